This design comes from an exercise in tuning for small area on the open sky130 flow, not from production work. RTL that was checked went through simulation tests only; none was proved equivalent to the original. The runs stand in the order in which they began. Some may have run side by side, so a run need not build on the results above it, and the first need not be the original design. Not every run is shown, and edits may drop behaviour that the tests do not exercise. For run 1, only the layout was checked, not whether the RTL still works. Power is estimated from default activity; no workload was simulated.

==> design.v <==
module angers_rx #(
    parameter integer BIT_TICKS = 35,
    parameter integer HALF_BIT  = 17
) (
    input  wire       clk,
    input  wire       rst,
    input  wire       ser_rx,
    input  wire       rd_clear,    
    output reg  [7:0] rx_data,
    output reg        rx_avail
);
    localparam [1:0] S_IDLE = 2'd0, S_START = 2'd1, S_DATA = 2'd2, S_STOP = 2'd3;
    reg [1:0] rx_state;
    reg [7:0] rx_shift;
    reg [3:0] rx_bitcnt;
    reg [7:0] rx_timer;
    always @(posedge clk) begin
        if (rst) begin
            rx_state  <= S_IDLE;
            rx_shift  <= 8'd0;
            rx_bitcnt <= 4'd0;
            rx_timer  <= 8'd0;
            rx_data   <= 8'd0;
            rx_avail  <= 1'b0;
        end else begin
            if (rd_clear)
                rx_avail <= 1'b0;
            case (rx_state)
                S_IDLE: begin
                    if (!ser_rx) begin
                        rx_state <= S_START;
                        rx_timer <= 8'd1;
                    end
                end
                S_START: begin
                    if (rx_timer == HALF_BIT) begin
                        if (!ser_rx) begin
                            rx_state  <= S_DATA;
                            rx_bitcnt <= 4'd0;
                            rx_timer  <= 8'd1;
                        end else begin
                            rx_state <= S_IDLE;
                        end
                    end else begin
                        rx_timer <= rx_timer + 8'd1;
                    end
                end
                S_DATA: begin
                    if (rx_timer == BIT_TICKS) begin
                        rx_shift[rx_bitcnt[2:0]] <= ser_rx;
                        rx_timer  <= 8'd1;
                        rx_bitcnt <= rx_bitcnt + 4'd1;
                        if (rx_bitcnt == 4'd7)
                            rx_state <= S_STOP;
                    end else begin
                        rx_timer <= rx_timer + 8'd1;
                    end
                end
                S_STOP: begin
                    if (rx_timer == BIT_TICKS) begin
                        if (ser_rx && !rx_avail) begin
                            rx_data  <= rx_shift;
                            rx_avail <= 1'b1;
                        end
                        rx_state <= S_IDLE;
                    end else begin
                        rx_timer <= rx_timer + 8'd1;
                    end
                end
            endcase
        end
    end
endmodule
module angers_fan #(
    parameter integer TACH_DIV     = 128,
    parameter integer TACH_W       = 16,
    parameter integer TACH_TICK_HZ = 31250,
    parameter integer TEMP_MAX     = 100,
    parameter integer RPM_MIN      = 600,
    parameter integer RPM_MAX      = 3000,
    parameter integer FAN_MID      = 127,
    parameter integer FAN_ERR_MIN  = 125,
    parameter integer FAN_ERR_MAX  = 127
) (
    input  wire              clk,
    input  wire              rst,
    input  wire              tach,
    input  wire              step,        
    input  wire [7:0]        temp,
    output reg  [7:0]        fan_duty,
    output reg  [TACH_W-1:0] fan_ticks,
    output reg               fan_valid,
    output wire [7:0]        duty_next,   
    output wire              fan_pwm
);
    reg [7:0]        tach_pre;
    reg [TACH_W-1:0] tach_cnt;
    reg              tach_ovf;
    reg              tach_last;
    wire tach_edge = step && tach && !tach_last;
    always @(posedge clk) begin
        if (rst) begin
            tach_pre <= 8'd0;
            tach_cnt <= {TACH_W{1'b0}};
            tach_ovf <= 1'b0;
        end else if (tach_edge) begin
            tach_pre <= 8'd0;
            tach_cnt <= {TACH_W{1'b0}};
            tach_ovf <= 1'b0;
        end else if (tach_pre == TACH_DIV - 1) begin
            tach_pre <= 8'd0;
            if (tach_cnt == {TACH_W{1'b1}}) begin
                tach_cnt <= {TACH_W{1'b0}};
                tach_ovf <= 1'b1;
            end else begin
                tach_cnt <= tach_cnt + 1'b1;
            end
        end else begin
            tach_pre <= tach_pre + 8'd1;
        end
    end
    reg              cap_valid;
    reg [TACH_W-1:0] cap_ticks;
    always @(*) begin
        cap_valid = fan_valid;
        cap_ticks = fan_ticks;
        if (tach_edge) begin
            if (tach_ovf) begin
                cap_valid = 1'b0;
            end else begin
                cap_valid = 1'b1;
                cap_ticks = tach_cnt;
            end
        end else if (tach_ovf) begin
            cap_valid = 1'b0;
        end
    end
    localparam integer RPM_K     = 60 * TACH_TICK_HZ;
    localparam integer RPM_SLOPE = (RPM_MAX - RPM_MIN) / TEMP_MAX;
    wire signed [15:0] target_rpm = $signed({8'd0, temp}) * RPM_SLOPE + RPM_MIN;
    wire [23:0] act_q = RPM_K / {8'd0, cap_ticks};
    wire [23:0] act_r = RPM_K % {8'd0, cap_ticks};
    wire signed [24:0] lhs1 = target_rpm - (FAN_ERR_MIN + 1);
    wire signed [24:0] lhs2 = target_rpm - (FAN_ERR_MIN + 2);
    wire signed [24:0] act_qs = $signed({1'b0, act_q});
    reg       ge_lo1, ge_lo2;    
    reg [8:0] duty_sum;
    always @(*) begin
        if (!cap_valid) begin
            ge_lo1 = (lhs1 >= 60);
            ge_lo2 = (lhs2 >= 60);
        end else if (cap_ticks == {TACH_W{1'b0}}) begin
            ge_lo1 = 1'b0;
            ge_lo2 = 1'b0;
        end else begin
            ge_lo1 = (lhs1 > act_qs) || ((lhs1 == act_qs) && (act_r == 24'd0));
            ge_lo2 = (lhs2 > act_qs) || ((lhs2 == act_qs) && (act_r == 24'd0));
        end
        duty_sum = FAN_MID + FAN_ERR_MIN + (ge_lo2 ? 9'd2 : (ge_lo1 ? 9'd1 : 9'd0));
    end
    assign duty_next = duty_sum[7:0];
    always @(posedge clk) begin
        if (rst) begin
            tach_last <= 1'b0;
            fan_valid <= 1'b0;
            fan_ticks <= {TACH_W{1'b0}};
            fan_duty  <= 8'd0;
        end else if (step) begin
            tach_last <= tach;
            fan_valid <= cap_valid;
            fan_ticks <= cap_ticks;
            fan_duty  <= duty_next;
        end
    end
    reg [7:0] pwm_cnt;
    always @(posedge clk) begin
        if (rst)
            pwm_cnt <= 8'd0;
        else
            pwm_cnt <= pwm_cnt + 8'd1;
    end
    assign fan_pwm = (pwm_cnt < fan_duty);
endmodule
module angers_ctrl (
    input  wire        clk,
    input  wire        rst,
    input  wire        cmd_valid,
    input  wire [31:0] cmd,
    output wire        cmd_ready,
    output wire        busy,
    output wire [31:0] result,
    output wire        ser_tx,
    input  wire        ser_rx,
    output wire        pot_dq,
    output wire [1:0]  pot_clk,
    output wire [1:0]  pot_rst,
    output wire        adc_en_o,
    output wire [3:0]  adc_mux,
    output wire        adc_start,
    input  wire        adc_done,
    input  wire [9:0]  adc_value,
    input  wire [3:0]  btn,
    input  wire        tach,
    output wire        fan_pwm
);
    localparam integer US_TICKS     = 1;       
    localparam integer BIT_TICKS    = 26;      
    localparam integer HALF_BIT     = 13;
    localparam integer T_DISP_BOOT  = 2000;
    localparam integer T_DISP_CLEAR = 400;
    localparam integer T_DISP_GOTO  = 100;
    localparam integer POT_T_SETUP  = 1;
    localparam integer TXT_MAX      = 32;
    localparam integer TACH_W       = 13;
    localparam [7:0] DISP_CMD_INIT      = 8'hF0;
    localparam [7:0] DISP_CMD_COMMAND   = 8'hF1;
    localparam [7:0] DISP_CMD_ASCII     = 8'hF2;
    localparam [7:0] DISP_CMD_GOTO      = 8'hF3;
    localparam [7:0] DISP_OP_CLEAR_HOME = 8'h01;
    localparam [7:0] DISP_OP_CURSOR_ON  = 8'h02;
    localparam [7:0] DISP_OP_CURSOR_OFF = 8'h03;
    localparam [7:0] OP_NOP         = 8'h00;
    localparam [7:0] OP_TX_SEND     = 8'h01;
    localparam [7:0] OP_RX_AVAIL    = 8'h02;
    localparam [7:0] OP_RX_READ     = 8'h03;
    localparam [7:0] OP_DISP_INIT   = 8'h10;
    localparam [7:0] OP_DISP_CLEAR  = 8'h11;
    localparam [7:0] OP_DISP_GOTO   = 8'h12;
    localparam [7:0] OP_DISP_PRINT  = 8'h13;
    localparam [7:0] OP_DISP_CURSOR = 8'h14;
    localparam [7:0] OP_POT_SET     = 8'h20;
    localparam [7:0] OP_ADC_READ    = 8'h30;
    localparam [7:0] OP_ADC_ENABLE  = 8'h31;
    localparam [7:0] OP_EDGE_POLL   = 8'h40;
    localparam [7:0] OP_FAN_STEP    = 8'h50;
    localparam [7:0] OP_FAN_PERIOD  = 8'h51;
    localparam [7:0] OP_TXT_PUT     = 8'h60;
    localparam [3:0] S_IDLE     = 4'd0;
    localparam [3:0] S_EXEC     = 4'd1;    
    localparam [3:0] S_FRAME    = 4'd2;    
    localparam [3:0] S_WAIT     = 4'd3;    
    localparam [3:0] S_POT      = 4'd4;    
    localparam [3:0] S_ADC_SEL  = 4'd5;    
    localparam [3:0] S_ADC_WAIT = 4'd6;    
    localparam [3:0] S_RX_WAIT  = 4'd7;    
    reg  [3:0]  state;
    reg  [7:0]  cmd_op, cmd_a, cmd_b, cmd_c;
    reg  [31:0] result_r;
    assign busy      = (state != S_IDLE);
    assign cmd_ready = !busy;
    assign result    = result_r;
    reg [7:0] txt [0:TXT_MAX-1];
    reg        ser_tx_r;
    reg        pot_dq_r;
    reg [1:0]  pot_clk_r, pot_rst_r;
    reg        adc_en;
    reg [3:0]  adc_mux_r;
    reg        adc_start_r;
    reg        adc_flag;
    reg [9:0]  adc_data;
    reg [3:0]  btn_prev;
    assign ser_tx    = ser_tx_r;
    assign pot_dq    = pot_dq_r;
    assign pot_clk   = pot_clk_r;
    assign pot_rst   = pot_rst_r;
    assign adc_en_o  = adc_en;
    assign adc_mux   = adc_mux_r;
    assign adc_start = adc_start_r;
    reg [7:0]  tx_byte;      
    reg [3:0]  tx_cell;      
    reg [15:0] tx_timer;     
    reg [5:0]  seq_step;     
    reg [15:0] pot_frame;
    reg [4:0]  pot_bit;
    reg [1:0]  pot_phase;    
    reg [7:0]  pot_timer;
    reg        pot_ch;
    wire [6:0] pot_vol  = (cmd_b[6:0] > 7'd100) ? 7'd100 : cmd_b[6:0];
    wire [12:0] pot_prod = (13'd100 - {6'd0, pot_vol}) * 13'd63;
    wire [12:0] pot_q    = pot_prod / 13'd100;
    wire [5:0]  pot_step = pot_q[5:0];
    wire [15:0] pot_f    = {1'b0, cmd_c[0], pot_step, 1'b0, cmd_c[0], pot_step};
    wire [7:0] rx_data;
    wire       rx_avail;
    reg        rx_clear;
    angers_rx #(
        .BIT_TICKS(BIT_TICKS),
        .HALF_BIT (HALF_BIT)
    ) u_rx (
        .clk     (clk),
        .rst     (rst),
        .ser_rx  (ser_rx),
        .rd_clear(rx_clear),
        .rx_data (rx_data),
        .rx_avail(rx_avail)
    );
    wire        fan_step = (state == S_EXEC) && (cmd_op == OP_FAN_STEP);
    wire [7:0]  fan_duty;
    wire [TACH_W-1:0] fan_ticks;
    wire        fan_valid;
    wire [7:0]  fan_duty_next;
    angers_fan #(
        .TACH_DIV(US_TICKS * 32),         
        .TACH_W(TACH_W),
        .TACH_TICK_HZ(31250)
    ) u_fan (
        .clk      (clk),
        .rst      (rst),
        .tach     (tach),
        .step     (fan_step),
        .temp     (cmd_a),
        .fan_duty (fan_duty),
        .fan_ticks(fan_ticks),
        .fan_valid(fan_valid),
        .duty_next(fan_duty_next),
        .fan_pwm  (fan_pwm)
    );
    localparam [1:0] IT_BYTE = 2'd0, IT_WAIT = 2'd1, IT_END = 2'd2;
    reg [1:0]  item_kind;
    reg [7:0]  item_byte;
    reg [15:0] item_wait;
    reg [5:0]  item_next;    
    wire        txt_end   = (seq_step > TXT_MAX) || (txt[seq_step - 6'd1] == 8'd0);
    always @(*) begin
        item_kind = IT_END;
        item_byte = 8'd0;
        item_wait = 16'd0;
        item_next = seq_step + 6'd1;
        case (cmd_op)
            OP_TX_SEND: begin
                case (seq_step)
                    6'd0:    begin item_kind = IT_BYTE; item_byte = cmd_a; end
                    default: item_kind = IT_END;
                endcase
            end
            OP_DISP_INIT: begin
                case (seq_step)
                    6'd0:    begin item_kind = IT_BYTE; item_byte = DISP_CMD_INIT; end
                    6'd1:    begin item_kind = IT_WAIT; item_wait = T_DISP_BOOT; end
                    6'd2:    begin item_kind = IT_BYTE; item_byte = DISP_CMD_COMMAND; end
                    6'd3:    begin item_kind = IT_BYTE; item_byte = DISP_OP_CLEAR_HOME; end
                    6'd4:    begin item_kind = IT_WAIT; item_wait = T_DISP_CLEAR; end
                    default: item_kind = IT_END;
                endcase
            end
            OP_DISP_CLEAR: begin
                case (seq_step)
                    6'd0:    begin item_kind = IT_BYTE; item_byte = DISP_CMD_COMMAND; end
                    6'd1:    begin item_kind = IT_BYTE; item_byte = DISP_OP_CLEAR_HOME; end
                    6'd2:    begin item_kind = IT_WAIT; item_wait = T_DISP_CLEAR; end
                    default: item_kind = IT_END;
                endcase
            end
            OP_DISP_GOTO: begin
                case (seq_step)
                    6'd0:    begin item_kind = IT_BYTE; item_byte = DISP_CMD_GOTO; end
                    6'd1:    begin item_kind = IT_BYTE; item_byte = cmd_a; end
                    6'd2:    begin item_kind = IT_BYTE; item_byte = cmd_b; end
                    6'd3:    begin item_kind = IT_WAIT; item_wait = T_DISP_GOTO; end
                    default: item_kind = IT_END;
                endcase
            end
            OP_DISP_PRINT: begin
                if (seq_step == 6'd0) begin
                    item_kind = IT_BYTE;
                    item_byte = DISP_CMD_ASCII;
                end else if (seq_step == 6'd63) begin
                    item_kind = IT_END;
                end else if (txt_end) begin
                    item_kind = IT_BYTE;
                    item_byte = 8'd0;
                    item_next = 6'd63;
                end else begin
                    item_kind = IT_BYTE;
                    item_byte = txt[seq_step - 6'd1];
                end
            end
            OP_DISP_CURSOR: begin
                case (seq_step)
                    6'd0:    begin item_kind = IT_BYTE; item_byte = DISP_CMD_COMMAND; end
                    6'd1:    begin item_kind = IT_BYTE;
                                   item_byte = cmd_a[0] ? DISP_OP_CURSOR_ON : DISP_OP_CURSOR_OFF; end
                    default: item_kind = IT_END;
                endcase
            end
            default: item_kind = IT_END;
        endcase
    end
    integer i;
    always @(posedge clk) begin
        if (rst) begin
            state       <= S_IDLE;
            cmd_op      <= 8'd0;
            cmd_a       <= 8'd0;
            cmd_b       <= 8'd0;
            cmd_c       <= 8'd0;
            result_r    <= 32'd0;
            ser_tx_r    <= 1'b1;
            pot_dq_r    <= 1'b0;
            pot_clk_r   <= 2'b00;
            pot_rst_r   <= 2'b00;
            adc_en      <= 1'b0;
            adc_mux_r   <= 4'd0;
            adc_start_r <= 1'b0;
            adc_flag    <= 1'b0;
            adc_data    <= 10'd0;
            btn_prev    <= 4'd0;
            tx_byte     <= 8'd0;
            tx_cell     <= 4'd0;
            tx_timer    <= 16'd0;
            seq_step    <= 6'd0;
            pot_frame   <= 16'd0;
            pot_bit     <= 5'd0;
            pot_phase   <= 2'd0;
            pot_timer   <= 8'd0;
            pot_ch      <= 1'b0;
            for (i = 0; i < TXT_MAX; i = i + 1)
                txt[i] <= 8'd0;
        end else begin
            if (adc_done) begin
                adc_flag <= 1'b1;
                adc_data <= adc_value;
            end
            case (state)
                S_IDLE: begin
                    if (cmd_valid) begin
                        cmd_op   <= cmd[31:24];
                        cmd_a    <= cmd[23:16];
                        cmd_b    <= cmd[15:8];
                        cmd_c    <= cmd[7:0];
                        seq_step <= 6'd0;
                        state    <= S_EXEC;
                    end
                end
                S_EXEC: begin
                    state <= S_IDLE;    
                    case (cmd_op)
                        OP_TX_SEND, OP_DISP_INIT, OP_DISP_CLEAR, OP_DISP_GOTO,
                        OP_DISP_PRINT, OP_DISP_CURSOR: begin
                            tx_byte  <= item_byte;
                            tx_cell  <= 4'd0;
                            tx_timer <= BIT_TICKS - 1;
                            ser_tx_r <= 1'b0;
                            seq_step <= item_next;
                            state    <= S_FRAME;
                        end
                        OP_RX_AVAIL: begin
                            result_r <= {31'd0, rx_avail};
                        end
                        OP_RX_READ: begin
                            if (rx_avail)
                                result_r <= {24'd0, rx_data};
                            else
                                state <= S_RX_WAIT;
                        end
                        OP_POT_SET: begin
                            pot_ch            <= cmd_a[0];
                            pot_frame         <= pot_f;
                            pot_rst_r[cmd_a[0]] <= 1'b1;
                            pot_dq_r          <= pot_f[0];
                            pot_bit           <= 5'd0;
                            pot_phase         <= 2'd0;
                            pot_timer         <= POT_T_SETUP - 1;
                            state             <= S_POT;
                        end
                        OP_ADC_READ: begin
                            if (adc_en) begin
                                adc_mux_r <= cmd_a[3:0];
                                adc_flag  <= 1'b0;      
                                state     <= S_ADC_SEL;
                            end else begin
                                result_r  <= 32'd0;
                            end
                        end
                        OP_ADC_ENABLE: begin
                            adc_en <= cmd_a[0];
                        end
                        OP_EDGE_POLL: begin
                            result_r <= {28'd0, btn & ~btn_prev};
                            btn_prev <= btn;
                        end
                        OP_FAN_STEP: begin
                            result_r <= {24'd0, fan_duty_next};
                        end
                        OP_FAN_PERIOD: begin
                            result_r <= {15'd0, fan_valid, {(16 - TACH_W){1'b0}}, fan_ticks};
                        end
                        OP_TXT_PUT: begin
                            if (cmd_a < TXT_MAX)
                                txt[cmd_a[4:0]] <= cmd_b;
                        end
                        default: ;    
                    endcase
                end
                S_FRAME: begin
                    if (tx_timer != 16'd0) begin
                        tx_timer <= tx_timer - 16'd1;
                    end else if (tx_cell != 4'd9) begin
                        tx_cell  <= tx_cell + 4'd1;
                        tx_timer <= BIT_TICKS - 1;
                        ser_tx_r <= (tx_cell == 4'd8) ? 1'b1 : tx_byte[tx_cell[2:0]];
                    end else begin
                        case (item_kind)
                            IT_BYTE: begin
                                tx_byte  <= item_byte;
                                tx_cell  <= 4'd0;
                                tx_timer <= BIT_TICKS - 1;
                                ser_tx_r <= 1'b0;
                                seq_step <= item_next;
                            end
                            IT_WAIT: begin
                                tx_timer <= item_wait - 16'd1;
                                seq_step <= item_next;
                                state    <= S_WAIT;
                            end
                            default: state <= S_IDLE;
                        endcase
                    end
                end
                S_WAIT: begin
                    if (tx_timer != 16'd0) begin
                        tx_timer <= tx_timer - 16'd1;
                    end else begin
                        case (item_kind)
                            IT_BYTE: begin
                                tx_byte  <= item_byte;
                                tx_cell  <= 4'd0;
                                tx_timer <= BIT_TICKS - 1;
                                ser_tx_r <= 1'b0;
                                seq_step <= item_next;
                                state    <= S_FRAME;
                            end
                            default: state <= S_IDLE;
                        endcase
                    end
                end
                S_POT: begin
                    if (pot_timer != 8'd0) begin
                        pot_timer <= pot_timer - 8'd1;
                    end else begin
                        case (pot_phase)
                            2'd0: begin    
                                pot_clk_r[pot_ch] <= 1'b1;
                                pot_phase         <= 2'd1;
                                pot_timer         <= US_TICKS - 1;
                            end
                            2'd1: begin    
                                pot_clk_r[pot_ch] <= 1'b0;
                                pot_phase         <= 2'd2;
                                pot_timer         <= US_TICKS - 1;
                            end
                            default: begin    
                                if (pot_bit == 5'd15) begin
                                    pot_rst_r[pot_ch] <= 1'b0;
                                    state             <= S_IDLE;
                                end else begin
                                    pot_dq_r  <= pot_frame[pot_bit[3:0] + 4'd1];
                                    pot_bit   <= pot_bit + 5'd1;
                                    pot_phase <= 2'd0;
                                    pot_timer <= POT_T_SETUP - 1;
                                end
                            end
                        endcase
                    end
                end
                S_ADC_SEL: begin
                    adc_start_r <= 1'b1;
                    state       <= S_ADC_WAIT;
                end
                S_ADC_WAIT: begin
                    adc_start_r <= 1'b0;
                    if (adc_flag) begin
                        result_r <= {22'd0, adc_data};
                        state    <= S_IDLE;
                    end
                end
                S_RX_WAIT: begin
                    if (rx_avail) begin
                        result_r <= {24'd0, rx_data};
                        state    <= S_IDLE;
                    end
                end
                default: state <= S_IDLE;
            endcase
        end
    end
    always @(*) begin
        rx_clear = 1'b0;
        if (state == S_EXEC && cmd_op == OP_RX_READ && rx_avail)
            rx_clear = 1'b1;
        if (state == S_RX_WAIT && rx_avail)
            rx_clear = 1'b1;
    end
endmodule
==> run.sh <==
#!/bin/bash
# synth_recipe.tcl (not shown) runs the flow's synth.tcl, then flattens the netlist and writes it again
# the make line also repeats each setting of config.mk as NAME=value (left out here)
make -C /OpenROAD-flow-scripts/flow DESIGN_CONFIG=/design/flow/config.mk WORK_HOME=/design/flow/orfs CLKGATE_MAP_FILE= SYNTH_SCRIPT=/design/flow/synth_recipe.tcl finish
==> config.mk <==
export PLATFORM = sky130hd
export DESIGN_NAME = angers_ctrl
export DESIGN_NICKNAME = angers_ctrl
export VERILOG_FILES = /design/flow/design.v
export SDC_FILE = /design/flow/constraint.sdc
export NUM_CORES = 4
export LEC_CHECK = 0
export CAP_MARGIN = 20
export CORE_MARGIN = 2
export CORE_UTILIZATION = 40
export SLEW_MARGIN = 20
==> constraint.sdc <==
create_clock -name core_clock -period 1000.0 [get_ports {clk}]
set_input_delay 200.0000 -clock core_clock [delete_from_list [all_inputs] [get_ports {clk}]]
set_output_delay 200.0000 -clock core_clock [all_outputs]
set_load 0.01 [all_outputs]
==> results of run 1 <==
-- worst min-delay path, delay by kind of cell, from the launching register on --
kind	cells	cell delay, ns
flip-flops	1	0.31
AO/OA/AOI/OAI	1	0.05
AND/OR/NAND/NOR	1	0.05
-- sequential cells by signal, indices dropped and copies added (netlist names), 5 cells and up, named ones only --
name,flops
adc_data,10
cmd_a,8
cmd_b,8
cmd_op,8
pot_bit,5
pot_frame,7
pot_timer,8
result_r,32
seq_step,6
tx_byte,8
tx_timer,16
txt,256
u_fan.fan_ticks,13
u_fan.pwm_cnt,8
u_fan.tach_cnt,13
u_fan.tach_pre,8
u_rx.rx_data,8
u_rx.rx_shift,8
u_rx.rx_timer,8
-- layer usage --
| metal | up-vias | routed length [µm] | track usage [%] |
|---|---|---|---|
| li1 | 23000 | - | - |
| met1 | 22400 | 66900 | 29.1 |
| met2 | 1036 | 68300 | 37.2 |
| met3 | 185 | 6020 | 1.95 |
| met4 | 0 | 2590 | 4.18 |
| met5 | - | 0 | 0 |
-- Yosys cell counts, drive strengths merged, types with 61 or more instances --
| cell type | number | share of area (%) |
|---|---|---|
| and2 | 272 | 3.4 |
| inv | 219 | 1.6 |
| xor2 | 114 | 2.0 |
| dfxtp | 223 | 8.8 |
| buf | 63 | 0.89 |
| nand2 | 496 | 3.7 |
| mux2 | 73 | 1.6 |
| mux2i | 90 | 1.8 |
| nor2b | 62 | 0.77 |
| ha | 398 | 9.8 |
| o31ai | 72 | 1.1 |
| o21ai | 311 | 3.1 |
| a31oi | 65 | 0.82 |
| nand4 | 61 | 0.77 |
| o21a | 155 | 2.3 |
| edfxtp | 256 | 15 |
| a211oi | 75 | 1.2 |
| nand2b | 96 | 1.2 |
| nor2 | 697 | 5.2 |
| mux4 | 84 | 3.7 |
| clkbuf | 186 | 1.4 |
| or2 | 84 | 1.0 |
| a21oi | 511 | 5.1 |
| a21o | 115 | 1.7 |
| xnor2 | 195 | 3.4 |
| nor3 | 263 | 2.7 |
| nand3 | 162 | 1.7 |
-- cell families (layout without fill, tap and decap cells) --
| family | after synthesis | count (layout) | synth area share, % |
|---|---|---|---|
| AND/OR/NAND/NOR | 2505 | 2505 | 25.2 |
| buffers and inverters | 476 | 463 | 4.00 |
| adder cells (fa/ha/maj) | 427 | 427 | 10.9 |
| other | 2 | 17 | 0.0148 |
| XOR/XNOR | 309 | 309 | 5.34 |
| AO/OA/AOI/OAI | 1764 | 1764 | 23.3 |
| flip-flops | 479 | 479 | 24.0 |
| multiplexers | 247 | 247 | 7.15 |
-- final timing paths --
kind,startpoint,end,slack [ns],cells past startpoint
worst min register to register,pot_frame[6]$_SDFFE_PP0P_,pot_frame[6]$_SDFFE_PP0P_,0.45,2
worst max register to register,state[0]$_SDFFE_PP0P_,result_r[0]$_SDFFE_PP0P_,896.77,442
worst max-delay path,tach,result_r[0]$_SDFFE_PP0P_,697.80,442
worst min-delay path,pot_frame[6]$_SDFFE_PP0P_,pot_frame[6]$_SDFFE_PP0P_,0.45,2
-- layout make-up --
class	count	area (µm²)	area share, %
multi-input combinational	5268	36700	67.0
tap	1650	2060	3.77
timing repair buffer	155	1410	2.58
clock inverter	25	332	0.605
inverter	226	862	1.57
antenna	1	2.50	0.00457
clock buffer	57	1240	2.27
sequential	479	12200	22.2
-- metrics by stage --
step / util (%) / std cells / cell area, µm² / setup slack (ns) / hold WS [ns]
5_1_grt: 43.6 / 7861 / 54800 / 688.41 / 0.471
6_report: 43.6 / 7861 / 54800 / 697.80 / 0.454
4_1_cts: 43.6 / 7859 / 54800 / 698.39 / 0.456
3_5_place_dp: 42.4 / 7777 / 53200 / 698.26 / 0.444
3_3_place_gp: 42.3 / 7776 / 53200 / 699.00 / 0.440
2_1_floorplan: - / 6223 / 50700 / 713.34 / 0.431
==> run notes, run 1 <==
Route
The total via count after detailed routing is 46600. The count of nets left with antenna violations once routing finished came out at 0. The via density per instance is 5.93. The routed design has 144 mm of wire. The detailed-route wire length per cell is 18.3 µm. The post-route DRC violation count is 0. The first routing iteration left 3435 violations. The first TritonRoute pass finished after 6 iterations.

Finish
The top cell types in the final layout, fill and taps aside, are sky130_fd_sc_hd__nor2_1 (693), sky130_fd_sc_hd__a21oi_1 (504), sky130_fd_sc_hd__nand2_1 (494), sky130_fd_sc_hd__ha_1 (397), sky130_fd_sc_hd__o21ai_0 (283). The most common cell after layout, fill and taps aside is sky130_fd_sc_hd__nor2_1. The fraction of final layout cells with drive strength greater than 1 is 8.50%.

At the end of the flow, the number of nets in the layout was 6651. The layout has 12600 filler cells. The area growth from synthesis to final layout is 8.17%.

Setup path
The worst-path cell with the longest stage delay is sky130_fd_sc_hd__o311ai_1. The critical path is of the in -> reg type. The startpoint class of the critical path is an input port. Of all nets on the critical path, the largest fanout is 35. The required time reported for the critical path endpoint is 1000.52 ns. STA classifies the critical path endpoint as a flop. The critical path's top delay family is compound AO/OA/AOI/OAI gates.

The most repeated library cell on the critical path is sky130_fd_sc_hd__a21oi_1. The data arrival at the endpoint of the critical path is 302.71 ns. The largest single stage delay on the critical path is 0.79 ns. The critical path contains buffers and inverters numbering 27 combined.

Die
For this design the top-level I/O count stands at 99. The die covers 129000 µm². The die is 360 µm tall.

The initial core utilization is 40.3%. The placement row count is 130. The die is 360 µm wide. The core area is 126000 µm².

Run status
The run finished with no timing, DRC or antenna violations.

Min path
The worst hold path belongs to the class reg -> reg.

STA
Timing would allow up to 3.31 MHz. The relative slew slack is 21.1%. The count of final max-slew check failures is 0. The clock arrives with 0.0261 ns of skew. Setup repair after global routing left no endpoint under its margin.

After routing, the total negative slack on setup checks comes to 0 ns. The actual slew at the worst max-slew pin is 1.18 ns. The clock period minus worst slack is 302.20 ns. The final setup violation count is 0. Dividing the final minimum period by the clock period gives 30.2%.

The number of failing hold endpoints at the final stage is 0.

Synthesis
The dominant synthesized flop cell is sky130_fd_sc_hd__edfxtp_1. The synthesized design contains 479 register bits. The share of flip-flops with an asynchronous set or reset after synthesis is 0%. The average footprint of a synthesized cell is 8.16 µm². The area of the mapped netlist is 50600 µm². The register area share after synthesis is 24.0%.

The number of cells produced by synthesis is 6209. Counting flops with a built-in enable in the synthesized netlist gives 256. During synthesis, Yosys emitted a total of 3 warnings.

The number of distinct library cells after synthesis is 161.

Global routing
The global-route wire length before repair is 235 mm. The total overflow left after global routing is 0. The number of global-route vias before repair is 44700. The number of antenna violations at the first check in global routing is 1.

In the global route stage, overall resource usage came out at 21.5%. Entering global routing, the biggest net connects 92 pins.

Clock network
For this design, the CTS-stage hold fixing added 0 buffers. In this run the clock root is driven by a sky130_fd_sc_hd__clkbuf_16. After clock tree synthesis, the setup repair step added 0 buffers. The total number of clock tree sinks is 479.

The number of levels the H-tree was split into is 2. The number of gates resized after CTS was 0. The clock slew seen by the registers of the worst setup and hold paths is 0.07 ns. For the worst-skew pair, the clock arrives at the later sink with an insertion delay of 0.61 ns. The number of buffers created by CTS is 46. The maximum clock path buffer count is 3. TritonCTS built the clock tree.

Place
The estimated wirelength of the detail-placed design is 109 mm. The last weighted congestion value of the routability-driven placer is 0.893. The count of input and output buffers is 91.

Job
The number of violations of the max-capacitance limit is 0.
Power of run 1 is not shown: default switching activity piles up to over one toggle a cycle in this logic, so the estimate is an artifact.
==> inputs of run 2 (changes only) <==
==> design.v (replaced) <==
module angers_rx (
    input  wire       clk,
    input  wire       rst,
    input  wire       ser_rx,
    input  wire       rd_clear,    
    output reg  [7:0] rx_data,
    output reg        rx_avail
);
    reg [3:0] phase;
    reg [4:0] timer;
    reg [7:0] shift;
    wire sample = (timer == 5'd26);
    always @(posedge clk) begin
        if (rst) begin
            phase    <= 4'd0;
            rx_avail <= 1'b0;
        end else begin
            if (rd_clear)
                rx_avail <= 1'b0;
            if (phase == 4'd0) begin
                if (!ser_rx)
                    phase <= 4'd1;
            end else if (sample) begin
                if (phase == 4'd1 && ser_rx)
                    phase <= 4'd0;
                else if (phase == 4'd10) begin
                    phase <= 4'd0;
                    if (ser_rx && !rx_avail)
                        rx_avail <= 1'b1;
                end else
                    phase <= phase + 4'd1;
            end
        end
    end
    always @(posedge clk) begin
        if (phase == 4'd0)
            timer <= 5'd14;
        else if (sample)
            timer <= 5'd1;
        else
            timer <= timer + 5'd1;
        if (sample && phase != 4'd1 && phase != 4'd10)
            shift <= {ser_rx, shift[7:1]};
        if (sample && phase == 4'd10 && ser_rx && !rx_avail)
            rx_data <= shift;
    end
endmodule
module angers_fan (
    input  wire        clk,
    input  wire        rst,
    input  wire        tach,
    input  wire        step,         
    input  wire [7:0]  temp,
    input  wire [7:0]  pwm_cnt,      
    output reg  [12:0] fan_ticks,
    output reg         fan_valid,
    output wire [1:0]  duty_lo,      
    output wire        fan_pwm
);
    reg  [4:0]  pre;
    reg  [12:0] cnt;
    reg         ovf;
    reg         tach_last;
    wire        edge_cap = step & tach & ~tach_last;
    wire        pre_end  = (pre == 5'd31);
    wire [12:0] cnt_inc  = cnt + 13'd1;
    reg  [11:0] rem;
    reg  [4:0]  r24;
    reg  [7:0]  aq;
    reg  [8:0]  live_t1, cap_t1;
    reg         live_f,  cap_f;
    localparam [15:0] N_LO = 16'h1C37;    
    wire [3:0]  it    = pre[3:0] - 4'd3;           
    wire [3:0]  nidx  = 4'd12 - it;
    wire        nbit  = N_LO[nidx];
    wire [12:0] rsh   = {rem, nbit};
    wire [13:0] rsub  = {1'b0, rsh} - {2'b0, cnt_inc[11:0]};
    wire        qbit  = ~rsub[13];
    wire [11:0] rnext = qbit ? rsub[11:0] : rsh[11:0];
    wire [5:0]  rsh24 = {r24, qbit};
    wire        abit  = (rsh24 >= 6'd24);
    wire [4:0]  r24n  = abit ? (rsh24[4:0] - 5'd24) : rsh24[4:0];
    wire [8:0]  a_fin  = {aq, abit};
    wire [9:0]  t1x    = {1'b0, a_fin} + {9'd0, (r24n >= 5'd18)} - 10'd19;
    wire        short_t  = (cnt_inc[12:8] == 5'd0);       
    wire        long_t    = cnt_inc[12];                   
    wire [8:0]  new_t1 = short_t ? 9'h1FF : (long_t | t1x[9]) ? 9'd0 : t1x[8:0];
    wire        new_f  = ~short_t & ~long_t & ~t1x[9] & (r24n == 5'd17);
    always @(posedge clk) begin
        if (pre == 5'd18) begin
            rem <= 12'd228;
            r24 <= 5'd0;
        end else begin
            rem <= rnext;
            r24 <= r24n;
        end
        aq <= {aq[6:0], abit};
    end
    always @(posedge clk) begin
        if (rst) begin
            pre     <= 5'd0;
            cnt     <= 13'd0;
            ovf     <= 1'b0;
            live_t1 <= 9'h1FF;
            live_f  <= 1'b0;
        end else if (edge_cap) begin
            pre     <= 5'd0;
            cnt     <= 13'd0;
            ovf     <= 1'b0;
            live_t1 <= 9'h1FF;
            live_f  <= 1'b0;
        end else begin
            pre <= pre + 5'd1;
            if (pre_end) begin
                cnt     <= cnt_inc;
                live_t1 <= new_t1;
                live_f  <= new_f;
                if (cnt == 13'h1FFF)
                    ovf <= 1'b1;
            end
        end
    end
    wire       cap_valid = ~ovf & (edge_cap | fan_valid);
    wire [8:0] t1 = edge_cap ? live_t1 : cap_t1;
    wire       f  = edge_cap ? live_f  : cap_f;
    wire       gt = ({1'b0, temp} > t1);
    wire       eq = ({1'b0, temp} == t1);
    assign duty_lo = {~cap_valid | gt | (eq & ~f), cap_valid & eq & f};
    reg [1:0] duty;      
    always @(posedge clk) begin
        if (rst) begin
            tach_last <= 1'b0;
            fan_valid <= 1'b0;
            fan_ticks <= 13'd0;
            duty      <= 2'b11;
        end else if (step) begin
            tach_last <= tach;
            fan_valid <= cap_valid;
            if (edge_cap & ~ovf)
                fan_ticks <= cnt;
            duty      <= duty_lo;
        end
    end
    always @(posedge clk) begin
        if (step & edge_cap) begin
            cap_t1 <= live_t1;
            cap_f  <= live_f;
        end
    end
    assign fan_pwm = ~(duty[1] & duty[0]) &
                     (~(&pwm_cnt[7:2]) | (pwm_cnt[1:0] < duty));
endmodule
module angers_ctrl (
    input  wire        clk,
    input  wire        rst,
    input  wire        cmd_valid,
    input  wire [31:0] cmd,
    output wire        cmd_ready,
    output wire        busy,
    output wire [31:0] result,
    output wire        ser_tx,
    input  wire        ser_rx,
    output wire        pot_dq,
    output wire [1:0]  pot_clk,
    output wire [1:0]  pot_rst,
    output wire        adc_en_o,
    output wire [3:0]  adc_mux,
    output wire        adc_start,
    input  wire        adc_done,
    input  wire [9:0]  adc_value,
    input  wire [3:0]  btn,
    input  wire        tach,
    output wire        fan_pwm
);
    localparam [3:0] O_NOP   = 4'd0,  O_TX    = 4'd1,  O_RXAV  = 4'd2,  O_RXRD  = 4'd3,
                     O_INIT  = 4'd4,  O_CLEAR = 4'd5,  O_GOTO  = 4'd6,  O_PRINT = 4'd7,
                     O_CUR   = 4'd8,  O_POT   = 4'd9,  O_ADC   = 4'd10, O_ADCEN = 4'd11,
                     O_EDGE  = 4'd12, O_FSTEP = 4'd13, O_FPER  = 4'd14, O_TXT   = 4'd15;
    localparam [2:0] S_IDLE = 3'd0, S_EXEC = 3'd1, S_SEQ = 3'd2, S_POT = 3'd3,
                     S_ADC1 = 3'd4, S_ADC2 = 3'd5, S_ADC3 = 3'd6, S_RXW = 3'd7;
    reg  [2:0] st;
    reg  [3:0] op;
    reg  [7:0] cmd_a, cmd_b;
    reg        cmd_c0;
    assign busy      = (st != S_IDLE);
    assign cmd_ready = ~busy;
    reg  [3:0] op_dec;
    always @(*) begin
        case (cmd[31:24])
            8'h01: op_dec = O_TX;
            8'h02: op_dec = O_RXAV;
            8'h03: op_dec = O_RXRD;
            8'h10: op_dec = O_INIT;
            8'h11: op_dec = O_CLEAR;
            8'h12: op_dec = O_GOTO;
            8'h13: op_dec = O_PRINT;
            8'h14: op_dec = O_CUR;
            8'h20: op_dec = O_POT;
            8'h30: op_dec = O_ADC;
            8'h31: op_dec = O_ADCEN;
            8'h40: op_dec = O_EDGE;
            8'h50: op_dec = O_FSTEP;
            8'h51: op_dec = O_FPER;
            8'h60: op_dec = O_TXT;
            default: op_dec = O_NOP;
        endcase
    end
    reg [7:0] pwm_cnt;
    always @(posedge clk) begin
        if (rst) pwm_cnt <= 8'd0;
        else     pwm_cnt <= pwm_cnt + 8'd1;
    end
    reg  [7:0] ring [0:31];
    reg        clr_r;
    wire       clr    = rst | clr_r;
    wire [3:0] wport  = cmd_a[4:1] + pwm_cnt[4:1] + {3'd0, cmd_a[0]};
    wire       wr_txt = (op == O_TXT) && (cmd_a[7:5] == 3'd0) && (cmd_a[0] == pwm_cnt[0]);
    wire [7:0] wdata  = clr ? 8'd0 : cmd_b;
    integer s;
    always @(posedge clk) begin
        clr_r <= rst;
        for (s = 0; s < 32; s = s + 1) begin
            if ((s % 2 == 1) && (clr || (wr_txt && wport == s / 2)))
                ring[s] <= wdata;
            else
                ring[s] <= ring[(s + 31) % 32];
        end
    end
    wire [7:0] rx_data;
    wire       rx_avail;
    wire       rx_clear = ((st == S_EXEC && op == O_RXRD) || st == S_RXW) && rx_avail;
    angers_rx u_rx (
        .clk     (clk),
        .rst     (rst),
        .ser_rx  (ser_rx),
        .rd_clear(rx_clear),
        .rx_data (rx_data),
        .rx_avail(rx_avail)
    );
    wire        fan_step = (st == S_EXEC) && (op == O_FSTEP);
    wire [12:0] fan_ticks;
    wire        fan_valid;
    wire [1:0]  duty_lo;
    angers_fan u_fan (
        .clk      (clk),
        .rst      (rst),
        .tach     (tach),
        .step     (fan_step),
        .temp     (cmd_a),
        .pwm_cnt  (pwm_cnt),
        .fan_ticks(fan_ticks),
        .fan_valid(fan_valid),
        .duty_lo  (duty_lo),
        .fan_pwm  (fan_pwm)
    );
    reg  [7:0] byte_r;
    reg  [4:0] tick;
    reg  [6:0] cel;
    reg  [5:0] pc;
    reg        in_wait;
    reg        last;
    reg        ser_tx_r;
    assign ser_tx = ser_tx_r;
    localparam [1:0] IT_END = 2'd0, IT_BYTE = 2'd1, IT_WAIT = 2'd2;
    reg [1:0] it_kind;
    reg [7:0] it_byte;
    reg [4:0] it_tick;
    reg [6:0] it_cell;
    always @(*) begin
        it_kind = IT_END;
        it_byte = 8'hxx;
        it_tick = 5'bxxxxx;
        it_cell = 7'bxxxxxxx;
        case (pc[3:0])
            4'd1:  begin it_kind = IT_WAIT; it_tick = 5'd2;  it_cell = 7'd51;  end  
            4'd2:  begin it_kind = IT_BYTE; it_byte = 8'hF1; end
            4'd3:  begin it_kind = IT_BYTE; it_byte = 8'h01; end
            4'd4:  begin it_kind = IT_WAIT; it_tick = 5'd16; it_cell = 7'd112; end  
            4'd7:  begin it_kind = IT_BYTE; it_byte = cmd_a[0] ? 8'h02 : 8'h03; end
            4'd10: begin it_kind = IT_BYTE; it_byte = cmd_a; end
            4'd11: begin it_kind = IT_BYTE; it_byte = cmd_b; end
            4'd12: begin it_kind = IT_WAIT; it_tick = 5'd4;  it_cell = 7'd124; end  
            default: ;
        endcase
    end
    reg [7:0] first_byte;
    reg [5:0] first_pc;
    always @(*) begin
        first_byte = 8'hxx;
        first_pc   = 6'bxxxxxx;
        case (op)
            O_TX:    begin first_byte = cmd_a; first_pc = 6'd15; end
            O_INIT:  begin first_byte = 8'hF0; first_pc = 6'd1;  end
            O_CLEAR: begin first_byte = 8'hF1; first_pc = 6'd3;  end
            O_GOTO:  begin first_byte = 8'hF3; first_pc = 6'd10; end
            O_PRINT: begin first_byte = 8'hF2; first_pc = 6'd32; end
            O_CUR:   begin first_byte = 8'hF1; first_pc = 6'd7;  end
            default: ;
        endcase
    end
    wire print    = (op == O_PRINT);
    wire cell_end = (tick == 5'd25);
    wire pot_ph2  = (tick == 5'd2);
    wire [6:0]  pot_vol  = (cmd_b[6:0] > 7'd100) ? 7'd100 : cmd_b[6:0];
    wire [12:0] pot_prod = (13'd100 - {6'd0, pot_vol}) * 13'd63;
    wire [12:0] pot_q    = pot_prod / 13'd100;
    reg        adc_en;
    reg  [3:0] adc_mux_r;
    reg        adc_flag;
    reg  [9:0] adc_data;
    reg  [3:0] btn_prev;
    reg  [12:0] res_lo;
    reg        res16;
    assign adc_en_o  = adc_en;
    assign adc_mux   = adc_mux_r;
    assign adc_start = (st == S_ADC2);
    assign result    = {15'd0, res16, 3'd0, res_lo};
    assign pot_dq  = (st == S_POT) & byte_r[0];
    assign pot_rst = (st == S_POT) ? (cmd_a[0] ? 2'b10 : 2'b01) : 2'b00;
    assign pot_clk = (tick == 5'd1) ? pot_rst : 2'b00;
    always @(posedge clk) begin
        if (adc_done)
            adc_data <= adc_value;
    end
    reg        res_we;
    reg [13:0] res_d;     
    always @(*) begin
        res_we = 1'b1;
        res_d  = 14'd0;
        case (st)
            S_EXEC: begin
                case (op)
                    O_RXAV:  res_d = {13'd0, rx_avail};
                    O_RXRD:  begin res_d = {6'd0, rx_data}; res_we = rx_avail; end
                    O_ADC:   res_we = ~adc_en;
                    O_EDGE:  res_d = {10'd0, btn & ~btn_prev};
                    O_FSTEP: res_d = {6'd0, 6'b111111, duty_lo};
                    O_FPER:  res_d = {fan_valid, fan_ticks};
                    default: res_we = 1'b0;
                endcase
            end
            S_ADC2, S_ADC3: begin res_d = {4'd0, adc_data}; res_we = adc_flag; end
            S_RXW:          begin res_d = {6'd0, rx_data};  res_we = rx_avail; end
            default: res_we = 1'b0;
        endcase
    end
    always @(posedge clk) begin
        if (rst) begin
            res_lo <= 13'd0;
            res16  <= 1'b0;
        end else if (res_we) begin
            res_lo <= res_d[12:0];
            res16  <= res_d[13];
        end
    end
    always @(posedge clk) begin
        if (rst) begin
            st       <= S_IDLE;
            op       <= O_NOP;
            ser_tx_r <= 1'b1;
            adc_en   <= 1'b0;
            adc_mux_r <= 4'd0;
            adc_flag <= 1'b0;
            btn_prev <= 4'd0;
        end else begin
            if (st == S_EXEC)
                adc_flag <= 1'b0;           
            else if (adc_done)
                adc_flag <= 1'b1;
            case (st)
                S_IDLE: begin
                    if (cmd_valid) begin
                        op     <= op_dec;
                        cmd_a  <= cmd[23:16];
                        cmd_b  <= cmd[15:8];
                        cmd_c0 <= cmd[0];
                        st     <= S_EXEC;
                    end
                end
                S_EXEC: begin
                    st <= S_IDLE;
                    case (op)
                        O_TX, O_INIT, O_CLEAR, O_GOTO, O_PRINT, O_CUR: begin
                            byte_r   <= first_byte;
                            pc       <= first_pc;
                            tick     <= 5'd0;
                            cel     <= 7'd0;
                            in_wait  <= 1'b0;
                            last     <= 1'b0;
                            ser_tx_r <= 1'b0;
                            st       <= S_SEQ;
                        end
                        O_RXRD: if (!rx_avail) st <= S_RXW;
                        O_POT: begin
                            byte_r <= {1'b0, cmd_c0, pot_q[5:0]};
                            tick   <= 5'd0;
                            cel   <= 7'd0;
                            st     <= S_POT;
                        end
                        O_ADC: begin
                            if (adc_en) begin
                                adc_mux_r <= cmd_a[3:0];
                                st        <= S_ADC1;
                            end
                        end
                        O_ADCEN: adc_en <= cmd_a[0];
                        O_EDGE:  btn_prev <= btn;
                        default: ;
                    endcase
                end
                S_SEQ: begin
                    if (!cell_end) begin
                        tick <= tick + 5'd1;
                    end else begin
                        tick <= 5'd0;
                        cel <= cel + 7'd1;
                        if (!in_wait && cel != 7'd9) begin
                            ser_tx_r <= (cel == 7'd8) ? 1'b1 : byte_r[cel[2:0]];
                        end else if (in_wait ? (cel == 7'd127) : 1'b1) begin
                            if (print) begin
                                if (last)
                                    st <= S_IDLE;
                                else begin
                                    cel     <= 7'd0;
                                    ser_tx_r <= 1'b0;
                                    last     <= (byte_r == 8'd0);
                                    pc       <= pc - 6'd1;
                                end
                            end else begin
                                pc <= pc + 6'd1;
                                case (it_kind)
                                    IT_BYTE: begin
                                        byte_r   <= it_byte;
                                        cel     <= 7'd0;
                                        in_wait  <= 1'b0;
                                        ser_tx_r <= 1'b0;
                                    end
                                    IT_WAIT: begin
                                        tick    <= it_tick;
                                        cel    <= it_cell;
                                        in_wait <= 1'b1;
                                    end
                                    default: st <= S_IDLE;
                                endcase
                            end
                        end
                    end
                    if (print && cel[3] && pwm_cnt[4:0] == pc[4:0])
                        byte_r <= (pc == 6'd0) ? 8'd0 : ring[0];
                end
                S_POT: begin
                    if (pot_ph2) begin
                        tick   <= 5'd0;
                        byte_r <= {byte_r[0], byte_r[7:1]};
                        cel   <= cel + 7'd1;
                        if (cel[3:0] == 4'd15)
                            st <= S_IDLE;
                    end else
                        tick <= tick + 5'd1;
                end
                S_ADC1: st <= S_ADC2;
                S_ADC2, S_ADC3: st <= adc_flag ? S_IDLE : S_ADC3;
                S_RXW: if (rx_avail) st <= S_IDLE;
                default: st <= S_IDLE;
            endcase
        end
    end
endmodule
--- a/config.mk
+++ b/config.mk
@@ -5,6 +5,7 @@
 export SDC_FILE = /design/flow/constraint.sdc
 export NUM_CORES = 4
 export LEC_CHECK = 0
+export ABC_AREA = 1
 export CAP_MARGIN = 20
 export CORE_MARGIN = 2
 export CORE_UTILIZATION = 40
==> run 2 against run 1 <==
  * Still clean
  * Via count is 68% lower
  * Final cell count shrank 62%
  * Non-clock buffer count decreased by 70
  * Synthesized cell count is 63% lower
  * Worst setup slack gained 99 ns
  * Core utilization up 3.2 points
  * Sequential cell count down 20
  * Critical endpoint is now pot_clk[1]
  * Largest cell class is now flip-flops and latches
==> run notes, run 2 <==
Finish
The register containing the most flip-flops in the final layout is ring. The area growth from synthesis to final layout is 15.1%. The register with the most flip-flops in the layout has 256 of them. The most common cell after layout, fill and taps aside is sky130_fd_sc_hd__nand2_1. The multi-input combinational cells in the finished layout cover a total of 8060 µm². The number of antenna diodes in the final layout is 0. In the layout the commonest cells are sky130_fd_sc_hd__nand2_1 (434), sky130_fd_sc_hd__dfxtp_1 (378), sky130_fd_sc_hd__inv_1 (298), sky130_fd_sc_hd__o21ai_0 (236), sky130_fd_sc_hd__nor2_1 (159). The number of fill cells is 4602. The net count of the finished layout is 2509. Registers take 10000 µm². The fraction of final layout cells with drive strength greater than 1 is 5.72%.

Clock network
The count of instances resized after the clock tree is built is 0. The clock root buffer is sky130_fd_sc_hd__clkbuf_16. The maximum clock path buffer count is 3. After clock tree synthesis, the clock-pin slew on the worst setup and hold paths is 0.06 ns. The number of hold buffers added after CTS was 0. The number of buffers created by CTS is 47. CTS built an H-tree with a depth of 2.

In this run the post-CTS setup repair buffer count came out at 0. The total number of clock tree sinks is 459. The later pin in the worst-skew pair is clocked with a latency of 0.57 ns. TritonCTS built the clock tree.

Route
In this run, the number of DRC markers left after iteration 0 of detailed routing was 881. The residual antenna-violating net count after detailed routing is 0. Dividing the detail-routed via count by the number of cells gives 5.00. For this run, design rule violations remaining after detail routing come to 0. The post-detailed-routing wire length is 43.7 mm. The detailed-route wire length per cell is 14.5 µm.

The first TritonRoute pass finished after 7 iterations. The total via count after detailed routing is 15000.

Synthesis
The number of distinct library cells after synthesis is 52. The commonest cells after synthesis are sky130_fd_sc_hd__nand2_1 (434), sky130_fd_sc_hd__dfxtp_1 (378), sky130_fd_sc_hd__inv_1 (298). The number of cells produced by synthesis is 2274. The number of flops mapped to enable cells by yosys is 81. In the post-synthesis netlist, the biggest area contributors are sky130_fd_sc_hd__dfxtp_1 (39%), sky130_fd_sc_hd__edfxtp_1 (13%), sky130_fd_sc_hd__nand2_1 (8.4%).

Among all flip-flop cells after synthesis, the most frequent one is sky130_fd_sc_hd__dfxtp_1. The most numerous cell in the Yosys netlist is sky130_fd_sc_hd__nand2_1. The share of the Yosys chip area taken by registers is 51.4%. The largest area contributor in the netlist is sky130_fd_sc_hd__dfxtp_1. The average footprint of a synthesized cell is 8.56 µm². The share of flip-flops with an asynchronous set or reset after synthesis is 0%. The synthesis-stage register bit count is 459. The Yosys warning count is 4. The cell area that synthesis handed to floorplanning was 19500 µm². The area share of the largest cell type after synthesis is 38.9%.

Global routing
The number of antenna violations at the first check in global routing is 0. The number of global-route vias before repair was 14500. The global-route wire length before repair is 71.5 mm. The pin count of the biggest net entering global routing is 41. The total global-route track usage is 17.3%. The aggregate global routing overflow is 0.

Setup path
Counting cells, the worst reg-to-reg path comes to 52. At the worst endpoint, the arrival time is 2.97 ns. The critical path class is reg -> out. The reg-to-reg critical path endpoint is byte_r[0]$_DFFE_PP_.

The worst setup path is captured at a primary output. Across all register-to-register paths, the minimum setup slack is 990.68 ns. The largest driver fanout on the critical path is 12. The startpoint class of the critical path is a flop. The origin of the critical flop-to-flop path is cmd_b[0]$_DFFE_PP_. Data on the critical path is required at its endpoint by 800.00 ns.

STA
Setup repair after global routing left no endpoint under its margin. The count of final max-slew check failures was 0. Setup violations remaining at the end of the flow were counted as 0. The actual slew at the worst max-slew pin is 1.02 ns. In the finished design, the share of the clock period the worst path needs comes to 20.3%. The setup TNS is 0 ns. Clock skew on the completed layout was measured at 0.0228 ns.

The worst path needs 202.97 ns of the cycle, external delays included. The relative slew slack is 32.2%. The upper clock frequency limit is 4.93 MHz. The number of failing hold endpoints at the final stage came to 0.

Place
The estimated wirelength of the detail-placed design is 31.5 mm. Routability-driven placement finished with a final weighted congestion of 0.863. Input and output buffers added on the ports amount to 73.

Min path
The capture endpoint of the worst hold path is ring[2][3]$_DFF_P_. In this run the most critical hold path is launched from ring[1][3]$_DFF_P_. The hold-critical path depth is 0.

The worst hold path class is reg -> reg.

Job
The number of violations of the max-capacitance limit is 0.

Run status
The flow ran to the end and the layout has no timing, DRC or antenna violations.

Die
The core area is 47800 µm². The die is 225 µm wide. For this configuration, the core starts out at a cell density of 40.7%. The I/O pin count is 99. The die area is 50400 µm².

In this run the vertical extent of the chip is 225 µm. The placement row count is 80.
==> run 2: worst max path at each step <==
stage                             end               start  slack, ns  cells after the start
6_report                   pot_clk[1]  st[1]$_SDFFE_PP0P_     797.03                      5
3_5_place_dp   res_lo[1]$_SDFFE_PP0P_                tach     797.06                     17
5_1_grt                    pot_clk[0]  st[1]$_SDFFE_PP0P_     796.73                      5
3_3_place_gp   res_lo[1]$_SDFFE_PP0P_                tach     797.13                     17
4_1_cts                    pot_clk[1]  st[1]$_SDFFE_PP0P_     797.03                      5
2_1_floorplan  res_lo[1]$_SDFFE_PP0P_                tach     797.16                     17
==> run 2: layout make-up <==
cell class / instances / area share, %
Sequential cell: 459 / 44.6
Clock inverter: 22 / 1.05
Tap cell: 615 / 3.43
Clock buffer: 63 / 6.07
Multi-Input combinational cell: 1457 / 36.0
Timing Repair Buffer: 85 / 3.64
Inverter: 310 / 5.19
==> run 2: logic make-up (layout without fill, tap and decap cells) <==
logic type               Yosys count  after routing  synth area share (%)
buffers and inverters            382            480                  7.74
AO/OA/AOI/OAI                    473            473                  13.4
AND/OR/NAND/NOR                  806            806                  17.6
flip-flops                       459            459                  51.4
multiplexers                       9              9                 0.463
other                              2             26                0.0386
XOR/XNOR                          46             46                  2.07
adder cells (fa/ha/maj)           97             97                  7.28
==> run 2: worst max-delay path, cell delays in order, from the launching register on <==
cell and delay, ns:
sky130_fd_sc_hd__dfxtp_1 0.41, sky130_fd_sc_hd__nand2_1 0.12, sky130_fd_sc_hd__nor2_1 0.61, sky130_fd_sc_hd__inv_1 0.43, sky130_fd_sc_hd__nor3_1 0.27, sky130_fd_sc_hd__clkdlybuf4s50_1 0.56
==> run 2: routing by layer <==
| layer | track usage (%) | wire, µm | share of wire (%) | vias to the layer above |
|---|---|---|---|---|
| met5 | 0 | 0 | 0 | - |
| li1 | - | - | - | 7635 |
| met1 | 23.8 | 21000 | 48 | 7082 |
| met3 | 2.59 | 1910 | 4.4 | 72 |
| met4 | 5.26 | 958 | 2.2 | 0 |
| met2 | 28.2 | 19800 | 45 | 259 |
==> run 2: stage by stage <==
stage,util (%),cell area (µm²),worst slack (ns),std cells,hold WS [ns]
5_1_grt,46.8,22400,796.73,3011,0.315
2_1_floorplan,-,19500,797.16,2298,0.310
6_report,46.8,22400,797.03,3011,0.310
3_5_place_dp,43.4,20800,797.06,2925,0.312
4_1_cts,46.8,22400,797.03,3010,0.308
3_3_place_gp,43.4,20800,797.13,2925,0.310
Power of run 2 is left out for the same reason.
==> inputs of run 3 (changes only) <==
--- a/design.v
+++ b/design.v
@@ -301,9 +301,140 @@
     wire print    = (op == O_PRINT);
     wire cell_end = (tick == 5'd25);
     wire pot_ph2  = (tick == 5'd2);
-    wire [6:0]  pot_vol  = (cmd_b[6:0] > 7'd100) ? 7'd100 : cmd_b[6:0];
-    wire [12:0] pot_prod = (13'd100 - {6'd0, pot_vol}) * 13'd63;
-    wire [12:0] pot_q    = pot_prod / 13'd100;
+    reg [5:0] pot_step;
+    always @(*) begin
+        case (cmd_b[6:0])
+            7'd0: pot_step = 6'd63;
+            7'd1: pot_step = 6'd62;
+            7'd2: pot_step = 6'd61;
+            7'd3: pot_step = 6'd61;
+            7'd4: pot_step = 6'd60;
+            7'd5: pot_step = 6'd59;
+            7'd6: pot_step = 6'd59;
+            7'd7: pot_step = 6'd58;
+            7'd8: pot_step = 6'd57;
+            7'd9: pot_step = 6'd57;
+            7'd10: pot_step = 6'd56;
+            7'd11: pot_step = 6'd56;
+            7'd12: pot_step = 6'd55;
+            7'd13: pot_step = 6'd54;
+            7'd14: pot_step = 6'd54;
+            7'd15: pot_step = 6'd53;
+            7'd16: pot_step = 6'd52;
+            7'd17: pot_step = 6'd52;
+            7'd18: pot_step = 6'd51;
+            7'd19: pot_step = 6'd51;
+            7'd20: pot_step = 6'd50;
+            7'd21: pot_step = 6'd49;
+            7'd22: pot_step = 6'd49;
+            7'd23: pot_step = 6'd48;
+            7'd24: pot_step = 6'd47;
+            7'd25: pot_step = 6'd47;
+            7'd26: pot_step = 6'd46;
+            7'd27: pot_step = 6'd45;
+            7'd28: pot_step = 6'd45;
+            7'd29: pot_step = 6'd44;
+            7'd30: pot_step = 6'd44;
+            7'd31: pot_step = 6'd43;
+            7'd32: pot_step = 6'd42;
+            7'd33: pot_step = 6'd42;
+            7'd34: pot_step = 6'd41;
+            7'd35: pot_step = 6'd40;
+            7'd36: pot_step = 6'd40;
+            7'd37: pot_step = 6'd39;
+            7'd38: pot_step = 6'd39;
+            7'd39: pot_step = 6'd38;
+            7'd40: pot_step = 6'd37;
+            7'd41: pot_step = 6'd37;
+            7'd42: pot_step = 6'd36;
+            7'd43: pot_step = 6'd35;
+            7'd44: pot_step = 6'd35;
+            7'd45: pot_step = 6'd34;
+            7'd46: pot_step = 6'd34;
+            7'd47: pot_step = 6'd33;
+            7'd48: pot_step = 6'd32;
+            7'd49: pot_step = 6'd32;
+            7'd50: pot_step = 6'd31;
+            7'd51: pot_step = 6'd30;
+            7'd52: pot_step = 6'd30;
+            7'd53: pot_step = 6'd29;
+            7'd54: pot_step = 6'd28;
+            7'd55: pot_step = 6'd28;
+            7'd56: pot_step = 6'd27;
+            7'd57: pot_step = 6'd27;
+            7'd58: pot_step = 6'd26;
+            7'd59: pot_step = 6'd25;
+            7'd60: pot_step = 6'd25;
+            7'd61: pot_step = 6'd24;
+            7'd62: pot_step = 6'd23;
+            7'd63: pot_step = 6'd23;
+            7'd64: pot_step = 6'd22;
+            7'd65: pot_step = 6'd22;
+            7'd66: pot_step = 6'd21;
+            7'd67: pot_step = 6'd20;
+            7'd68: pot_step = 6'd20;
+            7'd69: pot_step = 6'd19;
+            7'd70: pot_step = 6'd18;
+            7'd71: pot_step = 6'd18;
+            7'd72: pot_step = 6'd17;
+            7'd73: pot_step = 6'd17;
+            7'd74: pot_step = 6'd16;
+            7'd75: pot_step = 6'd15;
+            7'd76: pot_step = 6'd15;
+            7'd77: pot_step = 6'd14;
+            7'd78: pot_step = 6'd13;
+            7'd79: pot_step = 6'd13;
+            7'd80: pot_step = 6'd12;
+            7'd81: pot_step = 6'd11;
+            7'd82: pot_step = 6'd11;
+            7'd83: pot_step = 6'd10;
+            7'd84: pot_step = 6'd10;
+            7'd85: pot_step = 6'd9;
+            7'd86: pot_step = 6'd8;
+            7'd87: pot_step = 6'd8;
+            7'd88: pot_step = 6'd7;
+            7'd89: pot_step = 6'd6;
+            7'd90: pot_step = 6'd6;
+            7'd91: pot_step = 6'd5;
+            7'd92: pot_step = 6'd5;
+            7'd93: pot_step = 6'd4;
+            7'd94: pot_step = 6'd3;
+            7'd95: pot_step = 6'd3;
+            7'd96: pot_step = 6'd2;
+            7'd97: pot_step = 6'd1;
+            7'd98: pot_step = 6'd1;
+            7'd99: pot_step = 6'd0;
+            7'd100: pot_step = 6'd0;
+            7'd101: pot_step = 6'd0;
+            7'd102: pot_step = 6'd0;
+            7'd103: pot_step = 6'd0;
+            7'd104: pot_step = 6'd0;
+            7'd105: pot_step = 6'd0;
+            7'd106: pot_step = 6'd0;
+            7'd107: pot_step = 6'd0;
+            7'd108: pot_step = 6'd0;
+            7'd109: pot_step = 6'd0;
+            7'd110: pot_step = 6'd0;
+            7'd111: pot_step = 6'd0;
+            7'd112: pot_step = 6'd0;
+            7'd113: pot_step = 6'd0;
+            7'd114: pot_step = 6'd0;
+            7'd115: pot_step = 6'd0;
+            7'd116: pot_step = 6'd0;
+            7'd117: pot_step = 6'd0;
+            7'd118: pot_step = 6'd0;
+            7'd119: pot_step = 6'd0;
+            7'd120: pot_step = 6'd0;
+            7'd121: pot_step = 6'd0;
+            7'd122: pot_step = 6'd0;
+            7'd123: pot_step = 6'd0;
+            7'd124: pot_step = 6'd0;
+            7'd125: pot_step = 6'd0;
+            7'd126: pot_step = 6'd0;
+            7'd127: pot_step = 6'd0;
+            default: pot_step = 6'd0;
+        endcase
+    end
     reg        adc_en;
     reg  [3:0] adc_mux_r;
     reg        adc_flag;
@@ -318,10 +449,7 @@
     assign pot_dq  = (st == S_POT) & byte_r[0];
     assign pot_rst = (st == S_POT) ? (cmd_a[0] ? 2'b10 : 2'b01) : 2'b00;
     assign pot_clk = (tick == 5'd1) ? pot_rst : 2'b00;
-    always @(posedge clk) begin
-        if (adc_done)
-            adc_data <= adc_value;
-    end
+    always @(*) adc_data = {cmd_c0, last, byte_r};
     reg        res_we;
     reg [13:0] res_d;     
     always @(*) begin
@@ -392,7 +520,7 @@
                         end
                         O_RXRD: if (!rx_avail) st <= S_RXW;
                         O_POT: begin
-                            byte_r <= {1'b0, cmd_c0, pot_q[5:0]};
+                            byte_r <= {1'b0, cmd_c0, pot_step};
                             tick   <= 5'd0;
                             cel   <= 7'd0;
                             st     <= S_POT;
@@ -415,7 +543,9 @@
                         tick <= 5'd0;
                         cel <= cel + 7'd1;
                         if (!in_wait && cel != 7'd9) begin
-                            ser_tx_r <= (cel == 7'd8) ? 1'b1 : byte_r[cel[2:0]];
+                            ser_tx_r <= cel[3] | byte_r[0];
+                            if (!cel[3])
+                                byte_r <= {byte_r[0], byte_r[7:1]};
                         end else if (in_wait ? (cel == 7'd127) : 1'b1) begin
                             if (print) begin
                                 if (last)
@@ -458,8 +588,11 @@
                     end else
                         tick <= tick + 5'd1;
                 end
-                S_ADC1: st <= S_ADC2;
-                S_ADC2, S_ADC3: st <= adc_flag ? S_IDLE : S_ADC3;
+                S_ADC1, S_ADC2, S_ADC3: begin
+                    st <= (st == S_ADC1) ? S_ADC2 : adc_flag ? S_IDLE : S_ADC3;
+                    if (adc_done)
+                        {cmd_c0, last, byte_r} <= adc_value;
+                end
                 S_RXW: if (rx_avail) st <= S_IDLE;
                 default: st <= S_IDLE;
             endcase
--- a/config.mk
+++ b/config.mk
@@ -9,4 +9,7 @@
 export CAP_MARGIN = 20
 export CORE_MARGIN = 2
 export CORE_UTILIZATION = 40
+export CTS_BUF_LIST = sky130_fd_sc_hd__clkbuf_8
+export CTS_CLUSTER_DIAMETER = 80
+export CTS_CLUSTER_SIZE = 18
 export SLEW_MARGIN = 20
==> run 3 against run 2 <==
  * Still clean on timing, DRC and antenna
  * Synthesized cell count shrank 9.0%
  * Final cell count shrank 9.4%
  * First-iteration DRC count grew 18%
  * Critical path depth is the same
  * Sequential share of layout area grew 4.8 points
  * Clock skew shrank 0.0042 ns
  * Die area shrank 6.9%
  * Via count shrank 7.7%
  * Synthesized area shrank 7.0%
  * Non-clock buffer count shrank 5
  * Core utilization shrank 2.1 points
  * Highest routed layer unchanged
==> run notes, run 3 <==
Run status
The flow ran to the end and the layout has no timing, DRC or antenna violations.

Synthesis
Yosys mapped a number of flops with a built-in enable equal to 71. After synthesis, the netlist uses 58 different library cells. Ranked by total cell area, the synthesized netlist is headed by sky130_fd_sc_hd__dfxtp_1 (42%), sky130_fd_sc_hd__edfxtp_1 (12%), sky130_fd_sc_hd__nand2_1 (7.9%). The synthesis-stage register bit count is 455. The main combinational cell family by area after synthesis is simple AND/OR/NAND/NOR gates. The largest area contributor in the netlist is sky130_fd_sc_hd__dfxtp_1. The multiplexer share of the synthesized area is 0.387%. The simple logic cell fraction of the synthesized area is 17.5%.

The share of flip-flops with an asynchronous set or reset after synthesis is 0%. Sequential cells were found to cover 54.3% of the synthesized design area. The Yosys warning count is 4. The most numerous cell in the Yosys netlist is sky130_fd_sc_hd__dfxtp_1. After Yosys synthesis, full adders, half adders and majority gates account for 3.90% of the synthesized area. The area share of xor/xnor cells in the synthesized design is 1.79%. Dividing the synthesized area by the synthesized cell count gives 8.74 µm². For this run, the leading register cell type out of synthesis is sky130_fd_sc_hd__dfxtp_1.

After technology mapping, the gate count stands at 2070. The synthesized design devotes to its leading area cell type 42.5% of total area. The synthesized-area fraction occupied by ao, oa, aoi and oai cells is 15.2%. The cell area that synthesis handed to floorplanning was 18100 µm². After synthesis, the most frequently instantiated cells are sky130_fd_sc_hd__dfxtp_1 (384), sky130_fd_sc_hd__nand2_1 (382), sky130_fd_sc_hd__o21ai_0 (237).

STA
Of the available clock period, the critical path in the final layout requires 20.3%. Setup repair after global routing left no endpoint under its margin. The relative slew slack is 36.0%. The actual slew at the worst max-slew pin is 0.960 ns. After layout, the worst setup slack is 797.00 ns. The clock period minus worst slack is 203.00 ns. The setup skew after layout is 0.0186 ns.

The setup TNS is 0 ns. The count of final max-slew check failures was 0. The number of failing hold endpoints at the final stage was 0.

Derived from the worst setup path, the maximum achievable clock frequency is 4.93 MHz. Setup violations remaining at the end of the flow were counted as 0.

Finish
In the final layout, flip-flops and latches occupy 9820 µm². The area growth from synthesis to final layout is 9.73%. In the layout the commonest cells are sky130_fd_sc_hd__dfxtp_1 (384), sky130_fd_sc_hd__nand2_1 (382), sky130_fd_sc_hd__o21ai_0 (237), sky130_fd_sc_hd__inv_1 (213), sky130_fd_sc_hd__nor2_1 (147).

The post-layout net count is 2228. The layout has 4330 filler cells. The final cell utilization of the core is 44.7%.

The library cell used most frequently in the layout, excluding fill and tap cells, is sky130_fd_sc_hd__dfxtp_1. In the final layout, the multi-input gates occupy 7140 µm². The register with the most flip-flops in the layout has 256 of them. Cells with a size suffix above 1 make up 5.76% of the layout. The register containing the most flip-flops in the final layout is ring. The number of antenna diodes is 0.

Route
The routed layout has 13900 vias. The residual antenna-violating net count after detailed routing is 0. Using the TritonRoute via totals, the vias-per-cell ratio works out to 5.09. The number of iterations in the first detailed-routing pass is 6.

For this run, design rule violations remaining after detail routing come to 0. After the first detailed-routing iteration, the DRC count stood at 1039. The post-detailed-routing wire length is 43.0 mm. After detailed routing, the average wire length per cell comes to 15.8 µm.

Clock network
The maximum clock path buffer count is 3. The CTS tree is done. Clock latency on the worst-skew pair, taken at its later pin, is 0.65 ns.

Clock tree synthesis found a total of 455 sinks. Clock tree synthesis selected as its root buffer the cell sky130_fd_sc_hd__clkbuf_8. In this run the number of H-tree levels came out at 1. Counting the buffers created by CTS gives 30. After clock tree synthesis, the clock-pin slew on the worst setup and hold paths is 0.11 ns. After clock tree synthesis, the flow added hold-fix buffers numbering 0.

Post-CTS timing repair inserted 0 buffers for setup. The count of instances resized after the clock tree is built is 0.

Place
The count of input and output buffers is 73. The last weighted congestion value of the routability-driven placer is 0.924. The worst-case setup slack after placement is 796.43 ns. Detailed placement finished with a half-perimeter wire length of 31.0 mm.

Setup path
At the worst endpoint, the required time is 800.00 ns. The first element of the critical path is st[0]$_SDFFE_PP0P_. Measured in cells, the most critical reg-to-reg path has a length of 27. The critical path capture point type is a primary output. The reg-to-reg critical path endpoint is u_fan.live_f$_SDFFE_PP0P_. STA puts the critical path data arrival time at 3.00 ns. The largest driver fanout on the critical path is 17. The startpoint class of the critical path is a flop. The origin of the critical flop-to-flop path is u_fan.cnt[0]$_SDFFE_PP0P_.

The critical path class is reg -> out. The worst setup slack for register-to-register paths is 995.74 ns.

Global routing
The number of antenna violations at the first check in global routing came to 0. The number of global-route vias before repair is 13000. The aggregate global routing overflow is 0.

Entering global routing, the biggest net connects 39 pins. Across every metal layer, demand over resource in global routing totals 18.1%. The global-route wire length before repair is 68.7 mm.

Die
The placement row count is 77. The I/O pin count is 99. The die area is 47000 µm². The initial core utilization is 40.7%. The die is 217 µm tall. The region available for standard cell placement spans 44400 µm². The die span in x is 217 µm.

Min path
The tightest min-delay check is of the reg -> reg type. Counting instances, the worst hold path has a depth of 0. The source of the worst hold timing path is ring[29][5]$_DFF_P_. The capture endpoint of the worst hold path is ring[30][5]$_DFF_P_.

Job
The number of violations of the max-capacitance limit is 0.

Power and ir drop
Combinational logic burns 23.4% of the power. Of the total power, the share spent switching nets is 32.3%. The ratio of total power to cell area is 2.03 nW/µm². The design draws 40.4 µW. The leakage power of the design is 0.00781 µW.

The portion of total power attributed to sequential cells is 54.6%. The share of total power dissipated in the clock network is 22.0%. In this run the power spent charging and discharging nets is 13.0 µW.

The internal power of the cells is 27.4 µW. The worst-case vdd ir drop is 0.00101 mV.
## run 3: power groups by stage
stage	clock network [µW]	logic (µW)	registers [µW]
floorplan	0	7.07	21.9
global placement	0	9.17	22.4
detailed placement	0	9.33	22.4
CTS	9.23	9.40	22.0
global route	9.85	10.8	22.2
finish	8.89	9.46	22.0
## run 3: routing by layer
metal / routed length, µm / GRT usage [%]
met5: 0 / 0
met2: 19600 / 29.6
met4: 596 / 4.04
met1: 20400 / 25.3
met3: 2370 / 2.55
## run 3: cell type report
| class | instances | share of cell area (%) |
|---|---|---|
| Multi-Input combinational cell | 1332 | 35.9 |
| Inverter | 223 | 4.22 |
| Sequential cell | 455 | 49.4 |
| Tap cell | 592 | 3.73 |
| Clock buffer | 31 | 2.15 |
| Clock inverter | 14 | 0.567 |
| Timing Repair Buffer | 80 | 3.94 |
## run 3: worst max path at each step
stage	cells after the start	to	slack (ns)
2_1_floorplan	20	res_lo[1]$_SDFFE_PP0P_	797.89
3_3_place_gp	15	pot_step[0]$_DFF_P_	796.48
3_5_place_dp	14	pot_step[0]$_DFF_P_	796.43
4_1_cts	5	pot_dq	796.99
5_1_grt	15	pot_step[0]$_DFF_P_	796.76
6_report	5	pot_dq	797.00
## run 3: cells by family after synthesis
family / Yosys count
other: 1
muxes: 7
and+or+nand+nor: 730
buffers and inverters: 300
DFF: 455
adders and majority gates: 54
xor gates and xnor gates: 37
AOI/OAI and AO/OA: 486
## run 3: critical path: stages (launching register included)
cell and delay, ns:
sky130_fd_sc_hd__dfxtp_1 0.46, sky130_fd_sc_hd__nand2_1 0.17, sky130_fd_sc_hd__nor2_1 0.16, sky130_fd_sc_hd__clkinv_1 0.48
sky130_fd_sc_hd__nor2_1 0.45, sky130_fd_sc_hd__clkdlybuf4s50_1 0.61
## run 3: stage by stage
| stage | std cells | cell area, µm² | hold WS, ns |
|---|---|---|---|
| after floorplan | 2087 | 18200 | 0.310 |
| after global placement | 2681 | 19300 | 0.310 |
| after detailed placement | 2681 | 19300 | 0.312 |
| after CTS | 2726 | 19800 | 0.329 |
| after global routing | 2727 | 19900 | 0.335 |
| final | 2727 | 19900 | 0.325 |
==> inputs of run 4 (changes only) <==
--- a/config.mk
+++ b/config.mk
@@ -9,7 +9,7 @@
 export CAP_MARGIN = 20
 export CORE_MARGIN = 2
 export CORE_UTILIZATION = 40
-export CTS_BUF_LIST = sky130_fd_sc_hd__clkbuf_8
+export CTS_BUF_LIST = sky130_fd_sc_hd__clkbuf_16
 export CTS_CLUSTER_DIAMETER = 80
-export CTS_CLUSTER_SIZE = 18
+export CTS_CLUSTER_SIZE = 28
 export SLEW_MARGIN = 20
==> run 4 against run 3 <==
  * Power rose by 7.2%
  * First-iteration DRC count fell by 9.5%
  * Non-clock buffer count did not move
  * Via count fell by 0.37%
  * Critical path type is now in -> reg
  * Sequential cell count did not move
  * Critical endpoint is now pot_step[0]$_DFF_P_
  * Clock power rose by 33%
  * Worst setup slack improved by 0.020 ns
  * Still clean
  * Global-route usage barely moved
==> run notes, run 4 <==
Finish
The number of fill cells is 4303. Counting flops per register, the top entry is ring. The register with the most flip-flops in the layout has 256 of them. In the layout the commonest cells are sky130_fd_sc_hd__dfxtp_1 (384), sky130_fd_sc_hd__nand2_1 (382), sky130_fd_sc_hd__o21ai_0 (237), sky130_fd_sc_hd__inv_1 (206), sky130_fd_sc_hd__nor2_1 (147). The fraction of final layout cells with drive strength greater than 1 is 5.78%. The area growth from synthesis to final layout is 11.4%.

The number of antenna diodes is 0. The post-layout net count is 2222. The most common cell after layout, fill and taps aside is sky130_fd_sc_hd__dfxtp_1. Cells fill 45.4% of the core in the end.

Synthesis
The Yosys warning count is 4. After synthesis, the share of flip-flops with an asynchronous set or reset is 0%. The number of flops mapped to enable cells by yosys is 71. Sorting the synthesized cells by how often they occur yields sky130_fd_sc_hd__dfxtp_1 (384), sky130_fd_sc_hd__nand2_1 (382), sky130_fd_sc_hd__o21ai_0 (237). The synthesis-stage register bit count is 455. By area the synthesized netlist is led by sky130_fd_sc_hd__dfxtp_1 (42%), sky130_fd_sc_hd__edfxtp_1 (12%), sky130_fd_sc_hd__nand2_1 (7.9%). The area share of the largest cell type after synthesis is 42.5%.

The largest area contributor in the netlist is sky130_fd_sc_hd__dfxtp_1. Among all flip-flop cells after synthesis, the most frequent one is sky130_fd_sc_hd__dfxtp_1. The register area share after synthesis is 54.3%. By instance count, the leading cell after synthesis is sky130_fd_sc_hd__dfxtp_1.

After synthesis, the mean cell area works out to 8.74 µm². The synthesized netlist contains 58 unique library cells. The area of the mapped netlist is 18100 µm².

The number of cells produced by synthesis is 2070.

STA
Static timing analysis puts the maximum clock frequency at 4.93 MHz. The number of failing hold endpoints at the final stage is 0. The clock period minus worst slack is 202.98 ns.

The final setup violation count is 0. Setup repair after global routing left no endpoint under its margin. The part of the cycle the worst path needs is 20.3%. After routing, the total negative slack on setup checks comes to 0 ns. The setup skew after layout is 0.0261 ns.

The count of final max-slew check failures is 0. Setup slack on the critical path of the routed design comes to 797.02 ns. The actual slew at the worst max-slew pin is 0.969 ns. The tightest hold path in the finished design has a slack of 0.325 ns. The relative slew slack is 35.4%.

Clock network
The clock slew seen by the registers of the worst setup and hold paths is 0.10 ns. The clock passes through at most 3 buffers. The total number of clock tree sinks is 455. The clock root buffer is sky130_fd_sc_hd__clkbuf_16. The later pin in the worst-skew pair is clocked with a latency of 0.58 ns. Post-CTS repair changed the size of 0 cells.

After clock tree synthesis, the flow added hold-fix buffers numbering 0. TritonCTS built the clock tree. The number of buffers created by CTS is 24. In this run the post-CTS setup repair buffer count came out at 0. In this run the number of H-tree levels came out at 1.

Run status
The run finished with no timing, DRC or antenna violations.

Setup path
STA classifies the critical path startpoint as an input port. The critical path class is in -> reg. The slowest stage of the critical path belongs to the cell sky130_fd_sc_hd__inv_2. The critical path's top delay family is buffers and inverters. The worst setup slack for register-to-register paths is 995.71 ns.

The origin of the critical flop-to-flop path is u_fan.cnt[0]$_SDFFE_PP0P_. The critical path capture point type is a flop. For this run, the slowest stage of the critical path takes 0.42 ns.

For the worst setup path, the data required time is 1000.44 ns. Of all nets on the critical path, the largest fanout is 38. The data arrival at the endpoint of the critical path is 203.43 ns. The most numerous cell type found on the critical path is sky130_fd_sc_hd__nand2_1. Walking the worst path, the cells encountered are clkdlybuf4s50_1, buf_4, inv_1, buf_4, nand2_4, inv_2, nand2_1, o21ai_2, inv_1, ha_1, o211ai_1, o21ai_0, nand2_1, o21ai_0, nand2_1, o2111ai_1. Measured in cells, the most critical reg-to-reg path has a length of 27. The buffering stage count on the worst path with inverters included is 6. The first element of the critical path is rst.

The worst register-to-register path ends at u_fan.live_f$_SDFFE_PP0P_.

Min path
The capture endpoint of the worst hold path is ring[4][2]$_DFF_P_. The startpoint identified for the worst hold timing path is ring[3][2]$_DFF_P_. The worst hold path class is reg -> reg.

The hold-critical path depth is 0.

Die
The floorplan has 77 rows. For this design the top-level I/O count stands at 99. Once the floorplan was initialized, standard cells occupied 40.7% of the core. From bottom edge to top edge, the die measures 217 µm. From left edge to right edge, the die measures 217 µm.

The core region is 44400 µm². The die covers 47000 µm².

Power and ir drop
In this run the static leakage power is 0.00792 µW. Dividing total power by cell area gives a power density of 2.15 nW/µm². The worst-case IR drop observed on VDD is 0.00126 mV.

The power after layout is 43.3 µW.

Route
The routed layout has 13800 vias. For this block, the routed nets add up to 43.0 mm of wire. For this run, design rule violations remaining after detail routing come to 0. Using the TritonRoute via totals, the vias-per-cell ratio works out to 5.09. The residual antenna-violating net count after detailed routing is 0. Dividing the detail-routed wire length by the instance count gives 15.8 µm. The first routing iteration left 940 violations.

The number of iterations in the first detailed-routing pass is 5.

Global routing
The aggregate global routing overflow is 0. The number of antenna violations at the first check in global routing is 0. The global-route wire length before repair is 68.8 mm. Entering global routing, the biggest net connects 39 pins.

The number of global-route vias before repair is 13100. The total global-route track usage is 18.1%.

Place
The count of input and output buffers is 73. The last weighted congestion value of the routability-driven placer is 0.924. The estimated wirelength of the detail-placed design is 31.0 mm. Timing analysis after detailed placement gives a worst setup slack of 796.43 ns.

Job
Max-cap violations in this run came to 0.
-- run 4: final cells by class --
class	instances	area [µm²]	share of cell area (%)
repair buffers	80	783	3.88
inverters	223	837	4.15
well taps	592	741	3.67
clock buffers	25	626	3.10
clock inverters	13	220	1.09
multi-input cells	1332	7140	35.4
flip-flops and latches	455	9820	48.7
-- run 4: kinds of logic (layout without fill, tap and decap cells) --
family,count (synthesis),in the layout,synth area share [%]
compound gates,486,486,15.2
mux,7,7,0.387
xor+xnor,37,37,1.79
other cells,1,18,0.0207
buf+inv,300,341,6.88
flops,455,455,54.3
simple gates,730,730,17.5
fa+ha+maj,54,54,3.90
-- run 4: worst register-to-register path, stage by stage, from the launching register on --
cell and delay, ns:
sky130_fd_sc_hd__dfxtp_1 0.44, sky130_fd_sc_hd__ha_1 0.25, sky130_fd_sc_hd__nand2_2 0.10, sky130_fd_sc_hd__nor2_4 0.15, sky130_fd_sc_hd__nand2_1 0.13, sky130_fd_sc_hd__nor2_1 0.21, sky130_fd_sc_hd__xnor2_1 0.24, sky130_fd_sc_hd__ha_1 0.35
sky130_fd_sc_hd__a21oi_1 0.19, sky130_fd_sc_hd__nand2_2 0.10, sky130_fd_sc_hd__nand2_1 0.11, sky130_fd_sc_hd__nand3_2 0.11, sky130_fd_sc_hd__nand2_2 0.10, sky130_fd_sc_hd__nand2_1 0.07, sky130_fd_sc_hd__nand3_1 0.10, sky130_fd_sc_hd__nand3_1 0.08
sky130_fd_sc_hd__ha_1 0.18, sky130_fd_sc_hd__inv_1 0.07, sky130_fd_sc_hd__a21oi_1 0.09, sky130_fd_sc_hd__a21oi_1 0.27, sky130_fd_sc_hd__nor4_1 0.10, sky130_fd_sc_hd__nor2_2 0.21, sky130_fd_sc_hd__nand2_1 0.09, sky130_fd_sc_hd__nor2_1 0.11
sky130_fd_sc_hd__nand3_1 0.08, sky130_fd_sc_hd__nor2_1 0.16, sky130_fd_sc_hd__nor2_1 0.06, sky130_fd_sc_hd__nor2_1 0.07
-- run 4: routing by layer --
| metal | global-route usage [%] | vias up | wire, µm | part of all wire (%) |
|---|---|---|---|---|
| met3 | 2.23 | 51 | 2370 | 5.5 |
| met2 | 29.7 | 334 | 19300 | 45 |
| met1 | 25.4 | 6468 | 20500 | 48 |
| met5 | 0 | - | 0 | 0 |
| met4 | 4.32 | 0 | 775 | 1.8 |
| li1 | - | 6985 | - | - |
-- run 4: how the worst max path moves through the flow --
stage / depth (start not counted) / endpoint / slack, ns
global placement: 15 / pot_step[0]$_DFF_P_ / 796.48
detailed placement: 14 / pot_step[0]$_DFF_P_ / 796.43
CTS: 15 / pot_step[0]$_DFF_P_ / 797.04
floorplan: 20 / res_lo[1]$_SDFFE_PP0P_ / 797.89
finish: 16 / pot_step[0]$_DFF_P_ / 797.02
global route: 15 / pot_step[0]$_DFF_P_ / 796.64
-- run 4: through the flow --
stage,cells,cell area (µm²)
4_1_cts,2719,20100
3_5_place_dp,2681,19300
5_1_grt,2720,20200
2_1_floorplan,2087,18200
3_3_place_gp,2681,19300
6_report,2720,20200
-- run 4: report_power, final --
group	switching, µW	internal, µW
sequential	1.35	20.7
clock	6.40	5.39
combinational	5.98	3.48
==> inputs of run 5 (changes only) <==
==> flow/run.sh (new file) <==
#!/bin/bash
# Own layout flow: the standard flow, with two changes.
#  1. Synthesis is the standard synthesis, except that ABC maps the logic
#     with an area script (flow/abc_area.script) that does no buffering or
#     sizing; the registers are untouched.
#  2. Port buffers are the smallest buffer, sky130_fd_sc_hd__buf_1.
# Each tool's output goes to a log file of its own in this folder.
set -euo pipefail
W=$(pwd)
rm -rf "$W/flow_scripts"
cp -r "$FLOW_HOME/scripts" "$W/flow_scripts"
cp "$W/flow/abc_area.script" "$W/flow_scripts/abc_area.script"
SCRIPTS_DIR="$W/flow_scripts" bash "$W/standard.sh" synth > "$W/synth.log" 2>&1
BUFFER_PORTS_ARGS="-buffer_cell sky130_fd_sc_hd__buf_1" bash "$W/standard.sh" > "$W/layout.log" 2>&1
==> flow/abc_area.script (new file) <==
strash
dch
map -a
mfs2
strash
dch
map -a
topo
==> standard.sh (new file) <==
#!/bin/bash
# synth_recipe.tcl (not shown) runs the flow's synth.tcl, then flattens the netlist and writes it again
# the make line also repeats each setting of config.mk as NAME=value (left out here)
make -C /OpenROAD-flow-scripts/flow DESIGN_CONFIG=/design/flow/config.mk WORK_HOME=/design/flow/orfs CLKGATE_MAP_FILE= SYNTH_SCRIPT=/design/flow/synth_recipe.tcl "${@:-finish}"
removed: run.sh
==> run 5 against run 4 <==
  * Still clean
  * Via count fell by 2.7%
  * Critical path depth stayed put
  * Final cell count shrank 3.3%
  * Sequential power barely moved
  * Sequential share of layout area rose by 2.4 points
  * Clock skew up 0.0045 ns
  * Wire length fell by 3.6%
  * Fmax fell by 0.31%
  * Synthesized area is 4.5% lower
  * Non-clock buffer count increased by 11
  * Global-route usage up 0.54 points
  * First-iteration DRC count grew 9.1%
  * Largest power group unchanged
==> run notes, run 5 <==
Die
The floorplan has 76 rows. The floorplan step set the die height to 212 µm. The die area is 44900 µm².

Once the floorplan was initialized, standard cells occupied 40.3% of the core. In this run the count of I/O pins placed on the die edge is 99. The core area is 42900 µm². The die span in x is 212 µm.

Setup path
The origin of the critical flop-to-flop path is u_fan.cnt[0]$_SDFFE_PP0P_. STA classifies the critical path startpoint as an input port. STA puts the critical path data required time at 1000.46 ns. Along the worst path, the maximum fanout reaches 19. By startpoint and endpoint, the worst setup path is classified as in -> reg. The first element of the critical path is cmd_valid. STA classifies the critical path endpoint as a flop. The timing endpoint of the critical path is pot_step[0]$_DFF_P_. The worst setup slack for register-to-register paths is 993.35 ns.

The reg-to-reg critical path endpoint is u_fan.live_t1[5]$_SDFFE_PP1P_. Data arrives at the worst endpoint at 204.08 ns. Counting cells, the worst reg-to-reg path comes to 33.

Clock network
The worst-skew pair later-pin latency is 0.57 ns. The clock root buffer is sky130_fd_sc_hd__clkbuf_16. The CTS tree is done. The count of instances resized after the clock tree is built is 0. Counting the buffers created by CTS gives 24. The hold buffer count at cts is 0. The maximum clock path buffer count is 3. Post-CTS timing repair inserted 0 buffers for setup. Clock-pin slew was measured on the worst setup and hold paths at 0.10 ns. For this design, the sink count on the clock tree is 455. The number of levels the H-tree was split into is 1.

Synthesis
The commonest cells after synthesis are sky130_fd_sc_hd__dfxtp_1 (384), sky130_fd_sc_hd__nand2_1 (287), sky130_fd_sc_hd__o21ai_0 (260). The average footprint of a synthesized cell is 9.01 µm². Sorting the synthesized cells by area gives the leading types as sky130_fd_sc_hd__dfxtp_1 (44%), sky130_fd_sc_hd__edfxtp_1 (12%), sky130_fd_sc_hd__o21ai_0 (7.5%).

After synthesis the netlist holds a flip-flop and latch count of 455. sky130_fd_sc_hd__dfxtp_1 is the most common cell in the netlist. After synthesis the cells add up to 17300 µm². The synthesized netlist contains 45 unique library cells. Counting every instance in the synthesized netlist gives 1919. Yosys printed 4 warnings.

The area share of the largest cell type after synthesis is 44.5%. For this run, the register share of the synthesized area comes to 56.8%. The number of flops mapped to enable cells by yosys is 71. The share of flip-flops with an asynchronous set or reset after synthesis is 0%. The largest area contributor in the netlist is sky130_fd_sc_hd__dfxtp_1.

The dominant synthesized flop cell is sky130_fd_sc_hd__dfxtp_1.

Place
Summed over all nets, the half-perimeter wirelength after detailed placement is 29.8 mm. The number of placed instances with taps included is 2593. At the end of routability-driven placement, the weighted congestion stood at 0.907. The count of input and output buffers is 73.

Run status
The run finished with no timing, DRC or antenna violations.

Finish
After the flow finishes, the layout carries non-filler instances totaling 2631. In the final layout, flip-flops and latches occupy 9820 µm². The multi-input combinational cell area is 6610 µm². The post-layout net count is 2140. The flip-flop count of the largest register after layout is 256.

The register containing the most flip-flops in the final layout is ring. The fraction of final layout cells with drive strength greater than 1 is 4.11%. The most common cell after layout, fill and taps aside is sky130_fd_sc_hd__dfxtp_1. After filler insertion, the fill cell instance count of the layout stands at 4116.

The repair_antennas step left the layout with diodes totalling 0. Relative to the synthesized area, the layout overhead comes to 11.2%. The top cell types in the final layout, fill and taps aside, are sky130_fd_sc_hd__dfxtp_1 (384), sky130_fd_sc_hd__nand2_1 (287), sky130_fd_sc_hd__o21ai_0 (260), sky130_fd_sc_hd__clkinv_1 (226), sky130_fd_sc_hd__nor2_1 (206).

STA
Setup repair after global routing left no endpoint under its margin. Setup violations remaining at the end of the flow were counted as 0. The setup skew after layout is 0.0305 ns. The setup TNS is 0 ns. The count of final max-slew check failures was 0. The clock period minus worst slack is 203.62 ns.

The upper clock frequency limit is 4.91 MHz. The relative slew slack is 28.7%. The number of failing hold endpoints at the final stage was 0. The actual slew at the worst max-slew pin is 1.04 ns.

Dividing the final minimum period by the clock period gives 20.4%. Hold is met by 0.319 ns.

Global routing
The number of global-route vias before repair is 12800. The total global-route track usage is 18.6%. The global-route wire length before repair is 66.9 mm. The number of antenna violations at the first check in global routing is 0. The pin count of the biggest net entering global routing is 44. Summed over all layers, the global routing overflow is 0.

Min path
The hold-critical path depth is 0. The worst hold path class is reg -> reg.

Route
After the first detailed-routing iteration, the DRC count stood at 1026. After detailed routing, the number of vias per cell comes to 5.12. The number of iterations in the first detailed-routing pass is 5. After detailed routing, the number of remaining DRC violations is 0. Once detail routing completed, the nets flagged for antenna violations numbered 0. The detailed-route wire length per cell is 15.7 µm. After detailed routing, the total wire length is 41.4 mm. The total via count after detailed routing is 13500.

Power and ir drop
IR analysis of the VDD net gives a maximum drop of 0.00208 mV. The leakage power of the design is 0.00693 µW. The design draws 42.2 µW.

For this design the ratio of total power to cell area is 2.20 nW/µm².

Job
The number of violations of the max-capacitance limit is 0.
-- run 5: cell count changes in the layout (fill, tap and decap cells not counted), sizes merged, moves of 47 or more --
cell           before  now
clkinv             10  230
inv               224    7
nand2             402  287
buf                 6   91
clkdlybuf4s50      73    0
nor2              161  208
-- run 5: cell type report --
type	instances	area share [%]
Sequential cell	455	51.1
Multi-Input combinational cell	1237	34.4
Timing Repair Buffer	91	2.13
Clock inverter	13	0.976
Inverter	225	4.39
Clock buffer	25	3.25
Tap cell	585	3.81
-- run 5: cell families (layout without fill, tap and decap cells) --
family	Yosys count	after routing	share of synthesized area (%)
AOI/OAI and AO/OA	519	519	17.0
xor gates and xnor gates	32	32	1.62
adders and majority gates	54	54	4.08
buffers and inverters	244	354	5.71
DFF	455	455	56.8
muxes	7	7	0.405
other	1	18	0.0217
and+or+nand+nor	607	607	14.4
-- run 5: report_power, final --
group / switching (µW) / total [µW] / leakage [µW] / internal [µW]
registers: 1.44 / 22.2 / 0.00377 / 20.7
logic: 5.49 / 8.63 / 0.00276 / 3.13
clock network: 6.32 / 11.4 / 0.000399 / 5.12
-- run 5: through the flow --
step / instance area (µm²) / setup WS (ns) / utilization [%]
final: 19200 / 796.38 / 44.8
after global routing: 19200 / 796.00 / 44.8
after CTS: 19200 / 796.40 / 44.7
after detailed placement: 18400 / 795.87 / 42.8
after global placement: 18400 / 795.61 / 42.8
after floorplan: 17400 / 796.13 / -
-- run 5: metal layers --
| metal | part of all wire [%] | track usage, % | vias to the layer above |
|---|---|---|---|
| met5 | 0 | 0 | - |
| met3 | 4.7 | 2.79 | 72 |
| li1 | - | - | 6751 |
| met2 | 47 | 31.6 | 330 |
| met4 | 3.0 | 5.54 | 0 |
| met1 | 46 | 24.5 | 6313 |
-- run 5: worst min path at each step --
stage                   startpoint                  end  slack, ns
2_1_floorplan  ring[31][0]$_DFF_P_   ring[0][0]$_DFF_P_       0.31
3_3_place_gp   ring[11][7]$_DFF_P_  ring[12][7]$_DFF_P_       0.31
3_5_place_dp   ring[31][0]$_DFF_P_   ring[0][0]$_DFF_P_       0.31
4_1_cts        ring[11][5]$_DFF_P_  ring[12][5]$_DFF_P_       0.32
5_1_grt         ring[1][2]$_DFF_P_   ring[2][2]$_DFF_P_       0.33
6_report       ring[11][5]$_DFF_P_  ring[12][5]$_DFF_P_       0.32
-- run 5: worst max-delay path, cell delays in order --
cell	delay, ns
sky130_fd_sc_hd__buf_1	0.12
sky130_fd_sc_hd__clkinv_1	0.10
sky130_fd_sc_hd__nor2_1	0.26
sky130_fd_sc_hd__clkinv_1	0.19
sky130_fd_sc_hd__nor2_2	0.11
sky130_fd_sc_hd__buf_4	0.32
sky130_fd_sc_hd__clkinv_1	0.37
sky130_fd_sc_hd__o21ai_0	0.82
sky130_fd_sc_hd__clkinv_1	0.38
sky130_fd_sc_hd__ha_1	0.41
sky130_fd_sc_hd__clkinv_1	0.09
sky130_fd_sc_hd__nor2_1	0.19
sky130_fd_sc_hd__nor2_1	0.08
sky130_fd_sc_hd__a21oi_1	0.16
sky130_fd_sc_hd__o22ai_1	0.10
sky130_fd_sc_hd__a221o_2	0.35
==> inputs of run 6 (changes only) <==
--- a/design.v
+++ b/design.v
@@ -257,7 +257,7 @@
     reg  [4:0] tick;
     reg  [6:0] cel;
     reg  [5:0] pc;
-    reg        in_wait;
+    wire       in_wait;
     reg        last;
     reg        ser_tx_r;
     assign ser_tx = ser_tx_r;
@@ -272,14 +272,14 @@
         it_tick = 5'bxxxxx;
         it_cell = 7'bxxxxxxx;
         case (pc[3:0])
-            4'd1:  begin it_kind = IT_WAIT; it_tick = 5'd2;  it_cell = 7'd51;  end  
-            4'd2:  begin it_kind = IT_BYTE; it_byte = 8'hF1; end
-            4'd3:  begin it_kind = IT_BYTE; it_byte = 8'h01; end
-            4'd4:  begin it_kind = IT_WAIT; it_tick = 5'd16; it_cell = 7'd112; end  
-            4'd7:  begin it_kind = IT_BYTE; it_byte = cmd_a[0] ? 8'h02 : 8'h03; end
-            4'd10: begin it_kind = IT_BYTE; it_byte = cmd_a; end
-            4'd11: begin it_kind = IT_BYTE; it_byte = cmd_b; end
-            4'd12: begin it_kind = IT_WAIT; it_tick = 5'd4;  it_cell = 7'd124; end  
+            4'd15: begin it_kind = IT_WAIT; it_tick = 5'd2;  it_cell = 7'd51;  end  
+            4'd14: begin it_kind = IT_BYTE; it_byte = 8'hF1; end
+            4'd13: begin it_kind = IT_BYTE; it_byte = 8'h01; end
+            4'd12: begin it_kind = IT_WAIT; it_tick = 5'd16; it_cell = 7'd112; end  
+            4'd10: begin it_kind = IT_BYTE; it_byte = cmd_a[0] ? 8'h02 : 8'h03; end
+            4'd8:  begin it_kind = IT_BYTE; it_byte = cmd_a; end
+            4'd7:  begin it_kind = IT_BYTE; it_byte = cmd_b; end
+            4'd6:  begin it_kind = IT_WAIT; it_tick = 5'd4;  it_cell = 7'd124; end  
             default: ;
         endcase
     end
@@ -289,16 +289,17 @@
         first_byte = 8'hxx;
         first_pc   = 6'bxxxxxx;
         case (op)
-            O_TX:    begin first_byte = cmd_a; first_pc = 6'd15; end
-            O_INIT:  begin first_byte = 8'hF0; first_pc = 6'd1;  end
-            O_CLEAR: begin first_byte = 8'hF1; first_pc = 6'd3;  end
-            O_GOTO:  begin first_byte = 8'hF3; first_pc = 6'd10; end
+            O_TX:    begin first_byte = cmd_a; first_pc = 6'd4;  end
+            O_INIT:  begin first_byte = 8'hF0; first_pc = 6'd15; end
+            O_CLEAR: begin first_byte = 8'hF1; first_pc = 6'd13; end
+            O_GOTO:  begin first_byte = 8'hF3; first_pc = 6'd8;  end
             O_PRINT: begin first_byte = 8'hF2; first_pc = 6'd32; end
-            O_CUR:   begin first_byte = 8'hF1; first_pc = 6'd7;  end
+            O_CUR:   begin first_byte = 8'hF1; first_pc = 6'd10; end
             default: ;
         endcase
     end
     wire print    = (op == O_PRINT);
+    assign in_wait = ~print && (pc[3:0] == 4'd14 || pc[3:0] == 4'd11 || pc[3:0] == 4'd5);
     wire cell_end = (tick == 5'd25);
     wire pot_ph2  = (tick == 5'd2);
     reg [5:0] pot_step;
@@ -513,7 +514,6 @@
                             pc       <= first_pc;
                             tick     <= 5'd0;
                             cel     <= 7'd0;
-                            in_wait  <= 1'b0;
                             last     <= 1'b0;
                             ser_tx_r <= 1'b0;
                             st       <= S_SEQ;
@@ -547,6 +547,7 @@
                             if (!cel[3])
                                 byte_r <= {byte_r[0], byte_r[7:1]};
                         end else if (in_wait ? (cel == 7'd127) : 1'b1) begin
+                            pc <= pc - 6'd1;
                             if (print) begin
                                 if (last)
                                     st <= S_IDLE;
@@ -554,21 +555,17 @@
                                     cel     <= 7'd0;
                                     ser_tx_r <= 1'b0;
                                     last     <= (byte_r == 8'd0);
-                                    pc       <= pc - 6'd1;
                                 end
                             end else begin
-                                pc <= pc + 6'd1;
                                 case (it_kind)
                                     IT_BYTE: begin
                                         byte_r   <= it_byte;
                                         cel     <= 7'd0;
-                                        in_wait  <= 1'b0;
                                         ser_tx_r <= 1'b0;
                                     end
                                     IT_WAIT: begin
                                         tick    <= it_tick;
                                         cel    <= it_cell;
-                                        in_wait <= 1'b1;
                                     end
                                     default: st <= S_IDLE;
                                 endcase
==> flow/abc_area.script (replaced) <==
strash
&get -n
&dch -f
&nf -a -R 1000
&put
mfs2
strash
&get -n
&dch -f
&nf -a -R 1000
&put
topo
--- a/config.mk
+++ b/config.mk
@@ -9,7 +9,7 @@
 export CAP_MARGIN = 20
 export CORE_MARGIN = 2
 export CORE_UTILIZATION = 40
-export CTS_BUF_LIST = sky130_fd_sc_hd__clkbuf_16
+export CTS_BUF_LIST = sky130_fd_sc_hd__clkbuf_8
 export CTS_CLUSTER_DIAMETER = 80
-export CTS_CLUSTER_SIZE = 28
+export CTS_CLUSTER_SIZE = 16
 export SLEW_MARGIN = 20
==> run 6 against run 5 <==
  * Still clean
  * Clock-buffer cell count increased by 10
  * Die area decreased by 1.4%
  * Wire length decreased by 1.9%
  * Synthesized area decreased by 1.4%
  * Clock power decreased by 18%
  * Sequential power about the same
  * Fmax increased by 0.38%
  * Critical path depth decreased by 3
  * Via count decreased by 4.4%
  * Sequential share of layout area increased by 1.5 points
  * Highest routed layer unchanged
==> run notes, run 6 <==
Clock network
The number of buffers created by CTS is 34. Clock tree synthesis found a total of 454 sinks. The number of setup buffers added after CTS is 0.

The clock slew seen by the registers of the worst setup and hold paths is 0.11 ns. The maximum clock path buffer count is 3. TritonCTS built the clock tree. The clock root buffer is sky130_fd_sc_hd__clkbuf_8.

The H-tree generated during clock tree synthesis spans 2 levels. Buffers inserted to repair hold after CTS numbered 0. The count of instances resized after the clock tree is built is 0. The later pin in the worst-skew pair is clocked with a latency of 0.59 ns.

STA
The count of final max-slew check failures is 0. The hold slack is 0.329 ns. The actual slew at the worst max-slew pin is 1.05 ns. The worst pin sits at a relative slew slack of 29.7%.

Setup repair after global routing left no endpoint under its margin. Subtracting the final worst setup slack from the clock period gives 202.86 ns. The upper clock frequency limit is 4.93 MHz.

Adding up every negative setup slack in the final design gives 0 ns. The setup skew after layout is 0.0285 ns. The number of failing hold endpoints at the final stage came to 0.

The final setup violation count is 0. In the finished design, the share of the clock period the worst path needs comes to 20.3%.

Setup path
The data arrival at the endpoint of the critical path is 203.33 ns. The delay contributed by the slowest stage of the critical path is 0.72 ns. The reg-to-reg critical path endpoint is u_fan.live_t1[8]$_SDFFE_PP1P_. The critical path capture point type is a flop. The critical path's top delay family is buffers and inverters. The origin of the critical flop-to-flop path is u_fan.cnt[0]$_SDFFE_PP0P_.

The first element of the critical path is cmd_valid. Measured in cells, the most critical reg-to-reg path has a length of 27. The signal on the critical path passes through buf_1, nand2_1, nor2_2, buf_4, mux2i_1, clkinv_1, ha_1, o21ai_0, a211oi_1, o32ai_1, nand3_1, nor2_1, nor3_1.

The number of buffers and inverters on the critical path is 3. For this design, the slowest cell found on the critical path is sky130_fd_sc_hd__mux2i_1. The startpoint class of the critical path is an input port. Counting buffers and inverters, the worst setup path is 13 cells deep. At the worst endpoint, the required time is 1000.48 ns. The timing endpoint of the critical path is pot_step[1]$_DFF_P_. The critical path class is in -> reg. In this run the worst path has a maximum fanout of 27. The worst setup slack for register-to-register paths is 993.57 ns.

Global routing
The number of global-route vias before repair was 12300. The number of antenna violations at the first check in global routing is 2. The pin count of the biggest net entering global routing is 63.

Summed over all layers, the global routing overflow is 0. The total global-route track usage is 18.4%. The first global-routing pass estimated 65.1 mm of wire.

Power and ir drop
The net switching power is 12.2 µW. The leakage power of the design is 0.00683 µW. Of the total power, the share spent switching nets is 30.9%. The combinational share of power is 20.6%. Power spread over the standard cell area amounts to 2.12 nW/µm². IR analysis of the VDD net gives a maximum drop of 0.00146 mV.

The internal power of the cells is 27.3 µW. The share of total power dissipated in the clock network is 23.8%. Power comes to 39.5 µW. The share of total power dissipated in sequential elements is 55.6%.

Finish
Of the cells placed in the final design, the portion with a size suffix greater than 1 is 3.20%. The post-layout net count is 1967. Cells fill 44.3% of the core in the end.

Counting flops per register, the top entry is ring. The flip-flop count of the largest register after layout is 256. Fill cells in the final layout number 4091.

In the layout the commonest cells are sky130_fd_sc_hd__dfxtp_1 (384), sky130_fd_sc_hd__nand2_1 (264), sky130_fd_sc_hd__o21ai_0 (220), sky130_fd_sc_hd__nor2_1 (165), sky130_fd_sc_hd__a21oi_1 (109). The library cell used most frequently in the layout, excluding fill and tap cells, is sky130_fd_sc_hd__dfxtp_1. The number of standard cells in the layout, taps in and fillers out is 2417. The area growth from synthesis to final layout is 9.34%.

Route
The residual antenna-violating net count after detailed routing is 0. After the first detailed-routing iteration, the DRC count stood at 913. The number of iterations in the first detailed-routing pass is 5. After detailed routing, the average wire length per cell comes to 16.8 µm. The total via count after detailed routing is 12900. Dividing the detail-routed via count by the number of cells gives 5.33. The final layout contains routed wiring with a total length of 40.6 mm. The post-route DRC violation count is 0.

Min path
The worst hold path belongs to the class reg -> reg.

Run status
The run finished with no timing, DRC or antenna violations.

Place
The last weighted congestion value of the routability-driven placer is 0.908. The estimated wirelength of the detail-placed design is 28.9 mm. The count of input and output buffers is 73. Once placement completed, the tool counted placed cells totaling 2364.

Die
In this run the vertical extent of the chip is 210 µm. The initial core utilization is 40.6%. The placement row count is 75. Pin placement for this block handled 99 I/O pins. The core area is 42000 µm². The die span in x is 210 µm. The die area is 44300 µm².

Synthesis
Yosys mapped a number of flops with a built-in enable equal to 70. Ranked by total cell area, the synthesized netlist is headed by sky130_fd_sc_hd__dfxtp_1 (45%), sky130_fd_sc_hd__edfxtp_1 (12%), sky130_fd_sc_hd__o21ai_0 (6.5%). After synthesis, the largest area contributor takes up 45.1% of total cell area.

After synthesis, the share of flip-flops with an asynchronous set or reset is 0%. The average footprint of a synthesized cell is 9.80 µm². The cell area that synthesis handed to floorplanning was 17000 µm². The netlist uses 60 different library cells. The number of cells produced by synthesis is 1739.

The synthesis-stage register bit count is 454. The register area share after synthesis is 57.4%. Among all flip-flop cells after synthesis, the most frequent one is sky130_fd_sc_hd__dfxtp_1. The Yosys warning count is 4. The most numerous cell in the Yosys netlist is sky130_fd_sc_hd__dfxtp_1.

The largest area contributor in the netlist is sky130_fd_sc_hd__dfxtp_1. Sorting the synthesized cells by how often they occur yields sky130_fd_sc_hd__dfxtp_1 (384), sky130_fd_sc_hd__nand2_1 (264), sky130_fd_sc_hd__o21ai_0 (220).

Job
Max-cap violations in this run came to 0.
==> run 6: area by class of cell <==
cell class	count	area, µm²	share of cell area (%)
Sequential cell	454	9790	52.5
Multi-Input combinational cell	1250	7070	37.9
Tap cell	539	674	3.62
Clock buffer	35	482	2.58
Timing Repair Buffer	88	388	2.08
Inverter	33	124	0.665
Clock inverter	16	108	0.577
Antenna cell	2	5.00	0.0268
==> run 6: cell families after synthesis <==
| logic type | count (synthesis) | share of synthesized area (%) |
|---|---|---|
| fa+ha+maj | 56 | 4.21 |
| other cells | 1 | 0.0220 |
| xor+xnor | 55 | 2.83 |
| buf+inv | 52 | 1.56 |
| mux | 28 | 1.70 |
| simple gates | 636 | 16.6 |
| compound gates | 457 | 15.7 |
| flops | 454 | 57.4 |
==> run 6: worst min-delay path by stage <==
stage	start	to	slack (ns)	depth (start not counted)
after global placement	ring[9][4]$_DFF_P_	ring[10][4]$_DFF_P_	0.31	0
final	ring[13][1]$_DFF_P_	ring[14][1]$_DFF_P_	0.33	0
after global routing	ring[5][6]$_DFF_P_	ring[6][6]$_DFF_P_	0.33	0
after detailed placement	ring[31][4]$_DFF_P_	ring[0][4]$_DFF_P_	0.31	0
after CTS	ring[5][6]$_DFF_P_	ring[6][6]$_DFF_P_	0.32	0
after floorplan	ring[31][0]$_DFF_P_	ring[0][0]$_DFF_P_	0.31	0
==> run 6: layer usage <==
metal	vias to the layer above	global-route usage (%)	part of all wire (%)
met4	0	7.09	3.4
li1	6400	-	-
met3	85	3.16	5.7
met1	6046	24.7	46
met2	347	29.6	45
met5	-	0	0
==> run 6: power groups by stage <==
stage | clock, µW | combinational [µW] | sequential, µW
6_report | 9.39 | 8.14 | 21.9
5_1_grt | 10.5 | 9.24 | 22.2
4_1_cts | 9.76 | 8.11 | 21.9
3_5_place_dp | 0 | 8.05 | 22.3
3_3_place_gp | 0 | 7.86 | 22.3
2_1_floorplan | 0 | 6.16 | 21.8
==> run 6: per-stage QoR <==
stage,area (µm²),setup slack (ns)
floorplan,17100,796.51
global placement,18000,796.61
detailed placement,18000,796.60
CTS,18600,797.20
global route,18600,796.96
finish,18600,797.14
==> inputs of run 7 (changes only) <==
--- a/config.mk
+++ b/config.mk
@@ -9,7 +9,7 @@
 export CAP_MARGIN = 20
 export CORE_MARGIN = 2
 export CORE_UTILIZATION = 40
-export CTS_BUF_LIST = sky130_fd_sc_hd__clkbuf_8
-export CTS_CLUSTER_DIAMETER = 80
-export CTS_CLUSTER_SIZE = 16
+export CTS_BUF_LIST = sky130_fd_sc_hd__clkbuf_4
+export CTS_CLUSTER_DIAMETER = 60
+export CTS_CLUSTER_SIZE = 8
 export SLEW_MARGIN = 20
==> run 7 against run 6 <==
  * Combinational power hardly changed
  * Still clean
  * Global-route usage up 0.28 points
  * Worst hold slack got worse by 0.024 ns
  * Clock-buffer cell count is 55 higher
  * Via count up 2.4%
  * Core utilization is 0.30 points higher
  * Non-clock buffer count unchanged
  * First-iteration DRC count is 24% higher
  * Power up 2.3%
  * Critical path type unchanged
  * Clock skew grew 0.041 ns
  * Final cell count rose by 1.9%
==> run notes, run 7 <==
Synthesis
The average footprint of a synthesized cell is 9.80 µm². The synthesis-stage register bit count is 454. The most common cell in the synthesized netlist is sky130_fd_sc_hd__dfxtp_1.

The largest area contributor in the netlist is sky130_fd_sc_hd__dfxtp_1. The number of distinct library cells after synthesis is 60. The number of flops mapped to enable cells by yosys is 70. By area the synthesized netlist is led by sky130_fd_sc_hd__dfxtp_1 (45%), sky130_fd_sc_hd__edfxtp_1 (12%), sky130_fd_sc_hd__o21ai_0 (6.5%). The area of the mapped netlist is 17000 µm². The number of cells produced by synthesis is 1739. Ranked by instance count, the synthesized netlist is headed by sky130_fd_sc_hd__dfxtp_1 (384), sky130_fd_sc_hd__nand2_1 (264), sky130_fd_sc_hd__o21ai_0 (220). Sequential cells were found to cover 57.4% of the synthesized design area. For this run, the number of Yosys warnings is 4. Of the post-synthesis cell area, the dominant cell type holds 45.1%. After synthesis, the share of flip-flops with an asynchronous set or reset is 0%. The dominant synthesized flop cell is sky130_fd_sc_hd__dfxtp_1.

Setup path
For this run, the slowest stage of the critical path takes 0.74 ns. Along the worst path, the maximum fanout reaches 27. The reg-to-reg critical path endpoint is u_fan.live_t1[8]$_SDFFE_PP1P_. In this run the worst setup path begins at cmd_valid. Data on the critical path is required at its endpoint by 1000.59 ns.

The buffering stage count on the worst path with inverters included is 3. In this run the critical register-to-register path is launched from u_fan.cnt[0]$_SDFFE_PP0P_. The data arrival at the endpoint of the critical path is 203.38 ns.

Walking the worst path, the cells encountered are buf_1, nand2_1, nor2_2, buf_4, mux2i_1, clkinv_1, ha_1, o21ai_0, a211oi_1, o32ai_1, nand3_1, nor2_1, nor3_1. The critical path capture point type is a flop. The kind of cell with the highest combined delay along the critical path is buffers and inverters. On the critical path, the stage with the largest delay is an instance of sky130_fd_sc_hd__mux2i_1.

STA classifies the critical path startpoint as an input port. The cell depth of the worst flop-to-flop path is 27. The worst setup path is of the in -> reg kind. The worst setup slack for register-to-register paths is 993.52 ns.

Route
The detailed-route wire length per cell is 16.6 µm. For this run, the detailed router's first-pass iteration total came to 6. The DRC marker count from the first detailed-route iteration is 1133. The total via count after detailed routing is 13200.

Using the TritonRoute via totals, the vias-per-cell ratio works out to 5.35. In the routed design, unresolved DRC markers number 0. Wires add up to 41.0 mm.

The residual antenna-violating net count after detailed routing is 0.

STA
The worst path needs 202.80 ns of the cycle, external delays included. The final setup violation count is 0. In this run the tightest slew margin relative to its limit is 31.7%. The actual slew at the worst max-slew pin is 1.02 ns. Setup repair after global routing left no endpoint under its margin.

Between clock sinks in the finished design, the worst skew comes to 0.0698 ns. Derived from the worst setup path, the maximum achievable clock frequency is 4.93 MHz. The count of final max-slew check failures is 0. The final critical path takes up 20.3% of the cycle. The setup TNS is 0 ns. The number of failing hold endpoints at the final stage came to 0.

Global routing
The number of antenna violations at the first check in global routing was 2. Entering global routing, the biggest net connects 63 pins. In the global route stage, met3 resource usage came out at 3.87%. The global-route wire length before repair is 65.8 mm.

The highest-utilization routing layer at the global route stage is met2. The number of global-route vias before repair is 12600. For met2 alone, demand over resource in global routing was 29.6%.

The total global-route track usage is 18.6%. After global routing the overflow that remains totals 0. In the global route stage, met1 resource usage came out at 24.6%.

Power and ir drop
Summed over all nets, the switching power comes to 12.5 µW. The combinational share of power is 20.2%. The ratio of total power to cell area is 2.15 nW/µm². The portion of total power attributed to sequential cells is 54.4%. In this run the static leakage power is 0.00692 µW. The worst-case vdd ir drop is 0.00134 mV. Net switching is 31.0% of the power. Cell internal power was estimated by the tool at 27.8 µW. In this run, the clock network consumes 25.5% of the power.

Die
The floorplan step set the die width to 210 µm. The floorplan step defined a core boundary enclosing 42000 µm². The placement row count is 75.

For this design the top-level I/O count stands at 99. For this configuration, the core starts out at a cell density of 40.6%. The die covers 44300 µm². The die is 210 µm tall.

Clock network
The clock passes through at most 3 buffers. The clock net in this run drives a total of 454 sinks. The hold buffer count at cts is 0. The count of instances resized after the clock tree is built is 0. CTS built an H-tree with a depth of 3. Clock tree synthesis selected as its root buffer the cell sky130_fd_sc_hd__clkbuf_4. Clock-pin slew was measured on the worst setup and hold paths at 0.10 ns. In this run the post-CTS setup repair buffer count came out at 0. The number of clock buffers added by TritonCTS is 66. The worst-skew pair later-pin latency is 0.75 ns. TritonCTS built the clock tree.

Finish
The finished cells cover 18800 µm². ring holds more flip-flops than any other register. Cells with a size suffix above 1 make up 5.99% of the layout. Leaving out fill and tap cells, the most frequent cell in the layout is sky130_fd_sc_hd__dfxtp_1. The flip-flop count of the largest register after layout is 256. The net count of the finished layout is 1999. The area growth from synthesis to final layout is 10.1%. In the layout the commonest cells are sky130_fd_sc_hd__dfxtp_1 (384), sky130_fd_sc_hd__nand2_1 (264), sky130_fd_sc_hd__o21ai_0 (220), sky130_fd_sc_hd__nor2_1 (165), sky130_fd_sc_hd__a21oi_1 (109).

Place
Once detailed placement completed, the half-perimeter wirelength came to 28.9 mm. The last weighted congestion value of the routability-driven placer is 0.908. The count of input and output buffers is 73.

In this run the cell area measured after placement is 18000 µm².

Run status
The run finished with no timing, DRC or antenna violations.

Min path
The hold-critical path depth is 0. The startpoint identified for the worst hold timing path is ring[1][7]$_DFF_P_. The tightest min-delay check is of the reg -> reg type. The capture endpoint of the worst hold path is ring[2][7]$_DFF_P_.

Job
Max-cap violations in this run came to 0.
==> run 7: cell counts after synthesis <==
Identical to the previous run, type by type.
==> run 7: cells by family after synthesis <==
logic type | count (synthesis) | share of synthesized area, %
compound gates | 457 | 15.7
xor+xnor | 55 | 2.83
fa+ha+maj | 56 | 4.21
buf+inv | 52 | 1.56
flops | 454 | 57.4
mux | 28 | 1.70
other cells | 1 | 0.0220
simple gates | 636 | 16.6
==> run 7: per-stage QoR <==
stage / power, µW / std cells / hold WS, ns / worst slack (ns) / util (%)
4_1_cts: 40.7 / 2459 / 0.297 / 797.34 / 44.6
2_1_floorplan: 28.0 / 1756 / 0.310 / 796.51 / -
6_report: 40.4 / 2462 / 0.304 / 797.20 / 44.6
5_1_grt: 42.9 / 2461 / 0.302 / 797.09 / 44.6
3_5_place_dp: 30.4 / 2364 / 0.312 / 796.60 / 42.9
3_3_place_gp: 30.1 / 2364 / 0.310 / 796.61 / 42.9
==> run 7: layout make-up <==
cell class | count | area, µm²
fill | 4087 | 23300
clock inverter | 5 | 37.5
antenna | 3 | 7.51
multi-input combinational | 1250 | 7070
clock buffer | 90 | 676
sequential | 454 | 9790
inverter | 33 | 124
tap | 539 | 674
timing repair buffer | 88 | 388
==> run 7: power groups by stage <==
stage | clock, µW | combinational, µW | sequential [µW]
after floorplan | 0 | 6.16 | 21.8
after global placement | 0 | 7.86 | 22.3
after detailed placement | 0 | 8.05 | 22.3
after CTS | 10.7 | 8.10 | 21.9
after global routing | 11.5 | 9.23 | 22.2
final | 10.3 | 8.14 | 21.9
==> run 7: per-layer routing <==
layer  vias up  routed length (µm)  share of wire [%]
li1       6495                   -                  -
met1      6173               18400                 45
met2       407               18400                 45
met3       107                2500                6.1
met4         0                1650                4.0
met5         -                   0                  0
==> run 7: worst max path at each step <==
stage / to / slack, ns / depth (start not counted)
3_5_place_dp: pot_step[1]$_DFF_P_ / 796.60 / 13
3_3_place_gp: pot_step[1]$_DFF_P_ / 796.61 / 13
6_report: pot_step[1]$_DFF_P_ / 797.20 / 13
4_1_cts: pot_step[1]$_DFF_P_ / 797.34 / 13
5_1_grt: pot_step[1]$_DFF_P_ / 797.09 / 13
2_1_floorplan: pot_step[1]$_DFF_P_ / 796.51 / 11
==> inputs of run 8 (changes only) <==
--- a/config.mk
+++ b/config.mk
@@ -9,7 +9,7 @@
 export CAP_MARGIN = 20
 export CORE_MARGIN = 2
 export CORE_UTILIZATION = 40
-export CTS_BUF_LIST = sky130_fd_sc_hd__clkbuf_4
+export CTS_BUF_LIST = sky130_fd_sc_hd__clkbuf_8
 export CTS_CLUSTER_DIAMETER = 60
-export CTS_CLUSTER_SIZE = 8
+export CTS_CLUSTER_SIZE = 14
 export SLEW_MARGIN = 20
==> run 8 against run 7 <==
  * Largest power group unchanged
  * Clock-buffer cell count shrank 48
  * Via count shrank 1.6%
  * Critical path type unchanged
  * Die area is the same
  * Non-clock buffer count is the same
  * Highest routed layer unchanged
==> run notes, run 8 <==
STA
Of the available clock period, the critical path in the final layout requires 20.3%. The setup TNS is 0 ns. The count of final max-slew check failures is 0.

The final setup violation count is 0. The number of failing hold endpoints at the final stage came to 0. The upper clock frequency limit is 4.93 MHz. The setup skew after layout is 0.0238 ns. At the pin with the least slew margin, the transition time is 1.04 ns. Across all setup checks in the final design, the least slack found is 797.16 ns. The relative slew slack is 30.6%. Setup repair after global routing left no endpoint under its margin.

Counting I/O delays and the setup requirement, the final critical path takes 202.84 ns.

Route
Dividing the detail-routed via count by the number of cells gives 5.34. In this run, the number of DRC markers left after iteration 0 of detailed routing was 947. After detailed routing, no signal wire sits above met4. The routed design uses 2.55 mm of met3 wire. The total via count after detailed routing is 13000.

For this run, design rule violations remaining after detail routing come to 0. The final layout contains routed wiring with a total length of 40.5 mm. The first TritonRoute pass finished after 7 iterations. The residual antenna-violating net count after detailed routing is 0. Summed over all nets, wire length on met2 after detailed routing comes to 18.3 mm.

The routed metal-1 wirelength is 18.3 mm. The detailed-route wire length per cell is 16.7 µm.

Power and ir drop
The worst-case vdd ir drop is 0.00118 mV. The switching power as a share of total power is 30.5%. The clock network burns 26.7% of the power. The ratio of total power to cell area is 2.18 nW/µm². The internal power of the cells is 28.5 µW. The leakage power of the design is 0.00693 µW. The combinational share of power is 19.8%. The net switching power is 12.5 µW. Sequential cells account for 53.5% of the total power.

Finish
The register with the most flip-flops in the layout has 256 of them. Cells with a size suffix above 1 make up 3.81% of the layout. The top cell types in the final layout, fill and taps aside, are sky130_fd_sc_hd__dfxtp_1 (384), sky130_fd_sc_hd__nand2_1 (264), sky130_fd_sc_hd__o21ai_0 (220), sky130_fd_sc_hd__nor2_1 (165), sky130_fd_sc_hd__a21oi_1 (109). Leaving out fill and tap cells, the most frequent cell in the layout is sky130_fd_sc_hd__dfxtp_1. The final cell utilization of the core is 44.8%. ring holds more flip-flops than any other register. The area growth from synthesis to final layout is 10.5%.

The net count of the finished layout is 1974.

Die
The floorplan step defined a die boundary enclosing 44300 µm². The initial utilization of the core area, before any placement, comes to 40.6%. Row generation in the floorplan step produced 75 rows. The die span in x is 210 µm. The core area is 42000 µm².

The I/O pin count is 99. The floorplan step set the die height to 210 µm.

Setup path
The critical path capture point type is a flop. The startpoint class of the critical path is an input port. The required time reported for the critical path endpoint is 1000.49 ns. The critical path is of the in -> reg type. Along the worst path, the maximum fanout reaches 27. The data arrival at the endpoint of the critical path is 203.33 ns.

Global routing
The number of antenna violations at the first check in global routing was 2. The first global-routing pass estimated 64.9 mm of wire. Summed over all layers, the global routing overflow is 0. The total global-route track usage is 18.4%.

The number of global-route vias before repair is 12400. The pin count of the biggest net entering global routing is 63.

Clock network
The CTS tree is done. At the later pin of the worst-skew pair, clock insertion delay measures 0.60 ns. The clock root buffer is sky130_fd_sc_hd__clkbuf_8. After clock tree synthesis, the flow added hold-fix buffers numbering 0. The number of buffers created by CTS is 41. The number of buffers inserted to repair setup after CTS is 0. The total number of clock tree sinks is 454. The count of instances resized after the clock tree is built is 0. The number of levels the H-tree was split into is 2. The clock passes through at most 3 buffers.

After clock tree synthesis, the clock-pin slew on the worst setup and hold paths is 0.09 ns.

Place
At the placement stage, the worst setup path has a slack of 796.60 ns. The count of input and output buffers is 73. The last weighted congestion value of the routability-driven placer is 0.908. The estimated wirelength of the detail-placed design is 28.9 mm.

Synthesis
Sorting the synthesized cells by how often they occur yields sky130_fd_sc_hd__dfxtp_1 (384), sky130_fd_sc_hd__nand2_1 (264), sky130_fd_sc_hd__o21ai_0 (220). The Yosys warning count is 4. The register area share after synthesis is 57.4%. The most numerous cell in the Yosys netlist is sky130_fd_sc_hd__dfxtp_1. The synthesis-stage register bit count is 454. After synthesis, the cell types taking the most area are sky130_fd_sc_hd__dfxtp_1 (45%), sky130_fd_sc_hd__edfxtp_1 (12%), sky130_fd_sc_hd__o21ai_0 (6.5%). Of the post-synthesis cell area, the dominant cell type holds 45.1%.

Counting every instance in the synthesized netlist gives 1739. The number of distinct library cells after synthesis is 60. The number of flops mapped to enable cells by yosys is 70. Among all flip-flop cells after synthesis, the most frequent one is sky130_fd_sc_hd__dfxtp_1. The largest area contributor in the netlist is sky130_fd_sc_hd__dfxtp_1. Of all flip-flops after synthesis, the portion carrying an async set or reset was 0%.

The area of the mapped netlist is 17000 µm². Dividing the synthesized area by the synthesized cell count gives 9.80 µm².

Min path
The worst hold path class is reg -> reg.

Job
The number of violations of the max-capacitance limit is 0.

Run status
The flow ran to the end and the layout has no timing, DRC or antenna violations.
==> run 8: cell types whose count changed in the layout (fill, tap and decap cells not counted), sizes merged <==
cell / change
clkbuf: -48
inv: +16
clkinv: -1
bufinv: +3
diode: -1
clkinvlp: -1
==> run 8: worst paths after layout <==
check | from | end | slack [ns] | cells past startpoint
worst max-delay path | cmd_valid | pot_step[1]$_DFF_P_ | 797.16 | 13
worst min register to register | ring[21][6]$_DFF_P_ | ring[22][6]$_DFF_P_ | 0.33 | 0
worst min-delay path | ring[21][6]$_DFF_P_ | ring[22][6]$_DFF_P_ | 0.33 | 0
worst max register to register | u_fan.cnt[0]$_SDFFE_PP0P_ | u_fan.live_t1[8]$_SDFFE_PP1P_ | 993.54 | 27
==> run 8: per-stage QoR <==
step	std cells	power [µW]	hold WS, ns	cell area [µm²]
3_5_place_dp	2364	30.4	0.312	18000
3_3_place_gp	2364	30.1	0.310	18000
6_report	2430	41.0	0.325	18800
5_1_grt	2429	43.5	0.336	18800
4_1_cts	2428	41.3	0.326	18800
2_1_floorplan	1756	28.0	0.310	17100
==> run 8: power by group through the flow <==
stage	Clock [µW]	Sequential, µW	Combinational [µW]
2_1_floorplan	0	21.8	6.16
3_3_place_gp	0	22.3	7.86
6_report	10.9	21.9	8.13
5_1_grt	12.1	22.2	9.23
4_1_cts	11.3	21.9	8.10
3_5_place_dp	0	22.3	8.05
==> run 8: worst max-delay path, stage by stage <==
cell and delay, ns:
sky130_fd_sc_hd__buf_1 0.12, sky130_fd_sc_hd__nand2_1 0.23, sky130_fd_sc_hd__nor2_2 0.14, sky130_fd_sc_hd__buf_4 0.35, sky130_fd_sc_hd__mux2i_1 0.71, sky130_fd_sc_hd__clkinv_1 0.37
sky130_fd_sc_hd__ha_1 0.31, sky130_fd_sc_hd__o21ai_0 0.41, sky130_fd_sc_hd__a211oi_1 0.09, sky130_fd_sc_hd__o32ai_1 0.29, sky130_fd_sc_hd__nand3_1 0.12, sky130_fd_sc_hd__nor2_1 0.11
sky130_fd_sc_hd__nor3_1 0.07
==> run 8: layer usage <==
layer | global-route usage, % | up-vias
li1 | - | 6418
met1 | 24.1 | 6110
met2 | 29.3 | 358
met3 | 4.25 | 90
met4 | 7.29 | 0
met5 | 0 | -
==> run 8: cell type report <==
| class | count | area (µm²) |
|---|---|---|
| well taps | 539 | 674 |
| diodes | 2 | 5.00 |
| inverters | 33 | 124 |
| fillers | 4083 | 23200 |
| clock buffers | 42 | 578 |
| repair buffers | 88 | 388 |
| multi-input cells | 1250 | 7070 |
| flip-flops and latches | 454 | 9790 |
| clock inverters | 22 | 204 |
==> run 8: cells by family (layout without fill, tap and decap cells) <==
logic type / Yosys count / in the layout / synth area share, %
buffers and inverters: 52 / 185 / 1.56
other: 1 / 20 / 0.0220
AO/OA/AOI/OAI: 457 / 457 / 15.7
adder cells (fa/ha/maj): 56 / 56 / 4.21
AND/OR/NAND/NOR: 636 / 636 / 16.6
flip-flops: 454 / 454 / 57.4
multiplexers: 28 / 28 / 1.70
XOR/XNOR: 55 / 55 / 2.83
==> inputs of run 9 (changes only) <==
--- a/config.mk
+++ b/config.mk
@@ -6,10 +6,10 @@
 export NUM_CORES = 4
 export LEC_CHECK = 0
 export ABC_AREA = 1
-export CAP_MARGIN = 20
+export CAP_MARGIN = 0
 export CORE_MARGIN = 2
 export CORE_UTILIZATION = 40
 export CTS_BUF_LIST = sky130_fd_sc_hd__clkbuf_8
-export CTS_CLUSTER_DIAMETER = 60
-export CTS_CLUSTER_SIZE = 14
-export SLEW_MARGIN = 20
+export CTS_CLUSTER_DIAMETER = 80
+export CTS_CLUSTER_SIZE = 16
+export SLEW_MARGIN = 0
==> run 9 against run 8 <==
  * Still clean
  * Power shrank 3.7%
  * Register-to-register slack worse by 0.23 ns
  * Clock power decreased by 14%
  * Wire length about the same
  * Synthesized area unchanged
  * Critical endpoint unchanged
  * Largest cell class unchanged
  * Largest power group unchanged
==> run notes, run 9 <==
Clock network
The count of instances resized after the clock tree is built is 0. After clock tree synthesis, the clock-pin slew on the worst setup and hold paths is 0.11 ns. Buffers inserted during clock tree synthesis total 34. The worst-skew pair later-pin latency is 0.59 ns.

The number of levels the H-tree was split into is 2. Post-CTS timing repair inserted 0 buffers for setup. The CTS tree is done. Counting every sink on the clock net gives 454. In this run the clock root is driven by a sky130_fd_sc_hd__clkbuf_8.

The maximum clock path buffer count is 3. Buffers inserted to repair hold after CTS numbered 0.

Route
The number of iterations in the first detailed-routing pass is 6. In the detailed route, the total length drawn on met3 is 2.34 mm. For this block, wires on met1 add up to 18.5 mm.

The detailed router placed 12900 vias in this run. The top routing layer in use is met4. The detailed-route wire length per cell is 16.8 µm. The DRC marker count from the first detailed-route iteration is 950. The post-detailed-routing wire length is 40.5 mm. The sum of met2 wire segment lengths after detailed routing is 18.4 mm. In the routed layout, each cell is associated on average with a via count of 5.33. In this run the remaining antenna-violating nets after routing total 0. The post-route DRC violation count is 0.

Die
The die is 210 µm wide. The core area is 42000 µm². The die extent in y is 210 µm.

The placement row count is 75. During I/O placement, the number of pins put on the boundary was 99. The floorplan step defined a die boundary enclosing 44300 µm². The initial utilization of the core area, before any placement, comes to 40.6%.

Synthesis
In this run, synthesis produced a sequential element count of 454. The synthesized design contains 70 enable-type register cells. The share of synthesized area in the top cell type comes to 45.1%. A synthesized cell averages 9.80 µm². The largest area contributor in the netlist is sky130_fd_sc_hd__dfxtp_1.

The number of distinct library cells after synthesis is 60. In the post-synthesis netlist, the biggest area contributors are sky130_fd_sc_hd__dfxtp_1 (45%), sky130_fd_sc_hd__edfxtp_1 (12%), sky130_fd_sc_hd__o21ai_0 (6.5%). For this run, asynchronously set or reset flops after synthesis account for 0%. The most numerous cell in the Yosys netlist is sky130_fd_sc_hd__dfxtp_1.

For this run, the register share of the synthesized area comes to 57.4%. For this run, the leading register cell type out of synthesis is sky130_fd_sc_hd__dfxtp_1. In the synthesized netlist, the cells that appear most often are sky130_fd_sc_hd__dfxtp_1 (384), sky130_fd_sc_hd__nand2_1 (264), sky130_fd_sc_hd__o21ai_0 (220). The Yosys warning count is 4. The area of the mapped netlist is 17000 µm².

The number of cells produced by synthesis is 1739.

Global routing
Global routing used 18.4% of the available tracks. The aggregate global routing overflow is 0. The number of global-route vias before repair was 12300. The number of antenna violations at the first check in global routing is 2. The global-route wire length before repair is 65.1 mm. Entering global routing, the biggest net connects 63 pins.

Min path
The tightest min-delay check is of the reg -> reg type.

Run status
The run finished with no timing, DRC or antenna violations.

Setup path
The delay contributed by the slowest stage of the critical path is 0.72 ns. Of all nets on the critical path, the largest fanout is 27. The critical path capture point type is a flop. Data on the critical path arrives at its endpoint at 203.37 ns. Walking the worst path, the cells encountered are buf_1, nand2_1, nor2_2, buf_4, mux2i_1, clkinv_1, ha_1, o21ai_0, a211oi_1, o32ai_1, nand3_1, nor2_1, nor3_1.

The worst setup path is launched from an input port. The critical path class is in -> reg. The required time reported for the critical path endpoint is 1000.48 ns. For this design, the slowest cell found on the critical path is sky130_fd_sc_hd__mux2i_1.

STA
The actual slew at the worst max-slew pin is 1.07 ns. For the final database, setup skew stands at 0.0248 ns. The upper clock frequency limit is 4.93 MHz. The clock period minus worst slack is 202.89 ns.

Setup repair after global routing left no endpoint under its margin. Headroom to the max-slew limit came out at 28.2%. The final setup violation count is 0.

The count of final max-slew check failures is 0. The setup TNS is 0 ns. The number of failing hold endpoints at the final stage is 0.

The part of the cycle the worst path needs is 20.3%.

Finish
The area growth from synthesis to final layout is 9.28%. In the final design database the tool counted 1967 nets. Of the cells placed in the final design, the portion with a size suffix greater than 1 is 3.09%. The multi-input combinational cell area is 7060 µm². Registers take 9790 µm². The register containing the most flip-flops in the final layout is ring. In the layout the commonest cells are sky130_fd_sc_hd__dfxtp_1 (384), sky130_fd_sc_hd__nand2_1 (264), sky130_fd_sc_hd__o21ai_0 (220), sky130_fd_sc_hd__nor2_1 (165), sky130_fd_sc_hd__a21oi_1 (109). The register with the most flip-flops in the layout has 256 of them. The filler cells instantiated in the layout total 4092. The most common cell after layout, fill and taps aside is sky130_fd_sc_hd__dfxtp_1.

Place
The last weighted congestion value of the routability-driven placer is 0.908. The count of input and output buffers is 73. Detailed placement ended at an HPWL of 28.9 mm.

Power and ir drop
In this run the static leakage power is 0.00683 µW. The worst-case vdd ir drop is 0.00146 mV. The ratio of total power to cell area is 2.12 nW/µm². The power after layout is 39.5 µW.

Job
The tool flagged a number of max-cap violations equal to 0.
-- run 9: through the flow --
step | utilization (%) | hold slack [ns] | setup slack (ns) | instance area (µm²) | instances
2_1_floorplan | - | 0.310 | 796.51 | 17100 | 1756
3_3_place_gp | 42.9 | 0.310 | 796.61 | 18000 | 2364
3_5_place_dp | 42.9 | 0.312 | 796.60 | 18000 | 2364
4_1_cts | 44.3 | 0.322 | 797.20 | 18600 | 2415
5_1_grt | 44.3 | 0.330 | 796.96 | 18600 | 2416
6_report | 44.3 | 0.328 | 797.11 | 18600 | 2417
-- run 9: logic make-up (layout without fill, tap and decap cells) --
| logic type | after synthesis | in the layout | share of synthesized area [%] |
|---|---|---|---|
| mux | 28 | 28 | 1.70 |
| flops | 454 | 454 | 57.4 |
| other cells | 1 | 20 | 0.0220 |
| compound gates | 457 | 457 | 15.7 |
| fa+ha+maj | 56 | 56 | 4.21 |
| simple gates | 636 | 636 | 16.6 |
| xor+xnor | 55 | 55 | 2.83 |
| buf+inv | 52 | 172 | 1.56 |
-- run 9: area by class of cell --
type	instances	share of cell area (%)
Multi-Input combinational cell	1250	37.9
Sequential cell	454	52.5
Antenna cell	2	0.0269
Clock buffer	35	2.59
Inverter	33	0.665
Tap cell	539	3.62
Timing Repair Buffer	88	2.08
Clock inverter	16	0.578
-- run 9: worst max-delay path: cells and delay by family --
family / cells / cell delay, ns
muxes: 1 / 0.72
adders and majority gates: 1 / 0.31
buffers and inverters: 3 / 0.84
AOI/OAI and AO/OA: 3 / 0.81
and+or+nand+nor: 5 / 0.67
-- run 9: final timing paths --
kind	cells after the start	start	slack, ns	endpoint
setup / recovery	13	cmd_valid	797.11	pot_step[1]$_DFF_P_
hold / removal	0	ring[13][1]$_DFF_P_	0.33	ring[14][1]$_DFF_P_
setup reg to reg	27	u_fan.cnt[0]$_SDFFE_PP0P_	993.31	u_fan.live_t1[8]$_SDFFE_PP1P_
hold reg to reg	0	ring[13][1]$_DFF_P_	0.33	ring[14][1]$_DFF_P_
-- run 9: power by group --
part,total [µW],internal (µW),switching (µW)
logic,8.14,3.21,4.92
registers,21.9,20.5,1.42
clock network,9.41,3.57,5.84
-- run 9: metal layers --
layer  vias to the layer above  track usage [%]
met5                         -                0
met4                         0             7.09
met2                       357             29.6
met3                        85             3.16
met1                      6046             24.7
li1                       6399                -

## re-timing with driven ports
Ports are ideal in the flow. The routed layouts listed here were re-timed in OpenROAD. Step 1, drivers: a clkbuf_16 drives clk and a buf_2 each remaining input, both assumed. Step 2 adds t to the input delays and takes it off the output delays; t is the mean of the earliest and latest rising clock arrival at the registers after step 1. Input paths then give back, and output paths get back, about the clock's delay inside the block. Three values: no drivers, after step 1, after step 2; two values: the first two.
| run | t (ns) | setup slack, ns | hold WS [ns] | worst register clock-pin slew, ns | worst slew at a driven data input, ns |
|---|---|---|---|---|---|
| run 1 | 0.661 | 697.803 / 697.822 / 697.161 | 0.454 / 0.454 / 0.454 | 0.07 / 0.07 | 0.07 |
| run 2 | 0.613 | 797.026 / 796.972 / 797.044 | 0.310 / 0.310 / 0.310 | 0.06 / 0.06 | 0.06 |
| run 3 | 0.693 | 796.996 / 796.948 / 796.423 | 0.325 / 0.325 / 0.325 | 0.12 / 0.12 | 0.05 |
| run 4 | 0.617 | 797.016 / 797.048 / 796.430 | 0.325 / 0.325 / 0.325 | 0.10 / 0.10 | 0.05 |
| run 5 | 0.616 | 796.378 / 796.396 / 795.780 | 0.319 / 0.319 / 0.319 | 0.11 / 0.11 | 0.05 |
| run 6 | 0.632 | 797.144 / 797.173 / 796.541 | 0.329 / 0.329 / 0.329 | 0.12 / 0.12 | 0.09 |
| run 7 | 0.762 | 797.204 / 797.229 / 796.467 | 0.304 / 0.304 / 0.304 | 0.12 / 0.12 | 0.09 |
| run 8 | 0.637 | 797.159 / 797.185 / 796.549 | 0.325 / 0.325 / 0.325 | 0.10 / 0.10 | 0.09 |
| run 9 | 0.631 | 797.106 / 797.136 / 796.505 | 0.328 / 0.328 / 0.328 | 0.12 / 0.12 | 0.09 |
After both steps every run listed still meets setup and hold. For run 7, which loses most, drivers alone change the setup slack by +0.025 ns; drivers and shift together by -0.737 ns.
